This is an optimization exercise on Yosys and OpenROAD, whose aim is small area, a short achievable clock period and few clock cycles per item, not a production implementation. In this exercise RTL edits were held to simulation tests only and were not proved equivalent to the original. The runs stand in the order in which they began. Some may have run side by side, so a run need not build on the results above it, and the first need not be the original design. Not every run is shown, and edits may drop behaviour that the tests do not exercise.

==> config.mk <==
export PLATFORM = sky130hd
export DESIGN_NAME = simpdec
export DESIGN_NICKNAME = simpdec
export VERILOG_FILES = /design/flow/design.v
export SDC_FILE = /design/flow/constraint.sdc
export NUM_CORES = 4
export LEC_CHECK = 0
export ABC_CLOCK_PERIOD_IN_PS = 40000
export CAP_MARGIN = 40
export CORE_MARGIN = 2
export CORE_UTILIZATION = 30
export PLACE_DENSITY = 0.45
export SLEW_MARGIN = 20
==> constraint.sdc <==
create_clock -name core_clock -period 150.0 [get_ports {clk}]
set_input_delay 30.0000 -clock core_clock [delete_from_list [all_inputs] [get_ports {clk}]]
set_output_delay 30.0000 -clock core_clock [all_outputs]
set_load 0.01 [all_outputs]
==> design.v <==
module fp64_add (
    input  wire [63:0] a,
    input  wire [63:0] b,
    output reg  [63:0] s
);
    localparam [63:0] QNAN = 64'h7FF8000000000000;
    wire        sa = a[63];
    wire        sb = b[63];
    wire [10:0] ea = a[62:52];
    wire [10:0] eb = b[62:52];
    wire [51:0] fa = a[51:0];
    wire [51:0] fb = b[51:0];
    wire a_nan = (ea == 11'h7FF) && (fa != 52'd0);
    wire b_nan = (eb == 11'h7FF) && (fb != 52'd0);
    wire a_inf = (ea == 11'h7FF) && (fa == 52'd0);
    wire b_inf = (eb == 11'h7FF) && (fb == 52'd0);
    wire swap = (b[62:0] > a[62:0]);
    wire        sx = swap ? sb : sa;
    wire        sy = swap ? sa : sb;
    wire [10:0] ex = swap ? eb : ea;
    wire [10:0] ey = swap ? ea : eb;
    wire [51:0] fx = swap ? fb : fa;
    wire [51:0] fy = swap ? fa : fb;
    wire [10:0] ex_e = (ex == 11'd0) ? 11'd1 : ex;
    wire [10:0] ey_e = (ey == 11'd0) ? 11'd1 : ey;
    wire [52:0] mx = {ex != 11'd0, fx};
    wire [52:0] my = {ey != 11'd0, fy};
    wire [10:0] d    = ex_e - ey_e;
    wire [5:0]  dsh  = (d > 11'd63) ? 6'd63 : d[5:0];
    wire [111:0] ysh = {my, 3'b000, 56'd0} >> dsh;
    wire        stk  = |ysh[55:0];
    wire [55:0] xal  = {mx, 3'b000};
    wire [55:0] yal  = {ysh[111:57], ysh[56] | stk};
    wire        sub  = sx ^ sy;
    wire [56:0] sum  = sub ? ({1'b0, xal} - {1'b0, yal}) : ({1'b0, xal} + {1'b0, yal});
    reg [6:0] lz;
    integer i;
    always @* begin
        lz = 7'd56;
        for (i = 0; i < 56; i = i + 1)
            if (sum[i]) lz = 7'd55 - i[6:0];
    end
    reg [55:0] nrm;
    reg [11:0] en;
    reg [6:0]  lsh;
    always @* begin
        if (sum[56]) begin
            nrm = {sum[56:2], sum[1] | sum[0]};
            en  = {1'b0, ex_e} + 12'd1;
            lsh = 7'd0;
        end else begin
            lsh = ({5'd0, lz} < ex_e - 11'd1) ? lz : ex_e[6:0] - 7'd1;
            nrm = sum[55:0] << lsh;
            en  = {1'b0, ex_e} - {5'd0, lsh};
        end
    end
    wire [52:0] m    = nrm[55:3];
    wire        g    = nrm[2];
    wire        rs   = nrm[1] | nrm[0];
    wire        inc  = g & (rs | m[0]);
    wire [53:0] mr   = {1'b0, m} + {53'd0, inc};
    wire [52:0] mf   = mr[53] ? mr[53:1] : mr[52:0];
    wire [11:0] ef   = mr[53] ? en + 12'd1 : en;
    wire        ovf  = (ef >= 12'd2047);
    wire [10:0] efld = mf[52] ? ef[10:0] : 11'd0;
    always @* begin
        if (a_nan || b_nan || (a_inf && b_inf && (sa != sb)))
            s = QNAN;
        else if (a_inf || b_inf)
            s = {sx, 11'h7FF, 52'd0};
        else if (sum == 57'd0)
            s = {sx & sy, 63'd0};
        else if (ovf)
            s = {sx, 11'h7FF, 52'd0};
        else
            s = {sx, efld, mf[51:0]};
    end
endmodule
module fp64_mul2 (
    input  wire [63:0] a,
    output reg  [63:0] y
);
    wire [10:0] e = a[62:52];
    wire [51:0] f = a[51:0];
    always @* begin
        if (e == 11'h7FF)
            y = (f != 52'd0) ? 64'h7FF8000000000000 : a;
        else if (e == 11'd0)
            y = {a[63], a[61:0], 1'b0};           
        else if (e == 11'h7FE)
            y = {a[63], 11'h7FF, 52'd0};          
        else
            y = {a[63], e + 11'd1, f};
    end
endmodule
module simpdec (
    input  wire        clk,
    input  wire        rst,
    input  wire        in_valid,
    output wire        in_ready,
    input  wire [63:0] in_u,
    input  wire [63:0] in_p,
    input  wire [63:0] in_pr,
    output reg         out_valid,
    input  wire        out_ready,
    output reg  [63:0] out_llr,
    output reg  [63:0] out_ext,
    output reg         out_bit
);
    assign in_ready = !out_valid || out_ready;
    wire [63:0] c, t, llr, dif, ext;
    fp64_add u_add_c (.a(in_u), .b(in_p), .s(c));
    fp64_mul2 u_mul2 (.a(c), .y(t));
    fp64_add u_add_llr (.a(t), .b(in_pr), .s(llr));
    fp64_add u_sub_pr (.a(llr), .b({~in_pr[63], in_pr[62:0]}), .s(dif));
    fp64_add u_sub_t (.a(dif), .b({~t[63], t[62:0]}), .s(ext));
    wire llr_pos = !llr[63] && (llr[62:0] != 63'd0) &&
                   !((llr[62:52] == 11'h7FF) && (llr[51:0] != 52'd0));
    always @(posedge clk) begin
        if (rst) begin
            out_valid <= 1'b0;
        end else if (in_ready) begin
            out_valid <= in_valid;
        end
    end
    always @(posedge clk) begin
        if (in_valid && in_ready) begin
            out_llr <= llr;
            out_ext <= ext;
            out_bit <= llr_pos;
        end
    end
endmodule
==> run.sh <==
#!/bin/bash
# synth_recipe.tcl (not shown) runs the flow's synth.tcl, then flattens the netlist and writes it again
# the make line also repeats each setting of config.mk as NAME=value (left out here)
make -C /OpenROAD-flow-scripts/flow DESIGN_CONFIG=/design/flow/config.mk WORK_HOME=/design/flow/orfs CLKGATE_MAP_FILE= SYNTH_SCRIPT=/design/flow/synth_recipe.tcl finish
==> results of run 1 <==
-- state kept, by name, summed over array words and instances, names as in the netlist --
signal / count
out_valid: 1
out_llr: 64
out_bit: 1
out_ext: 64
-- routing by layer --
layer | vias up | part of all wire (%)
met5 | - | 0.018
met4 | 24 | 6.4
met3 | 2238 | 10
met2 | 10900 | 41
met1 | 82500 | 42
li1 | 72600 | -
-- worst register-to-register path, cell delays in order (launching register included) --
cell                       delay (ns)
sky130_fd_sc_hd__dfxtp_1         0.32
sky130_fd_sc_hd__nand2b_1        0.10
sky130_fd_sc_hd__and2_4          0.41
sky130_fd_sc_hd__buf_4           0.71
-- per-stage QoR --
| step | cells | setup WS (ns) | area [um2] | utilization (%) | hold slack [ns] |
|---|---|---|---|---|---|
| global placement | 24700 | 3.32 | 140000 | 30.7 | 0.532 |
| global route | 25000 | 0.0790 | 143000 | 31.4 | 0.580 |
| finish | 25000 | 8.21 | 143000 | 31.4 | 0.536 |
| floorplan | 19100 | 24.87 | 137000 | - | 0.593 |
| detailed placement | 24900 | 6.11 | 141000 | 31.0 | 0.523 |
| CTS | 24900 | 6.24 | 142000 | 31.2 | 0.541 |
-- path summary, 6_finish.rpt --
path | start | endpoint | slack [ns]
hold / removal | out_valid$_SDFFE_PP0N_ | out_valid$_SDFFE_PP0N_ | 0.54
setup reg to reg | out_valid$_SDFFE_PP0N_ | out_llr[15]$_DFFE_PP_ | 147.98
setup / recovery | in_u[45] | out_ext[6]$_SDFFCE_PP0P_ | 8.21
hold reg to reg | out_valid$_SDFFE_PP0N_ | out_valid$_SDFFE_PP0N_ | 0.54
-- cells in the mapped netlist, types with 187 or more instances --
cell | number | area share, %
sky130_fd_sc_hd__a31oi_1 | 263 | 1.2
sky130_fd_sc_hd__nor4_1 | 232 | 1.1
sky130_fd_sc_hd__nor3_1 | 630 | 2.3
sky130_fd_sc_hd__o211ai_1 | 222 | 1.2
sky130_fd_sc_hd__clkbuf_1 | 401 | 1.1
sky130_fd_sc_hd__a211oi_1 | 214 | 1.2
sky130_fd_sc_hd__xnor2_1 | 400 | 2.6
sky130_fd_sc_hd__nand4_1 | 289 | 1.3
sky130_fd_sc_hd__nand3_1 | 627 | 2.3
sky130_fd_sc_hd__mux2i_1 | 449 | 3.3
sky130_fd_sc_hd__o22ai_1 | 206 | 0.94
sky130_fd_sc_hd__o31ai_1 | 193 | 1.1
sky130_fd_sc_hd__nand2_1 | 1884 | 5.2
sky130_fd_sc_hd__clkbuf_8 | 319 | 3.2
sky130_fd_sc_hd__a21oi_1 | 1445 | 5.3
sky130_fd_sc_hd__ha_1 | 809 | 7.4
sky130_fd_sc_hd__a21o_1 | 280 | 1.5
sky130_fd_sc_hd__buf_6 | 187 | 1.5
sky130_fd_sc_hd__o21ai_0 | 1249 | 4.6
sky130_fd_sc_hd__nor2_1 | 1942 | 5.3
sky130_fd_sc_hd__o21ai_1 | 224 | 0.82
sky130_fd_sc_hd__inv_1 | 820 | 2.2
-- cell type report --
class	instances	share of cell area [%]
repair buffers	1320	7.51
flip-flops and latches	130	2.72
clock buffers	27	0.442
multi-input cells	16700	81.7
inverters	859	2.28
clock inverters	6	0.0358
diodes	18	0.0315
well taps	6000	5.24
-- timing repair --
action | CTS | global route
endpoints found under the setup margin | 0 | 63
hold buffers | 0 | 0
setup buffers | 0 | 26
resized for setup | 0 | 43
-- logic make-up after synthesis --
family	synth area share, %
and+or+nand+nor	28.0
AOI/OAI and AO/OA	38.6
buffers and inverters	12.4
adders and majority gates	7.65
muxes	5.86
xor gates and xnor gates	4.67
DFF	2.84
==> notes.md, run 1 <==
Finish
The final layout contains between 20k and 25k nets. The library cells used most frequently in the layout, excluding fill and tap cells, are 1931 x sky130_fd_sc_hd__nor2_1, 1884 x sky130_fd_sc_hd__nand2_1, 1439 x sky130_fd_sc_hd__a21oi_1, 1216 x sky130_fd_sc_hd__o21ai_0, 817 x sky130_fd_sc_hd__inv_1. Summing all multi-input logic gate instances after layout gives 117000 um2. Leaving out fill and tap cells, the most frequent cell in the layout is sky130_fd_sc_hd__nor2_1. The filler cell count in the final layout is roughly 50k.

The signed area change from the synthesized netlist to the final layout is 4.55%. Cells with a size suffix above 1 make up 16.3% of the layout. The register area is 3890 um2.

Critical path
Data on the critical path arrives at its endpoint at 142.10 ns. The largest incremental delay on the critical path is 0.95 ns. The critical path startpoint category is an input port. The startpoint-to-endpoint class of the critical path is input port to flop. The worst-case reg-to-reg path depth is 3. The slowest cell on the critical path is sky130_fd_sc_hd__a22oi_1. The instance count on the critical path is just under 500. The maximum net fanout on the critical path is 57. In this design, the largest share of critical-path delay is due to compound AO/OA/AOI/OAI gates.

The sort of element at the end of the critical path is a flop. The number of buffers and inverters on the critical path is 37. In this design, the critical path's most frequently occurring cell is sky130_fd_sc_hd__nor2_1. The data required time of the worst path is 150.31 ns.

Synth
The number of instances in the synthesized netlist is 19.1k. The dominant synthesized flop cell is sky130_fd_sc_hd__edfxtp_1. Each instance of the synthesized netlist takes up on average 7.18 um2.

The proportion of synthesized flip-flops having asynchronous set or reset is 0%. During synthesis, Yosys emitted a total of 3 warnings. In this run, distinct cell masters in the synthesized netlist total roughly 250.

Sequential elements use ~2.8% of the synthesized area. The number of nets in the synthesized netlist is 20.1k. After synthesis the netlist holds a flip-flop and latch count of 130.

The post-synthesis instance area is roughly 140000 um2. The number of synthesized flops with an enable pin is 129.

Timing
In the final timing run, aggregate negative setup slack is 0 ns. The minimum clock period is 141.79 ns. Setup repair after global routing left no endpoint under its margin. Static timing analysis puts the maximum clock frequency at 7.05 MHz. The count of final max-slew check failures is 0. The post-route clock skew is a little under 0.05 ns. The final critical-path share of the clock period is between 90% and 100%.

The count of endpoints failing setup in the final report is 0. The final hold violation count came to 0. The headroom to the max-slew limit is 18.2%. For the pin with the worst max-slew slack, the measured transition is 1.23 ns.

Placement
At the end of routability-driven placement, the weighted congestion stood at 1.07. The quantity of I/O buffers inserted on ports is 326. The placed wire-length estimate after detailed placement is 702000 um.

Routing
The final layout contains routed wiring with a total length of 877000 um. After detailed routing, the number of remaining DRC violations is 0. After detailed routing, the number of vias per cell comes to 6.72. The first-pass detailed-route iteration total is 14. The violation count after the first detailed-routing iteration is 25.6k. Dividing the detail-routed wire length by the instance count gives 35.0 um. The routed layout has 168k vias. The detail route stage leaves a number of antenna-violating nets equal to 0.

Floorplanning
The height of the chip is 680 um. Once the floorplan was initialized, standard cells occupied between 30% and 40% of the core. The floorplan has around 250 rows. From left edge to right edge, the die measures 680 um. The die area is between 400000 and 500000 um2. The core region is 456000 um2. The count of boundary I/O pins is 327.

Global route
In this run the most used layer during global routing was met2. The global-route total usage across every layer is 35.7%. The maximum number of pins on one net before global-route repair is between 80 and 90. The met3 usage in global routing is approximately 8%.

For met2 alone, demand over resource in global routing was 52.3%. Summed over all layers, the global routing overflow is 0. The first global-routing pass estimated 1220000 um of wire. The via count of the first global-routing pass is 154k. For met1 alone, demand over resource in global routing was 48.3%. The initial antenna violation count is 39.

CTS
The clock transition time at the flip-flop clock pins of the worst setup and hold paths is 0.10 ns. TritonCTS built the clock tree. Counting along the longest clock path gives a buffer depth of 3. The clock net sink count is 130. The H-tree was split into 4 levels. The root buffer cell chosen for the clock tree is sky130_fd_sc_hd__clkbuf_16. TritonCTS created 25 clock buffers. At the later pin of the worst-skew pair, clock insertion delay measures 0.63 ns.

Worst hold path
The path type of the worst min-delay path is flop to flop. Along the worst hold path, the cell count comes to 2.

Job
The number of max-cap violations is 0.

Outcome
The flow ran to the end and the layout has no timing, DRC or antenna violations.
Testbench counts, summed over its fixed seeds: cycles 160,008, items 160,000.
Power of run 1 is not shown: default switching activity piles up to over one toggle a cycle in this logic, so the estimate is an artifact.
==> run 2: changes to the inputs <==
==> design.v (replaced) <==
module fp_lzc64 (
    input  wire [63:0] x,
    output wire [5:0]  n
);
    reg [31:0] z1; reg [31:0] c1;
    reg [15:0] z2; reg [31:0] c2;
    reg [7:0]  z3; reg [23:0] c3;
    reg [3:0]  z4; reg [15:0] c4;
    reg [1:0]  z5; reg [9:0]  c5;
    reg [5:0]  c6;
    integer g;
    always @* begin
        for (g = 0; g < 32; g = g + 1) begin
            z1[g] = ~x[2*g+1] & ~x[2*g];
            c1[g] = ~x[2*g+1];
        end
        for (g = 0; g < 16; g = g + 1) begin
            z2[g] = z1[2*g+1] & z1[2*g];
            c2[2*g +: 2] = z1[2*g+1] ? {1'b1, c1[2*g]} : {1'b0, c1[2*g+1]};
        end
        for (g = 0; g < 8; g = g + 1) begin
            z3[g] = z2[2*g+1] & z2[2*g];
            c3[3*g +: 3] = z2[2*g+1] ? {1'b1, c2[2*(2*g) +: 2]} : {1'b0, c2[2*(2*g+1) +: 2]};
        end
        for (g = 0; g < 4; g = g + 1) begin
            z4[g] = z3[2*g+1] & z3[2*g];
            c4[4*g +: 4] = z3[2*g+1] ? {1'b1, c3[3*(2*g) +: 3]} : {1'b0, c3[3*(2*g+1) +: 3]};
        end
        for (g = 0; g < 2; g = g + 1) begin
            z5[g] = z4[2*g+1] & z4[2*g];
            c5[5*g +: 5] = z4[2*g+1] ? {1'b1, c4[4*(2*g) +: 4]} : {1'b0, c4[4*(2*g+1) +: 4]};
        end
        c6 = z5[1] ? {1'b1, c5[4:0]} : {1'b0, c5[9:5]};
    end
    assign n = c6;
endmodule
module fp64_add_core #(
    parameter DBL = 0
) (
    input  wire [63:0] a,
    input  wire [63:0] b,
    output wire [63:0] s,         
    output wire        swap,      
    output wire [52:0] mx,
    output wire [52:0] my,
    output wire [10:0] ey_e,
    output wire [10:0] ex_e,
    output wire [10:0] d,
    output wire        sx,
    output wire        sub,
    output wire [56:0] sum,
    output wire        nonfin,    
    output wire        ovf,       
    output wire        inc,
    output wire        g,
    output wire        r,
    output wire        st
);
    localparam [63:0] QNAN = 64'h7FF8000000000000;
    wire        sa = a[63];
    wire        sb = b[63];
    wire [10:0] ea = a[62:52];
    wire [10:0] eb = b[62:52];
    wire [51:0] fa = a[51:0];
    wire [51:0] fb = b[51:0];
    wire ea_max = &ea;
    wire eb_max = &eb;
    wire fa_z = (fa == 52'd0);
    wire fb_z = (fb == 52'd0);
    wire a_nan = ea_max & ~fa_z;
    wire b_nan = eb_max & ~fb_z;
    wire a_inf = ea_max & fa_z;
    wire b_inf = eb_max & fb_z;
    assign nonfin = ea_max | eb_max;
    wire ha = |ea;
    wire hb = |eb;
    wire [10:0] ea_e = {ea[10:1], ea[0] | ~ha};
    wire [10:0] eb_e = {eb[10:1], eb[0] | ~hb};
    assign swap = (b[62:0] > a[62:0]);
    assign sx = swap ? sb : sa;
    wire   sy = swap ? sa : sb;
    assign ex_e = swap ? eb_e : ea_e;
    assign ey_e = swap ? ea_e : eb_e;
    assign mx = swap ? {hb, fb} : {ha, fa};
    assign my = swap ? {ha, fa} : {hb, fb};
    wire [10:0] dab = ea_e - eb_e;
    wire [10:0] dba = eb_e - ea_e;
    assign d = swap ? dba : dab;
    wire [5:0]  dsh = (|d[10:6]) ? 6'd63 : d[5:0];
    reg [55:0] v;
    reg        stk;
    integer k;
    always @* begin
        v   = {my, 3'b000};
        stk = 1'b0;
        for (k = 0; k < 6; k = k + 1) begin
            if (dsh[k]) begin
                stk = stk | |(v & ((56'd1 << (1 << k)) - 56'd1));
                v   = v >> (1 << k);
            end
        end
    end
    wire [55:0] xal = {mx, 3'b000};
    wire [55:0] yal = {v[55:1], v[0] | stk};
    assign sub = sx ^ sy;
    assign sum = {1'b0, xal} + {sub, yal ^ {56{sub}}} + {56'd0, sub};
    wire [5:0]  lz;
    fp_lzc64 u_lzc (.x({sum[55:0], 8'h80}), .n(lz));
    wire [11:0] exd = {1'b0, ex_e} + DBL;             
    wire [11:0] cap = exd - 12'd1;
    wire [5:0]  lsh = ({6'd0, lz} < cap) ? lz : cap[5:0];
    wire [55:0] nl  = sum[55:0] << lsh;
    wire [55:0] nrm = sum[56] ? {sum[56:2], sum[1] | sum[0]} : nl;
    wire [11:0] en  = sum[56] ? exd + 12'd1 : exd - {6'd0, lsh};
    wire [52:0] m  = nrm[55:3];
    assign g   = nrm[2];
    assign r   = nrm[1];
    assign st  = nrm[0];
    assign inc = g & (r | st | m[0]);
    wire [53:0] mr   = {1'b0, m} + {53'd0, inc};
    wire [11:0] ef   = en + {11'd0, mr[53]};
    assign ovf = (ef >= 12'd2047);
    wire [10:0] efld = (mr[52] | mr[53]) ? ef[10:0] : 11'd0;
    wire zero = (sum == 57'd0);
    assign s = (a_nan | b_nan | (a_inf & b_inf & (sa ^ sb))) ? QNAN :
               (a_inf | b_inf | (ovf & ~zero)) ? {sx, 11'h7FF, 52'd0} :
               zero ? {sx & sy, 63'd0} :
               {sx, efld, mr[51:0]};
endmodule
module fp64_add #(
    parameter DBL = 0
) (
    input  wire [63:0] a,
    input  wire [63:0] b,
    output wire [63:0] s
);
    wire        swap, sx, sub, nonfin, ovf, inc, g, r, st;
    wire [52:0] mx, my;
    wire [10:0] ey_e, ex_e, d;
    wire [56:0] sum;
    fp64_add_core #(.DBL(DBL)) u_core (
        .a(a), .b(b), .s(s), .swap(swap), .mx(mx), .my(my), .ey_e(ey_e),
        .ex_e(ex_e), .d(d), .sx(sx), .sub(sub), .sum(sum), .nonfin(nonfin),
        .ovf(ovf), .inc(inc), .g(g), .r(r), .st(st));
endmodule
module fp64_llr_ext (
    input  wire [63:0] t,
    input  wire [63:0] pr,
    output wire [63:0] llr,
    output wire [63:0] ext,
    output wire        bit_o
);
    localparam [63:0] QNAN = 64'h7FF8000000000000;
    wire        swap, sx, sub, nonfin, ovf, inc, g, r, st;
    wire [52:0] mx, my;
    wire [10:0] ey_e, ex_e, d;
    wire [56:0] sum;
    fp64_add_core #(.DBL(0)) u_core (
        .a(t), .b(pr), .s(llr), .swap(swap), .mx(mx), .my(my), .ey_e(ey_e),
        .ex_e(ex_e), .d(d), .sx(sx), .sub(sub), .sum(sum), .nonfin(nonfin),
        .ovf(ovf), .inc(inc), .g(g), .r(r), .st(st));
    wire cy   = sum[56];                  
    wire nosh = ~sum[56] & sum[55];       
    wire [5:0]  dsh = (|d[10:6]) ? 6'd63 : d[5:0];
    wire [53:0] tm;
    genvar gi;
    generate
        for (gi = 0; gi < 54; gi = gi + 1) begin : g_tm
            assign tm[gi] = (dsh > gi);
        end
    endgenerate
    wire [52:0] mk = cy ? {tm[51:0], 1'b1} : nosh ? tm[52:0] : tm[53:1];
    wire [52:0] oh = {tm[51:0], 1'b1} & ~tm[52:0];      
    wire [52:0] rf = (my & mk) ^ (oh & {53{cy & mx[0]}});
    wire negsel = inc ^ sub;
    reg  [52:0] below;
    integer i;
    always @* begin
        below[0] = 1'b0;
        for (i = 1; i < 53; i = i + 1) below[i] = below[i-1] | rf[i-1];
    end
    wire [52:0] em = mk & (rf ^ (below & {53{negsel}}));
    wire        ez = ~|em;
    wire [5:0]  lze;
    fp_lzc64 u_lzc (.x({em, 11'h400}), .n(lze));
    wire [10:0] cape = ey_e - 11'd1;
    wire [5:0]  she  = ({5'd0, lze} < cape) ? lze : cape[5:0];
    wire [52:0] ne   = em << she;
    wire [10:0] ee   = ne[52] ? ey_e - {5'd0, she} : 11'd0;
    wire [63:0] ext_f = ez ? 64'd0 : {~(inc ? ~sx : sx), ee, ne[51:0]};
    wire pow2  = (mx[51:0] == 52'd0);
    wire tie   = g & ~r & ~st;
    wire hit_c = inc ? (~r | (~st & mx[0])) : (g | (r & (st | mx[0])));
    wire hit_n = inc ? (tie & mx[0]) : pow2 ? (g | (r & st)) : (tie & mx[0]);
    wire hit   = cy ? hit_c : nosh ? hit_n : 1'b0;
    wire half  = ~cy & ~inc & pow2;
    wire sgn_n = inc ? sx : ~sx;
    wire [11:0] ue  = {1'b0, ex_e} - 12'd52 - {11'd0, half};
    wire [5:0]  ush = ex_e[5:0] - 6'd1 - {5'd0, half};
    wire [51:0] usub = 52'd1 << ush;
    wire [63:0] ext_n = ~hit ? 64'd0 :
                        (~ue[11] && ue[10:0] != 11'd0) ? {sgn_n, ue[10:0], 52'd0} :
                        {sgn_n, 11'd0, usub};
    wire case_n = ~swap & (d != 11'd0);
    wire llr_inf = (llr[62:52] == 11'h7FF);
    assign ext = nonfin ? QNAN :
                 llr_inf ? llr :
                 case_n ? ext_n : ext_f;
    assign bit_o = ~llr[63] & (llr[62:0] != 63'd0) & ~(llr_inf & (llr[51:0] != 52'd0));
endmodule
module simpdec (
    input  wire        clk,
    input  wire        rst,
    input  wire        in_valid,
    output wire        in_ready,
    input  wire [63:0] in_u,
    input  wire [63:0] in_p,
    input  wire [63:0] in_pr,
    output wire        out_valid,
    input  wire        out_ready,
    output wire [63:0] out_llr,
    output wire [63:0] out_ext,
    output wire        out_bit
);
    reg         av;
    reg  [63:0] au, ap, apr;
    reg  [1:0]  cnt;
    reg         wp, rp;
    reg  [63:0] q0_llr, q0_ext, q1_llr, q1_ext;
    reg         q0_bit, q1_bit;
    wire room = ~cnt[1];                        
    assign in_ready = ~av | room;
    wire push = av & room;
    assign out_valid = (cnt != 2'd0);
    wire pop = out_valid & out_ready;
    always @(posedge clk) begin
        if (rst) begin
            av <= 1'b0;
        end else if (in_ready) begin
            av <= in_valid;
        end
    end
    always @(posedge clk) begin
        if (in_ready) begin
            au  <= in_u;
            ap  <= in_p;
            apr <= in_pr;
        end
    end
    wire [63:0] t, llr, ext;
    wire        bit_w;
    fp64_add #(.DBL(1)) u_add_t (.a(au), .b(ap), .s(t));
    fp64_llr_ext u_llr_ext (.t(t), .pr(apr), .llr(llr), .ext(ext), .bit_o(bit_w));
    always @(posedge clk) begin
        if (rst) begin
            cnt <= 2'd0;
            wp  <= 1'b0;
            rp  <= 1'b0;
        end else begin
            cnt <= cnt + {1'b0, push} - {1'b0, pop};
            if (push) wp <= ~wp;
            if (pop)  rp <= ~rp;
        end
    end
    always @(posedge clk) begin
        if (push & ~wp) begin
            q0_llr <= llr;
            q0_ext <= ext;
            q0_bit <= bit_w;
        end
        if (push & wp) begin
            q1_llr <= llr;
            q1_ext <= ext;
            q1_bit <= bit_w;
        end
    end
    assign out_llr = rp ? q1_llr : q0_llr;
    assign out_ext = rp ? q1_ext : q0_ext;
    assign out_bit = rp ? q1_bit : q0_bit;
endmodule
--- a/config.mk
+++ b/config.mk
@@ -6,8 +6,9 @@
 export NUM_CORES = 4
 export LEC_CHECK = 0
+export ABC_AREA = 1
 export ABC_CLOCK_PERIOD_IN_PS = 40000
 export CAP_MARGIN = 40
 export CORE_MARGIN = 2
-export CORE_UTILIZATION = 30
-export PLACE_DENSITY = 0.45
+export CORE_UTILIZATION = 40
+export PLACE_DENSITY = 0.55
 export SLEW_MARGIN = 20
==> run 2 against run 1 <==
Against the previous run: critical path depth down 293; count of clock-buffer cells in the layout is 37 higher; critical endpoint is now q0_bit$_DFFE_PP_; clock skew down 0.0039 ns; sequential share of layout area rose by 15 points; routed wire length shrank 58%; final cell count is 45% lower; maximum frequency rose to 3.4 times the previous value; highest routed layer unchanged; final area fell by 47%; still clean on timing, DRC and antenna; synthesized cell count shrank 41%; area after synthesis is 49% lower; critical path type is now flop to flop; first-iteration DRC count fell by 61%; global-route usage grew 3.7 points.
==> notes.md, run 2 <==
Outcome
The flow ran to the end and the layout has no timing, DRC or antenna violations.

Critical path
The critical path is of the flop to flop type. The maximum net fanout on the critical path is 125 (+120%). In this run the critical register-to-register path is launched from au[61]$_DFFE_PP_. The largest incremental delay on the critical path is 0.69 ns (-0.26 ns).

The slowest cell on the critical path is sky130_fd_sc_hd__nand2_4. The critical path data arrival time is 41.87 ns (-100.23 ns). The start point of the critical path is au[61]$_DFFE_PP_. STA classifies the critical path startpoint as a flop. The library cell appearing most often on the critical path is sky130_fd_sc_hd__nand2_1. The slack of the worst reg-to-reg path was 108.53 ns (-39.45 ns). The data required time of the worst path is 150.40 ns (+0.09 ns).

STA classifies the critical path endpoint as a flop.

Synth
After synthesis, the most frequently instantiated cells are 3265 x sky130_fd_sc_hd__nand2_1, 1343 x sky130_fd_sc_hd__nand3_1, 1183 x sky130_fd_sc_hd__inv_1, 820 x sky130_fd_sc_hd__nor2_1, 768 x sky130_fd_sc_hd__o21ai_0. The proportion of synthesized chip area in sequential cells is 19.6% (+17 points). By area the synthesized netlist is led by sky130_fd_sc_hd__edfxtp_1 19%, sky130_fd_sc_hd__nand2_1 18%, sky130_fd_sc_hd__nand3_1 9.7%. Of all cell types, the one taking the most synthesized area is sky130_fd_sc_hd__edfxtp_1. The post-synthesis instance area is 69500 um2 (-49%). The warning count from the yosys run is 5 (+2).

The fraction of synthesized cell area taken by the top area cell type is 19.4% (+12 points). By instance count, the leading cell after synthesis is sky130_fd_sc_hd__nand2_1. The number of nets in the synthesized netlist was 11.7k (-42%). The number of instances in the synthesized netlist is 11.2k (-41%). The most used flip-flop cell after synthesis is sky130_fd_sc_hd__edfxtp_1.

The synthesized area per cell is 6.21 um2 (-14%). The flop and latch count out of synthesis is 455 (+250%). The number of synthesized flops with an enable pin is 450 (+250%).

The count of unique library cells instantiated by Yosys is 108 (-56%). The proportion of synthesized flip-flops having asynchronous set or reset is 0% (unchanged).

Floorplanning
The die area is 177000 um2 (-62%). The count of boundary I/O pins is 327 (unchanged). The height of the chip is 421 um (-38%). The area of the core came to 173000 um2 (-62%). The row count came to 153 (-38%). The starting density of the core is 40.1% (+10 points).

The horizontal die dimension is 421 um (-38%).

CTS
The number of buffers added to fix hold violations after cts is 0 (unchanged). The clock latency on the worst-skew pair is 0.69 ns (+0.06 ns). The maximum buffer depth of the clock tree is 3 (unchanged). CTS placed an instance of sky130_fd_sc_hd__clkbuf_16 at the clock tree root.

The number of setup buffers added after CTS is 0 (unchanged). The H-tree depth is 2 (-2). The clock net sink count is 455 (+250%). The number of buffers added by the clock tree synthesis step was 49 (+96%).

The post-cts sizing count is 0 (unchanged). The clock transition time at the flip-flop clock pins of the worst setup and hold paths came to 0.06 ns (-0.04 ns). TritonCTS built the clock tree.

Worst hold path
The startpoint of the worst hold path is wp$_SDFFE_PP0P_. The worst hold path belongs to the class flop to flop.

Timing
The count of final max-slew check failures came to 0 (unchanged). The minimum clock period is 41.47 ns (-100.32 ns). The final critical-path share of the clock period was 27.6% (-67 points). Setup repair after global routing left no endpoint under its margin.

The total negative slack for setup checks came to 0 ns (unchanged). The achievable frequency is 24.1 MHz (+240%). The headroom to the max-slew limit is 29.2% (+11 points).

The count of endpoints failing setup in the final report came to 0 (unchanged). The post-route clock skew is 0.0452 ns (-0.00390 ns). The transition time at the pin with the least slew margin is 1.05 ns (-0.176 ns).

The final hold violation count came to 0 (unchanged).

Global route
The via count of the first global-routing pass is 74.9k (-51%). The global-route total usage across every layer came to 39.3% (+3.7 points). The wire length of the first global-routing pass was 518000 um (-58%).

The residual overflow from global routing was 0 (unchanged). The maximum number of pins on one net before global-route repair is 126 (+52%). The initial antenna violation count is 45 (+15%).

Finish
Relative to the synthesized area, the layout overhead comes to 8.74%. The number of nets in the finished design is 11.8k (-41%). The top cell types in the final layout, fill and taps aside, are 3262 x sky130_fd_sc_hd__nand2_1, 1343 x sky130_fd_sc_hd__nand3_1, 1181 x sky130_fd_sc_hd__inv_1, 815 x sky130_fd_sc_hd__nor2_1, 721 x sky130_fd_sc_hd__o21ai_0.

The share of layout cells above drive strength 1 is 8.83% (-7.5 points). The leading cell type in the layout, fill and taps excluded is sky130_fd_sc_hd__nand2_1.

Routing
The post-detailed-route count of antenna-violating nets is 0 (unchanged). The total vias in the final route is 80.5k (-52%). The violation count after the first detailed-routing iteration is 9944 (-61%). The first-pass detailed-route iteration total came to 9 (-5). The average vias per placed instance is 5.89 (-12%). The routed wirelength normalized by instance count came to 26.7 um (-24%). The DRC violations left is 0 (unchanged). The final wirelength is 365000 um (-58%).

Placement
The quantity of I/O buffers inserted on ports is 326 (unchanged). The weighted congestion reported at the end of routability-driven placement was 1.11 (+4.0%). The placed wire-length estimate after detailed placement came to 305000 um (-57%).

Job
The number of max-cap violations came to 0 (unchanged).
## run 2: cell types whose count changed in the layout (fill, tap and decap cells not counted), sizes merged, moves of 234 or more
cell / change
nand2: +1605
nor2: -1103
a21oi: -1053
nand3: +798
buf: -766
o21ai: -645
nor3: -579
ha: -480
mux2i: -451
inv: +400
xnor2: -380
a21o: -324
edfxtp: +321
a211oi: -234
## run 2: layer usage
layer / vias to the layer above / share of wire (%) / track usage [%]
met5: - / 0.093 / 0.565
met4: 32 / 7.5 / 24.8
met3: 958 / 9.2 / 9.29
met2: 4046 / 45 / 64.5
met1: 37800 / 38 / 46.1
li1: 37600 / - / -
## run 2: cell families (layout without fill, tap and decap cells)
group / Yosys count / in the layout / share of synthesized area [%]
buf+inv: 1751 / 1871 / 12.0
simple gates: 6508 / 6508 / 43.1
other cells: 0 / 25 / 0
flops: 455 / 455 / 19.6
compound gates: 1794 / 1794 / 14.7
mux: 26 / 26 / 0.374
xor+xnor: 326 / 326 / 4.16
fa+ha+maj: 337 / 337 / 6.15
## run 2: metrics by stage
step	instance area [um2]	util (%)	instances	setup WS (ns)	hold WS, ns
floorplan	69500	-	11200	115.51	0.495
detailed placement	73900	42.7	13500	109.41	0.551
finish	75600	43.6	13700	108.53	0.569
global placement	73300	42.3	13500	108.67	0.551
CTS	75400	43.5	13600	109.21	0.562
global route	75600	43.6	13700	105.61	0.586
## run 2: area by class of cell
| type | instances | area [um2] |
|---|---|---|
| timing repair buffer | 525 | 4980 |
| clock buffer | 64 | 1300 |
| multi-input combinational | 8991 | 47800 |
| tap | 2325 | 2910 |
| clock inverter | 25 | 176 |
| sequential | 455 | 13600 |
| fill | 18800 | 97600 |
| inverter | 1257 | 4780 |
| antenna | 25 | 62.6 |
## run 2: worst paths after layout
| kind | to | depth (start not counted) |
|---|---|---|
| max | q0_bit$_DFFE_PP_ | 203 |
| min | wp$_SDFFE_PP0P_ | 2 |
| max reg2reg | q0_bit$_DFFE_PP_ | 203 |
| min reg2reg | wp$_SDFFE_PP0P_ | 2 |
## run 2: critical path, delay by kind of cell (launching register included)
| family | cells | cell delay, ns |
|---|---|---|
| XOR/XNOR | 8 | 1.99 |
| flip-flops | 1 | 0.46 |
| AND/OR/NAND/NOR | 124 | 21.33 |
| AO/OA/AOI/OAI | 27 | 6.35 |
| buffers and inverters | 35 | 7.75 |
| adder cells (fa/ha/maj) | 9 | 2.93 |
Testbench counts for the RTL of run 2, summed over its fixed seeds: cycles 160,016, items 160,000.
Power of run 2 is left out for the same reason.
==> run 3: changes to the inputs <==
--- a/design.v
+++ b/design.v
@@ -35,4 +35,55 @@
     assign n = c6;
 endmodule
+module fp_addw #(
+    parameter W = 8
+) (
+    input  wire [W-1:0] a,
+    input  wire [W-1:0] b,
+    input  wire         cin,
+    output wire [W-1:0] s,
+    output wire         co
+);
+    reg [W-1:0] G, P, c;
+    integer l, i;
+    always @* begin
+        G = a & b;
+        P = a ^ b;
+        G[0] = G[0] | (P[0] & cin);
+        for (l = 0; (1 << l) < W; l = l + 1)
+            for (i = (2 << l) - 1; i < W; i = i + (2 << l)) begin
+                G[i] = G[i] | (P[i] & G[i - (1 << l)]);
+                P[i] = P[i] & P[i - (1 << l)];
+            end
+        for (l = 5; l >= 0; l = l - 1)
+            if ((1 << l) < W)
+                for (i = 3 * (1 << l) - 1; i < W; i = i + (2 << l)) begin
+                    G[i] = G[i] | (P[i] & G[i - (1 << l)]);
+                    P[i] = P[i] & P[i - (1 << l)];
+                end
+        c = {G[W-2:0], cin};
+    end
+    assign s  = a ^ b ^ c;
+    assign co = G[W-1];
+endmodule
+module fp_gtw #(
+    parameter W = 8
+) (
+    input  wire [W-1:0] a,
+    input  wire [W-1:0] b,
+    output wire         gt
+);
+    reg [W-1:0] G, T;
+    integer l, i;
+    always @* begin
+        G = b & ~a;
+        T = b | ~a;
+        for (l = 0; (1 << l) < W; l = l + 1)
+            for (i = (2 << l) - 1; i < W; i = i + (2 << l)) begin
+                G[i] = G[i] | (T[i] & G[i - (1 << l)]);
+                T[i] = T[i] & T[i - (1 << l)];
+            end
+    end
+    assign gt = G[W-1];
+endmodule
 module fp64_add_core #(
     parameter DBL = 0
@@ -77,5 +128,5 @@
     wire [10:0] ea_e = {ea[10:1], ea[0] | ~ha};
     wire [10:0] eb_e = {eb[10:1], eb[0] | ~hb};
-    assign swap = (b[62:0] > a[62:0]);
+    fp_gtw #(.W(64)) u_cmp (.a({1'b0, a[62:0]}), .b({1'b0, b[62:0]}), .gt(swap));
     assign sx = swap ? sb : sa;
     wire   sy = swap ? sa : sb;
@@ -104,5 +155,8 @@
     wire [55:0] yal = {v[55:1], v[0] | stk};
     assign sub = sx ^ sy;
-    assign sum = {1'b0, xal} + {sub, yal ^ {56{sub}}} + {56'd0, sub};
+    wire [55:0] sum_lo;
+    wire        sum_co;
+    fp_addw #(.W(56)) u_add (.a(xal), .b(yal ^ {56{sub}}), .cin(sub), .s(sum_lo), .co(sum_co));
+    assign sum = {sum_co ^ sub, sum_lo};
     wire [5:0]  lz;
     fp_lzc64 u_lzc (.x({sum[55:0], 8'h80}), .n(lz));
@@ -118,5 +172,8 @@
     assign st  = nrm[0];
     assign inc = g & (r | st | m[0]);
-    wire [53:0] mr   = {1'b0, m} + {53'd0, inc};
+    wire [52:0] mr_lo;
+    wire        mr_co;
+    fp_addw #(.W(53)) u_inc (.a(m), .b(53'd0), .cin(inc), .s(mr_lo), .co(mr_co));
+    wire [53:0] mr   = {mr_co, mr_lo};
     wire [11:0] ef   = en + {11'd0, mr[53]};
     assign ovf = (ef >= 12'd2047);
@@ -174,10 +231,16 @@
     wire [52:0] rf = (my & mk) ^ (oh & {53{cy & mx[0]}});
     wire negsel = inc ^ sub;
-    reg  [52:0] below;
-    integer i;
+    reg  [52:0] po;
+    integer l, i;
     always @* begin
-        below[0] = 1'b0;
-        for (i = 1; i < 53; i = i + 1) below[i] = below[i-1] | rf[i-1];
+        po = rf;
+        for (l = 0; (1 << l) < 53; l = l + 1)
+            for (i = (2 << l) - 1; i < 53; i = i + (2 << l))
+                po[i] = po[i] | po[i - (1 << l)];
+        for (l = 5; l >= 0; l = l - 1)
+            for (i = 3 * (1 << l) - 1; i < 53; i = i + (2 << l))
+                po[i] = po[i] | po[i - (1 << l)];
     end
+    wire [52:0] below = {po[51:0], 1'b0};
     wire [52:0] em = mk & (rf ^ (below & {53{negsel}}));
     wire        ez = ~|em;
@@ -229,7 +292,10 @@
     reg  [63:0] q0_llr, q0_ext, q1_llr, q1_ext;
     reg         q0_bit, q1_bit;
+    reg         mv;
+    reg  [63:0] mt, mpr;
     wire room = ~cnt[1];                        
-    assign in_ready = ~av | room;
-    wire push = av & room;
+    wire push = mv & room;
+    wire m_en = ~mv | room;
+    assign in_ready = ~av | m_en;
     assign out_valid = (cnt != 2'd0);
     wire pop = out_valid & out_ready;
@@ -237,6 +303,8 @@
         if (rst) begin
             av <= 1'b0;
-        end else if (in_ready) begin
-            av <= in_valid;
+            mv <= 1'b0;
+        end else begin
+            if (in_ready) av <= in_valid;
+            if (m_en)     mv <= av;
         end
     end
@@ -248,8 +316,15 @@
         end
     end
-    wire [63:0] t, llr, ext;
-    wire        bit_w;
+    wire [63:0] t;
     fp64_add #(.DBL(1)) u_add_t (.a(au), .b(ap), .s(t));
-    fp64_llr_ext u_llr_ext (.t(t), .pr(apr), .llr(llr), .ext(ext), .bit_o(bit_w));
+    always @(posedge clk) begin
+        if (m_en) begin
+            mt  <= t;
+            mpr <= apr;
+        end
+    end
+    wire [63:0] llr, ext;
+    wire        bit_w;
+    fp64_llr_ext u_llr_ext (.t(mt), .pr(mpr), .llr(llr), .ext(ext), .bit_o(bit_w));
     always @(posedge clk) begin
         if (rst) begin
==> run 3 against run 2 <==
Against the previous run: still clean on timing, DRC and antenna; setup slack gained 8.5 ns; via count shrank 12%; maximum frequency increased by 26%; critical path depth fell by 197; sequential share of layout area rose by 5.8 points; critical endpoint is now out_ext[2]; largest cell class unchanged.
==> notes.md, run 3 <==
Outcome
The flow ran to the end and the layout has no timing, DRC or antenna violations.

Global route
The global-route total usage across every layer is 32.2% (-7.1 points). The wire length of the first global-routing pass is 414000 um (-20%). The via count of the first global-routing pass is 65.1k (-13%).

The maximum number of pins on one net before global-route repair was 110 (-13%). The residual overflow from global routing is 0 (unchanged). The initial antenna violation count is 2 (-96%).

Routing
The DRC violations left is 0 (unchanged). The total vias in the final route came to 70.8k (-12%). The final wirelength is 281000 um (-23%).

The routed wirelength normalized by instance count is 22.1 um (-17%). The first-pass detailed-route iteration total is 7 (-2). The post-detailed-route count of antenna-violating nets was 0 (unchanged).

The average vias per placed instance came to 5.57 (-5.4%). The violation count after the first detailed-routing iteration is 7712 (-22%).

Critical path
The worst-case reg-to-reg path depth is 126 (-38%). The data required time of the worst path is 120.00 ns (-30.40 ns). The setup path with the least slack is of type flop to output pin.

The critical path startpoint category is a flop. The maximum net fanout on the critical path came to 81 (-35%). The sort of element at the end of the critical path is an output pin. The critical path data arrival time was 2.99 ns (-38.88 ns).

Timing
The transition time at the pin with the least slew margin came to 0.948 ns (-0.103 ns). The slack of the critical path is 117.01 ns (+8.48 ns). The count of endpoints failing setup in the final report was 0 (unchanged). The post-route clock skew is 0.0438 ns (-0.00136 ns).

The total negative slack for setup checks is 0 ns (unchanged). The final critical-path share of the clock period is 22.0% (-5.7 points). The minimum clock period was 32.99 ns (-8.48 ns). The headroom to the max-slew limit came to 36.1% (+7.0 points). Setup repair after global routing left no endpoint under its margin. The final hold violation count was 0 (unchanged). The count of final max-slew check failures is 0 (unchanged). The achievable frequency is 30.3 MHz (+26%).

Floorplanning
The starting density of the core is 40.4% (+0.22 points). The height of the chip is 410 um (-2.7%). The area of the core is 163000 um2 (-5.8%). The row count was 148 (-3.3%). The die area is 168000 um2 (-5.3%). The horizontal die dimension was 410 um (-2.7%). The count of boundary I/O pins is 327 (unchanged).

Synth
The flop and latch count out of synthesis is 584 (+28%). The synthesized area per cell came to 6.32 um2 (+1.8%). By area the synthesized netlist is led by sky130_fd_sc_hd__edfxtp_1 26%, sky130_fd_sc_hd__nand2_1 18%, sky130_fd_sc_hd__o21ai_0 9.1%. The count of unique library cells instantiated by Yosys is 75 (-31%). The proportion of synthesized chip area in sequential cells is 26.5% (+7.0 points). The post-synthesis instance area is 65800 um2 (-5.3%). Ranked by instance count, the synthesized netlist is headed by 3186 x sky130_fd_sc_hd__nand2_1, 1296 x sky130_fd_sc_hd__inv_1, 1202 x sky130_fd_sc_hd__o21ai_0, 846 x sky130_fd_sc_hd__nand3_1, 748 x sky130_fd_sc_hd__nor2_1. The most numerous cell in the Yosys netlist is sky130_fd_sc_hd__nand2_1. The number of instances in the synthesized netlist came to 10.4k (-7.0%).

The biggest area contributor in the post-synthesis netlist is sky130_fd_sc_hd__edfxtp_1. The dominant synthesized flop cell is sky130_fd_sc_hd__edfxtp_1. The number of synthesized flops with an enable pin is 578 (+28%). The number of nets in the synthesized netlist is 10.9k (-6.7%). The fraction of synthesized cell area taken by the top area cell type is 26.4% (+6.9 points).

The warning count from the yosys run is 8 (+3). The proportion of synthesized flip-flops having asynchronous set or reset is 0% (unchanged).

Worst hold path
The cell depth of the worst min-delay path came to 0 (-2). The path type of the worst min-delay path is flop to flop.

Finish
The library cell used most frequently in the layout, excluding fill and tap cells, is sky130_fd_sc_hd__nand2_1. The signed area change from the synthesized netlist to the final layout is 11.3%. The share of layout cells above drive strength 1 is 4.39% (-4.4 points). The final cell count without fillers is 12.7k (-7.1%).

The top cell types in the final layout, fill and taps aside, are 3183 x sky130_fd_sc_hd__nand2_1, 1292 x sky130_fd_sc_hd__inv_1, 1196 x sky130_fd_sc_hd__o21ai_0, 845 x sky130_fd_sc_hd__nand3_1, 740 x sky130_fd_sc_hd__nor2_1. The number of nets in the finished design is 11.0k (-6.8%). The filler cell count in the final layout is 17.5k (-6.9%).

CTS
The clock tree from TritonCTS is built. The buffer cell driving the clock tree root is sky130_fd_sc_hd__clkbuf_16. The post-cts sizing count is 0 (unchanged). The H-tree depth is 2 (unchanged). The clock transition time at the flip-flop clock pins of the worst setup and hold paths is 0.06 ns (about the same). The number of buffers added by the clock tree synthesis step is 59 (+20%).

The clock net sink count is 584 (+28%). The clock latency on the worst-skew pair is 0.70 ns (about the same). The number of buffers added to fix hold violations after cts was 0 (unchanged). The number of setup buffers added after CTS is 0 (unchanged).

The maximum buffer depth of the clock tree is 3 (unchanged).

Placement
The placed wire-length estimate after detailed placement is 229000 um (-25%). The weighted congestion reported at the end of routability-driven placement is 1.02 (-8.5%). The quantity of I/O buffers inserted on ports came to 326 (unchanged). The pre-CTS worst setup slack is 117.45 ns (+8.04 ns).

The cell count after placement was 12.6k (-7.1%).

Job
The number of max-cap violations is 0 (unchanged).
==> run 3: metrics by stage <==
step | util [%] | hold slack [ns] | area (um2)
after global routing | 44.9 | 0.422 | 73300
after global placement | 43.3 | 0.404 | 70700
final | 44.9 | 0.413 | 73300
after floorplan | - | 0.400 | 65800
after CTS | 44.8 | 0.417 | 73200
after detailed placement | 43.6 | 0.405 | 71200
==> run 3: worst max-delay path, cell delays in order (launching register included) <==
cell                              delay [ns]
sky130_fd_sc_hd__dfxtp_4                0.50
sky130_fd_sc_hd__inv_4                  0.42
sky130_fd_sc_hd__buf_4                  0.28
sky130_fd_sc_hd__buf_16                 0.26
sky130_fd_sc_hd__nand2_1                0.09
sky130_fd_sc_hd__nand2_1                0.08
sky130_fd_sc_hd__clkdlybuf4s50_1        0.56
==> run 3: final timing paths <==
path	start	endpoint	slack [ns]
setup / recovery	rp$_SDFFE_PP0P_	out_ext[2]	117.01
hold / removal	apr[28]$_DFFE_PP_	mpr[28]$_DFFE_PP_	0.41
setup reg to reg	mt[53]$_SDFFCE_PP1P_	q0_bit$_DFFE_PP_	124.05
hold reg to reg	apr[28]$_DFFE_PP_	mpr[28]$_DFFE_PP_	0.41
==> run 3: final cells by class <==
class                      instances  area (um2)  share of cell area, %
antenna                            1        2.50                0.00341
clock buffer                      69        1510                   2.07
clock inverter                    39         487                  0.664
inverter                        1356        5090                   6.95
multi-input combinational       7957       41200                   56.2
sequential                       584       17500                   23.8
tap                             2175        2720                   3.71
timing repair buffer             521        4840                   6.61
==> run 3: logic make-up after synthesis <==
kind of cell | synth area share [%]
xor+xnor | 4.30
buf+inv | 11.2
compound gates | 16.3
flops | 26.5
mux | 0.487
fa+ha+maj | 7.11
simple gates | 34.1
==> run 3: per-layer routing <==
metal | vias to the layer above | track usage, % | wire, um
met5 | - | 0 | 0
met4 | 0 | 13.5 | 13300
met3 | 473 | 3.82 | 18200
met2 | 2707 | 52.4 | 128000
met1 | 33000 | 43.1 | 122000
li1 | 34600 | - | -
Testbench counts for the RTL of run 3, summed over its fixed seeds: cycles 160,024, items 160,000.
Power of run 3 is left out for the same reason.
==> run 4: changes to the inputs <==
--- a/design.v
+++ b/design.v
@@ -209,15 +209,60 @@
 );
     localparam [63:0] QNAN = 64'h7FF8000000000000;
-    wire        swap, sx, sub, nonfin, ovf, inc, g, r, st;
-    wire [52:0] mx, my;
-    wire [10:0] ey_e, ex_e, d;
-    wire [56:0] sum;
-    fp64_add_core #(.DBL(0)) u_core (
-        .a(t), .b(pr), .s(llr), .swap(swap), .mx(mx), .my(my), .ey_e(ey_e),
-        .ex_e(ex_e), .d(d), .sx(sx), .sub(sub), .sum(sum), .nonfin(nonfin),
-        .ovf(ovf), .inc(inc), .g(g), .r(r), .st(st));
+    wire        sa = t[63];
+    wire        sb = pr[63];
+    wire [10:0] ea = t[62:52];
+    wire [10:0] eb = pr[62:52];
+    wire [51:0] fa = t[51:0];
+    wire [51:0] fb = pr[51:0];
+    wire ea_max = &ea;
+    wire eb_max = &eb;
+    wire fa_z = (fa == 52'd0);
+    wire fb_z = (fb == 52'd0);
+    wire a_nan = ea_max & ~fa_z;
+    wire b_nan = eb_max & ~fb_z;
+    wire a_inf = ea_max & fa_z;
+    wire b_inf = eb_max & fb_z;
+    wire nonfin = ea_max | eb_max;
+    wire ha = |ea;
+    wire hb = |eb;
+    wire [10:0] ea_e = {ea[10:1], ea[0] | ~ha};
+    wire [10:0] eb_e = {eb[10:1], eb[0] | ~hb};
+    wire swap;
+    fp_gtw #(.W(64)) u_cmp (.a({1'b0, t[62:0]}), .b({1'b0, pr[62:0]}), .gt(swap));
+    wire        sx   = swap ? sb : sa;
+    wire        sy   = swap ? sa : sb;
+    wire [10:0] ex_e = swap ? eb_e : ea_e;
+    wire [10:0] ey_e = swap ? ea_e : eb_e;
+    wire [52:0] mx   = swap ? {hb, fb} : {ha, fa};
+    wire [52:0] my   = swap ? {ha, fa} : {hb, fb};
+    wire [10:0] dab = ea_e - eb_e;
+    wire [10:0] dba = eb_e - ea_e;
+    wire [10:0] d   = swap ? dba : dab;
+    wire [5:0]  dsh = (|d[10:6]) ? 6'd63 : d[5:0];
+    wire        near = (d[10:1] == 10'd0);      
+    reg [55:0] v;
+    reg        stk;
+    integer k;
+    always @* begin
+        v   = {my, 3'b000};
+        stk = 1'b0;
+        for (k = 0; k < 6; k = k + 1) begin
+            if (dsh[k]) begin
+                stk = stk | |(v & ((56'd1 << (1 << k)) - 56'd1));
+                v   = v >> (1 << k);
+            end
+        end
+    end
+    wire [55:0] xal = {mx, 3'b000};
+    wire [55:0] yal = {v[55:1], v[0] | stk};
+    wire        sub = sx ^ sy;
+    wire [55:0] sum_lo;
+    wire        sum_co;
+    fp_addw #(.W(56)) u_add (.a(xal), .b(yal ^ {56{sub}}), .cin(sub), .s(sum_lo), .co(sum_co));
+    wire [56:0] sum = {sum_co ^ sub, sum_lo};
     wire cy   = sum[56];                  
     wire nosh = ~sum[56] & sum[55];       
-    wire [5:0]  dsh = (|d[10:6]) ? 6'd63 : d[5:0];
+    wire [55:0] fn = cy ? {sum[56:2], sum[1] | sum[0]} : nosh ? sum[55:0] : {sum[54:0], 1'b0};
+    wire        inc_f = fn[2] & (fn[1] | fn[0] | fn[3]);
     wire [53:0] tm;
     genvar gi;
@@ -230,5 +275,4 @@
     wire [52:0] oh = {tm[51:0], 1'b1} & ~tm[52:0];      
     wire [52:0] rf = (my & mk) ^ (oh & {53{cy & mx[0]}});
-    wire negsel = inc ^ sub;
     reg  [52:0] po;
     integer l, i;
@@ -243,13 +287,35 @@
     end
     wire [52:0] below = {po[51:0], 1'b0};
-    wire [52:0] em = mk & (rf ^ (below & {53{negsel}}));
-    wire        ez = ~|em;
-    wire [5:0]  lze;
-    fp_lzc64 u_lzc (.x({em, 11'h400}), .n(lze));
-    wire [10:0] cape = ey_e - 11'd1;
-    wire [5:0]  she  = ({5'd0, lze} < cape) ? lze : cape[5:0];
-    wire [52:0] ne   = em << she;
-    wire [10:0] ee   = ne[52] ? ey_e - {5'd0, she} : 11'd0;
-    wire [63:0] ext_f = ez ? 64'd0 : {~(inc ? ~sx : sx), ee, ne[51:0]};
+    wire [52:0] em = mk & (rf ^ (below & {53{inc_f ^ sub}}));
+    wire [55:0] nin  = near ? sum[55:0] : {em, 3'b000};
+    wire [10:0] capv = (near ? ex_e : ey_e) - 11'd1;
+    wire [5:0]  lz;
+    fp_lzc64 u_lzc (.x({nin, 8'h80}), .n(lz));
+    wire [5:0]  sh  = ({5'd0, lz} < capv) ? lz : capv[5:0];
+    wire [55:0] nsh = nin << sh;
+    wire [55:0] nrm = (near & ~cy) ? nsh : fn;
+    wire [11:0] en  = cy ? {1'b0, ex_e} + 12'd1 :
+                      near ? {1'b0, ex_e} - {6'd0, sh} :
+                      nosh ? {1'b0, ex_e} : {1'b0, ex_e} - 12'd1;
+    wire [52:0] m   = nrm[55:3];
+    wire        g   = nrm[2];
+    wire        r   = nrm[1];
+    wire        st  = nrm[0];
+    wire        inc = g & (r | st | m[0]);
+    wire [52:0] mr_lo;
+    wire        mr_co;
+    fp_addw #(.W(53)) u_inc (.a(m), .b(53'd0), .cin(inc), .s(mr_lo), .co(mr_co));
+    wire [53:0] mr   = {mr_co, mr_lo};
+    wire [11:0] ef   = en + {11'd0, mr[53]};
+    wire        ovf  = (ef >= 12'd2047);
+    wire [10:0] efld = (mr[52] | mr[53]) ? ef[10:0] : 11'd0;
+    wire zero = (sum == 57'd0);
+    assign llr = (a_nan | b_nan | (a_inf & b_inf & (sa ^ sb))) ? QNAN :
+                 (a_inf | b_inf | (ovf & ~zero)) ? {sx, 11'h7FF, 52'd0} :
+                 zero ? {sx & sy, 63'd0} :
+                 {sx, efld, mr[51:0]};
+    wire        ez_f = ~|em;
+    wire [10:0] ee   = nsh[55] ? ey_e - {5'd0, sh} : 11'd0;
+    wire [1:0]  em2  = mk[1:0] & (rf[1:0] ^ ({rf[0], 1'b0} & {2{inc ^ sub}}));
     wire pow2  = (mx[51:0] == 52'd0);
     wire tie   = g & ~r & ~st;
@@ -258,12 +324,15 @@
     wire hit   = cy ? hit_c : nosh ? hit_n : 1'b0;
     wire half  = ~cy & ~inc & pow2;
-    wire sgn_n = inc ? sx : ~sx;
-    wire [11:0] ue  = {1'b0, ex_e} - 12'd52 - {11'd0, half};
-    wire [5:0]  ush = ex_e[5:0] - 6'd1 - {5'd0, half};
-    wire [51:0] usub = 52'd1 << ush;
-    wire [63:0] ext_n = ~hit ? 64'd0 :
-                        (~ue[11] && ue[10:0] != 11'd0) ? {sgn_n, ue[10:0], 52'd0} :
-                        {sgn_n, 11'd0, usub};
     wire case_n = ~swap & (d != 11'd0);
+    wire [11:0] kk  = case_n ? {1'b0, ex_e} - 12'd52 - {11'd0, half}
+                             : {1'b0, ey_e} - 12'd52 + {11'd0, em2[1]};
+    wire        kn  = ~kk[11] & (kk[10:0] != 11'd0);
+    wire [5:0]  ksh = kk[5:0] + 6'd51;
+    wire [51:0] ksub = 52'd1 << ksh;
+    wire [62:0] p2  = kn ? {kk[10:0], 52'd0} : {11'd0, ksub};
+    wire s_e = inc ? sx : ~sx;                  
+    wire [63:0] ext_n = hit ? {s_e, p2} : 64'd0;
+    wire [63:0] ext_f = near ? ((em2 == 2'd0) ? 64'd0 : {s_e, p2}) :
+                        ez_f ? 64'd0 : {s_e, ee, nsh[54:3]};
     wire llr_inf = (llr[62:52] == 11'h7FF);
     assign ext = nonfin ? QNAN :
@@ -288,23 +357,24 @@
     reg         av;
     reg  [63:0] au, ap, apr;
-    reg  [1:0]  cnt;
-    reg         wp, rp;
-    reg  [63:0] q0_llr, q0_ext, q1_llr, q1_ext;
-    reg         q0_bit, q1_bit;
     reg         mv;
     reg  [63:0] mt, mpr;
-    wire room = ~cnt[1];                        
-    wire push = mv & room;
-    wire m_en = ~mv | room;
+    reg         bv, sv;
+    reg  [63:0] b_llr, b_ext, s_llr, s_ext;
+    reg         b_bit, s_bit;
+    wire push  = mv & ~sv;                      
+    wire m_en  = ~mv | ~sv;
     assign in_ready = ~av | m_en;
-    assign out_valid = (cnt != 2'd0);
-    wire pop = out_valid & out_ready;
+    wire bfree = ~bv | out_ready;               
     always @(posedge clk) begin
         if (rst) begin
             av <= 1'b0;
             mv <= 1'b0;
+            bv <= 1'b0;
+            sv <= 1'b0;
         end else begin
             if (in_ready) av <= in_valid;
             if (m_en)     mv <= av;
+            if (bfree)    bv <= sv | push;
+            sv <= ~bfree & (sv | push);
         end
     end
@@ -328,28 +398,18 @@
     fp64_llr_ext u_llr_ext (.t(mt), .pr(mpr), .llr(llr), .ext(ext), .bit_o(bit_w));
     always @(posedge clk) begin
-        if (rst) begin
-            cnt <= 2'd0;
-            wp  <= 1'b0;
-            rp  <= 1'b0;
-        end else begin
-            cnt <= cnt + {1'b0, push} - {1'b0, pop};
-            if (push) wp <= ~wp;
-            if (pop)  rp <= ~rp;
-        end
-    end
-    always @(posedge clk) begin
-        if (push & ~wp) begin
-            q0_llr <= llr;
-            q0_ext <= ext;
-            q0_bit <= bit_w;
-        end
-        if (push & wp) begin
-            q1_llr <= llr;
-            q1_ext <= ext;
-            q1_bit <= bit_w;
+        if (push) begin
+            s_llr <= llr;
+            s_ext <= ext;
+            s_bit <= bit_w;
+        end
+        if (bfree) begin
+            b_llr <= sv ? s_llr : llr;
+            b_ext <= sv ? s_ext : ext;
+            b_bit <= sv ? s_bit : bit_w;
         end
     end
-    assign out_llr = rp ? q1_llr : q0_llr;
-    assign out_ext = rp ? q1_ext : q0_ext;
-    assign out_bit = rp ? q1_bit : q0_bit;
+    assign out_valid = bv;
+    assign out_llr   = b_llr;
+    assign out_ext   = b_ext;
+    assign out_bit   = b_bit;
 endmodule
==> run 4 against run 3 <==
Against the previous run: first-iteration DRC count grew 6.7%; final cell count shrank 1.6%; clock skew grew 0.035 ns.
==> notes.md, run 4 <==
Critical path
The cell class contributing the biggest share of worst-path delay is flip-flops. The startpoint-to-endpoint class of the critical path is flop to output pin. The number of buffers and inverters on the critical path is 1 (-3). The slowest stage of the critical path belongs to the cell sky130_fd_sc_hd__dfxtp_4. The largest incremental delay on the critical path is 0.60 ns (+0.04 ns).

The slack of the worst reg-to-reg path was 123.89 ns (-0.16 ns). The worst setup path is captured at an output pin. The critical path data arrival time was 2.04 ns (-0.95 ns). Traced cell by cell, the critical path runs through nand3_4 -> clkdlybuf4s50_1. The maximum net fanout on the critical path is 33 (-59%). The critical path startpoint category is a flop. The data required time of the worst path is 120.00 ns (about the same).

CTS
The clock latency on the worst-skew pair is 0.71 ns (about the same). The number of buffers added by the clock tree synthesis step was 68 (+15%). The buffer cell driving the clock tree root is sky130_fd_sc_hd__clkbuf_16. The number of setup buffers added after CTS is 0 (unchanged). The clock net sink count came to 582 (-0.34%). The number of buffers added to fix hold violations after cts is 0 (unchanged).

The clock transition time at the flip-flop clock pins of the worst setup and hold paths is 0.06 ns (about the same). TritonCTS built the clock tree. The post-cts sizing count is 0 (unchanged). The H-tree depth is 3 (+1).

The maximum buffer depth of the clock tree is 3 (unchanged).

Routing
The first-pass detailed-route iteration total is 6 (-1). The average vias per placed instance is 5.61 (+0.62%). The DRC violations left is 0 (unchanged). The violation count after the first detailed-routing iteration is 8232 (+6.7%). The post-detailed-route count of antenna-violating nets was 0 (unchanged). The total vias in the final route is 70.1k (-0.94%).

The routed wirelength normalized by instance count is 22.9 um (+3.5%). The final wirelength is 286000 um (+1.9%).

Outcome
The flow ran to the end and the layout has no timing, DRC or antenna violations.

Timing
The count of final max-slew check failures is 0 (unchanged). The post-route clock skew is 0.0787 ns (+0.0349 ns). The final critical-path share of the clock period is 21.4% (-0.63 points). Setup repair after global routing left no endpoint under its margin.

The achievable frequency is 31.2 MHz (+2.9%). The transition time at the pin with the least slew margin is 0.975 ns (+0.0270 ns). The headroom to the max-slew limit is 34.5% (-1.6 points). The minimum clock period is 32.04 ns (-0.945 ns). The final hold violation count is 0 (unchanged).

The count of endpoints failing setup in the final report was 0 (unchanged). The total negative slack for setup checks is 0 ns (unchanged).

Finish
The signed area change from the synthesized netlist to the final layout is 11.5%. The share of layout cells above drive strength 1 is 5.14% (+0.75 points). The share of the core filled with cells in the final layout was 44.8% (-0.13 points). The library cell used most frequently in the layout, excluding fill and tap cells, is sky130_fd_sc_hd__nand2_1.

The final cell count without fillers was 12.5k (-1.6%). The number of nets in the finished design is 10.8k (-1.9%). Leaving out fill and tap cells, the most frequent cells in the layout are 2923 x sky130_fd_sc_hd__nand2_1, 1287 x sky130_fd_sc_hd__inv_1, 1085 x sky130_fd_sc_hd__o21ai_0, 971 x sky130_fd_sc_hd__nand3_1, 794 x sky130_fd_sc_hd__nor2_1.

Synth
The proportion of synthesized flip-flops having asynchronous set or reset was 0% (unchanged). The number of instances in the synthesized netlist is 10.2k (-2.1%). The proportion of synthesized chip area in sequential cells is 26.8% (+0.21 points). The count of unique library cells instantiated by Yosys is 91 (+21%). The number of synthesized flops with an enable pin is 578 (unchanged). The number of nets in the synthesized netlist is 10.7k (-2.1%). The post-synthesis instance area is 65200 um2 (-1.0%).

The most numerous cell in the Yosys netlist is sky130_fd_sc_hd__nand2_1. The synthesized design spends more area on one cell type than any other, namely sky130_fd_sc_hd__edfxtp_1. The warning count from the yosys run was 7 (-1). The fraction of synthesized cell area taken by the top area cell type was 26.6% (+0.27 points). The synthesized area per cell is 6.39 um2 (+1.1%). Counting instances in the post-synthesis netlist gives the leading cell types as 2930 x sky130_fd_sc_hd__nand2_1, 1290 x sky130_fd_sc_hd__inv_1, 1089 x sky130_fd_sc_hd__o21ai_0, 972 x sky130_fd_sc_hd__nand3_1, 803 x sky130_fd_sc_hd__nor2_1. By area the synthesized netlist is led by sky130_fd_sc_hd__edfxtp_1 27%, sky130_fd_sc_hd__nand2_1 17%, sky130_fd_sc_hd__o21ai_0 8.4%. The dominant synthesized flop cell is sky130_fd_sc_hd__edfxtp_1. The flop and latch count out of synthesis is 582 (-0.34%).

Global route
The residual overflow from global routing is 0 (unchanged). The via count of the first global-routing pass is 64.2k (-1.3%). The maximum number of pins on one net before global-route repair was 148 (+35%).

The initial antenna violation count is 6 (+4). The wire length of the first global-routing pass is 417000 um (+0.57%). The global-route total usage across every layer is 33.1% (+0.87 points).

Floorplanning
The count of boundary I/O pins was 327 (unchanged). The starting density of the core is 40.2% (-0.18 points). The area of the core is 162000 um2 (-0.57%). The row count is 148 (unchanged). The height of the chip was 408 um (-0.50%). The horizontal die dimension is 408 um (-0.50%). The die area was 166000 um2 (-0.99%).

Placement
The weighted congestion reported at the end of routability-driven placement is 1.03 (+1.9%). The cell count after placement is 12.4k (-1.7%). The quantity of I/O buffers inserted on ports came to 326 (unchanged). The placed wire-length estimate after detailed placement came to 231000 um (+1.2%).

Worst hold path
The path type of the worst min-delay path is flop to flop.

Job
The number of max-cap violations is 0 (unchanged).
run 4: cell types whose count changed after synthesis, moves of 29 or more:
cell / change
sky130_fd_sc_hd__a21oi_1: -29
sky130_fd_sc_hd__clkbuf_1: -34
sky130_fd_sc_hd__nand2_1: -256
sky130_fd_sc_hd__nand3_1: +126
sky130_fd_sc_hd__nor2_1: +55
sky130_fd_sc_hd__o211ai_1: -30
sky130_fd_sc_hd__o21ai_0: -113
run 4: area by class of cell:
cell class,instances,area [um2]
repair buffers,512,4810
inverters,1357,5100
diodes,3,7.51
multi-input cells,7755,40300
well taps,2175,2720
fillers,17400,89500
clock buffers,82,1790
flip-flops and latches,582,17400
clock inverters,39,488
run 4: worst paths after layout:
path | start | endpoint | cells after the start
max reg2reg | mpr[61]$_DFFE_PP_ | b_bit$_DFFE_PP_ | 142
min | apr[2]$_DFFE_PP_ | mpr[2]$_DFFE_PP_ | 0
max | sv$_SDFF_PP0_ | in_ready | 2
min reg2reg | apr[2]$_DFFE_PP_ | mpr[2]$_DFFE_PP_ | 0
run 4: worst register-to-register path, delay by kind of cell (launching register included):
family	cells	cell delay, ns
AOI/OAI and AO/OA	14	3.50
xor gates and xnor gates	1	0.08
adders and majority gates	8	2.36
buffers and inverters	21	4.65
DFF	1	0.46
and+or+nand+nor	98	14.79
run 4: cell families after synthesis:
| kind of cell | count (synthesis) | share of synthesized area (%) |
|---|---|---|
| AO/OA/AOI/OAI | 1864 | 16.0 |
| XOR/XNOR | 290 | 3.91 |
| adder cells (fa/ha/maj) | 327 | 6.97 |
| buffers and inverters | 1858 | 11.6 |
| flip-flops | 582 | 26.8 |
| multiplexers | 23 | 0.353 |
| AND/OR/NAND/NOR | 5251 | 34.4 |
run 4: per-stage QoR:
stage          setup WS (ns)  hold WS, ns  cell area, um2
5_1_grt               117.86        0.434           72700
3_3_place_gp          117.49        0.406           69700
6_report              117.96        0.414           72700
3_5_place_dp          117.64        0.405           70200
2_1_floorplan         114.78        0.400           65200
4_1_cts               117.90        0.417           72500
run 4: metal layers:
metal  routed length [um]  track usage [%]  part of all wire, %  vias up
li1                     -                -                    -    34000
met1               118000             43.1                   41    32800
met2               134000             55.3                   47     2814
met3                20000             3.66                  7.0      487
met4                14000             14.3                  4.9        2
met5                   12                0               0.0042        -
Testbench counts for the RTL of run 4, summed over its fixed seeds: cycles 160,024, items 160,000.
Power of run 4 is left out for the same reason.
==> run 5: changes to the inputs <==
--- a/design.v
+++ b/design.v
@@ -364,6 +364,12 @@
     wire push  = mv & ~sv;                      
     wire m_en  = ~mv | ~sv;
-    assign in_ready = ~av | m_en;
+    wire a_en  = ~av | m_en;
     wire bfree = ~bv | out_ready;               
+    wire av_n = a_en ? in_valid : av;
+    wire mv_n = m_en ? av : mv;
+    wire bv_n = bfree ? (sv | push) : bv;
+    wire sv_n = ~bfree & (sv | push);
+    reg  ir;
+    assign in_ready = ir;
     always @(posedge clk) begin
         if (rst) begin
@@ -372,13 +378,15 @@
             bv <= 1'b0;
             sv <= 1'b0;
+            ir <= 1'b1;
         end else begin
-            if (in_ready) av <= in_valid;
-            if (m_en)     mv <= av;
-            if (bfree)    bv <= sv | push;
-            sv <= ~bfree & (sv | push);
+            av <= av_n;
+            mv <= mv_n;
+            bv <= bv_n;
+            sv <= sv_n;
+            ir <= ~av_n | ~mv_n | ~sv_n;
         end
     end
     always @(posedge clk) begin
-        if (in_ready) begin
+        if (a_en) begin
             au  <= in_u;
             ap  <= in_p;
==> run 5 against run 4 <==
Against the previous run: critical path depth is 1 lower; critical path type unchanged; highest routed layer unchanged; register-to-register slack better by 0.22 ns; sequential share of layout area hardly changed; final cell count is 0.97% higher; largest cell class unchanged; synthesized cell count is 1.4% higher; global-route usage is 0.78 points lower; area after synthesis hardly changed.
==> notes.md, run 5 <==
Synth
The post-synthesis instance area was 65200 um2 (about the same). After synthesis, the cell types taking the most area are sky130_fd_sc_hd__edfxtp_1 27%, sky130_fd_sc_hd__nand2_1 17%, sky130_fd_sc_hd__o21ai_0 8.6%. The synthesized area per cell is 6.31 um2 (-1.3%).

The proportion of synthesized chip area in sequential cells is 26.8% (+0.028 points). By count the netlist is led by 3033 x sky130_fd_sc_hd__nand2_1, 1312 x sky130_fd_sc_hd__inv_1, 1122 x sky130_fd_sc_hd__o21ai_0, 1008 x sky130_fd_sc_hd__nand3_1, 776 x sky130_fd_sc_hd__nor2_1. The proportion of synthesized flip-flops having asynchronous set or reset is 0% (unchanged).

The fraction of synthesized cell area taken by the top area cell type came to 26.6% (about the same). The number of nets in the synthesized netlist is 10.9k (+1.3%). The cell accounting for the most synthesized area is sky130_fd_sc_hd__edfxtp_1. The number of instances in the synthesized netlist is 10.3k (+1.4%). The flop and latch count out of synthesis came to 583 (+0.17%). Among all cell types in the netlist, the one instantiated most often is sky130_fd_sc_hd__nand2_1. Among all flip-flop cells after synthesis, the most frequent one is sky130_fd_sc_hd__edfxtp_1.

The number of synthesized flops with an enable pin is 578 (unchanged). The count of unique library cells instantiated by Yosys came to 82 (-9.9%). The warning count from the yosys run is 7 (unchanged).

Timing
The post-route clock skew is 0.0423 ns (-0.0364 ns). The achievable frequency came to 31.6 MHz (+1.3%). Setup repair after global routing left no endpoint under its margin. The final hold violation count is 0 (unchanged). The final critical-path share of the clock period is 21.1% (-0.27 points). The transition time at the pin with the least slew margin came to 0.931 ns (-0.0440 ns). The total negative slack for setup checks is 0 ns (unchanged). The count of final max-slew check failures was 0 (unchanged). The count of endpoints failing setup in the final report is 0 (unchanged). The minimum clock period is 31.65 ns (-0.398 ns).

The headroom to the max-slew limit is 37.5% (+3.0 points). The worst-case hold slack is 0.395 ns (-0.0191 ns). The slack of the critical path is 118.35 ns (+0.398 ns).

Floorplanning
The starting density of the core is 40.2% (about the same). The area of the core is 162000 um2 (unchanged). The height of the chip was 408 um (about the same).

The row count is 148 (unchanged). The horizontal die dimension is 408 um (about the same). The die area is 166000 um2 (about the same). The count of boundary I/O pins is 327 (unchanged).

Worst hold path
The worst hold path begins at apr[47]$_DFFE_PN_. The path type of the worst min-delay path is flop to flop. The cell depth of the worst min-delay path is 0 (unchanged).

The worst min-delay path endpoint is mpr[47]$_DFFE_PN_.

CTS
The number of buffers added by the clock tree synthesis step is 71 (+4.4%). The buffer cell driving the clock tree root is sky130_fd_sc_hd__clkbuf_16. The H-tree depth came to 3 (unchanged). The number of buffers added to fix hold violations after cts came to 0 (unchanged). The number of setup buffers added after CTS is 0 (unchanged).

The post-cts sizing count is 0 (unchanged). The clock transition time at the flip-flop clock pins of the worst setup and hold paths is 0.06 ns (about the same). The clock net sink count was 583 (+0.17%). The maximum buffer depth of the clock tree was 3 (unchanged). The clock latency on the worst-skew pair is 0.71 ns (about the same).

The clock tree from TritonCTS is built.

Critical path
On the critical path, the stage with the largest delay is an instance of sky130_fd_sc_hd__clkdlybuf4s50_1. The worst setup path is of the flop to output pin kind. The endpoint of the worst register-to-register path is b_bit$_DFFE_PP_. The critical path data arrival time is 1.65 ns (-0.39 ns).

The worst register-to-register path begins at mpr[53]$_DFFE_PN_. The sort of element at the end of the critical path is an output pin. The maximum net fanout on the critical path came to 2 (-94%). The worst-case reg-to-reg path depth is 139 (-2.1%). The number of buffers and inverters on the critical path is 1 (unchanged). The data required time of the worst path is 120.00 ns (about the same). Traced cell by cell, the critical path runs through clkdlybuf4s50_1. The critical path startpoint category is a flop. The largest incremental delay on the critical path is 0.57 ns (-0.03 ns). The cell class contributing the biggest share of worst-path delay is buffers and inverters.

The slack of the worst reg-to-reg path is 124.11 ns (+0.22 ns).

Global route
The met3 usage in global routing was 3.97% (+0.31 points). The residual overflow from global routing is 0 (unchanged). The initial antenna violation count is 2 (-4). The most crowded layer after global routing is met2.

The wire length of the first global-routing pass came to 411000 um (-1.4%). The via count of the first global-routing pass came to 65.0k (+1.3%). The global-route total usage across every layer is 32.3% (-0.78 points). The met2 global-route usage was 52.8% (-2.5 points). The met1 demand-to-capacity share in global routing is 41.9% (-1.2 points).

The maximum number of pins on one net before global-route repair came to 119 (-20%).

Placement
The placed wire-length estimate after detailed placement is 225000 um (-2.8%). The pre-CTS worst setup slack came to 117.86 ns (+0.223 ns). The quantity of I/O buffers inserted on ports was 326 (unchanged). The weighted congestion reported at the end of routability-driven placement is 1.04 (+0.11%).

Routing
The first-pass detailed-route iteration total is 7 (+1). The DRC violations left was 0 (unchanged). The final wirelength came to 279000 um (-2.6%).

The routed wirelength normalized by instance count is 22.1 um (-3.5%). The violation count after the first detailed-routing iteration is 8065 (-2.0%). The average vias per placed instance came to 5.62 (+0.24%). The post-detailed-route count of antenna-violating nets is 0 (unchanged). The total vias in the final route is 70.9k (+1.2%).

Finish
The number of nets in the finished design is 10.9k (+1.1%). The area growth from synthesis to layout is 11.8%. The share of layout cells above drive strength 1 was 4.46% (-0.68 points). The leading cell type in the layout, fill and taps excluded is sky130_fd_sc_hd__nand2_1. The filler cell count in the final layout is 17.4k (+0.44%).

In the layout the commonest cells are 3021 x sky130_fd_sc_hd__nand2_1, 1309 x sky130_fd_sc_hd__inv_1, 1115 x sky130_fd_sc_hd__o21ai_0, 1008 x sky130_fd_sc_hd__nand3_1, 771 x sky130_fd_sc_hd__nor2_1. The register area came to 17500 um2 (+0.11%). The multi-input gate area in the final layout is 40500 um2 (+0.49%).

Outcome
The run finished with no timing, DRC or antenna violations.

Job
The number of max-cap violations came to 0 (unchanged).
-- run 5: cell count changes in the layout (fill, tap and decap cells not counted), sizes merged, moves of 16 or more --
| cell | delta |
|---|---|
| a31oi | -35 |
| buf | -21 |
| nor2 | -30 |
| nor3 | +16 |
| nand2 | +79 |
| o21ai | +18 |
| o211ai | +29 |
| nand3 | +37 |
| a21oi | +20 |
| inv | +31 |
-- run 5: layout make-up --
type / count / area share, %
diodes: 1 / 0.00343
clock buffers: 84 / 2.56
clock inverters: 43 / 0.534
inverters: 1394 / 7.19
multi-input cells: 7858 / 55.6
flip-flops and latches: 583 / 24.0
well taps: 2175 / 3.74
repair buffers: 488 / 6.40
-- run 5: metrics by stage --
step                      area, um2  instances  util [%]
after floorplan               65200      10300         -
after global placement        70100      12500      43.2
after detailed placement      70400      12500      43.4
after CTS                     72700      12600      44.8
after global routing          72900      12600      44.9
final                         72900      12600      44.9
-- run 5: cell families after synthesis --
kind of cell | share of synthesized area [%]
mux | 0.276
fa+ha+maj | 6.97
simple gates | 34.9
buf+inv | 11.3
xor+xnor | 3.97
flops | 26.8
compound gates | 15.8
-- run 5: metal layers --
metal  up-vias  wire, um
met1     32900    115000
met5         -        13
met2      3057    128000
li1      34400         -
met3       556     20000
met4         2     15900
-- run 5: how the worst max path moves through the flow --
| stage | cells past startpoint | slack [ns] | end | from |
|---|---|---|---|---|
| final | 1 | 118.35 | out_valid | bv$_SDFFE_PP0P_ |
| after global placement | 4 | 117.67 | b_ext[36]$_DFFE_PP_ | out_ready |
| after CTS | 1 | 118.31 | out_valid | bv$_SDFFE_PP0P_ |
| after detailed placement | 5 | 117.86 | b_ext[36]$_DFFE_PP_ | out_ready |
| after floorplan | 2 | 116.72 | b_bit$_DFFE_PP_ | out_ready |
| after global routing | 1 | 118.32 | out_valid | bv$_SDFFE_PP0P_ |
Testbench counts for the RTL of run 5, summed over its fixed seeds: cycles 160,024, items 160,000.
Power of run 5 is left out for the same reason.

[static timing again, ports no longer ideal]
No port has a modelled driver above. Below, the same layouts with a new extraction and two added sets of constraints. Step 1 (the two cells are an assumption about what drives the block):
set clk [get_ports {clk}]
set_driving_cell -lib_cell sky130_fd_sc_hd__clkbuf_16 $clk
set_driving_cell -lib_cell sky130_fd_sc_hd__buf_2 [delete_from_list [all_inputs] $clk]
Step 2 also shifts input and output timing later by t, the mid clock arrival at the registers, as if the neighbouring blocks saw the same clock. Three values: no drivers, after step 1, after step 2; two values: the first two.
| run | shift t [ns] | setup WS [ns] | worst setup path after step 2 | worst data-port slew with drivers (ns) |
|---|---|---|---|---|
| run 1 | 0.708 | 8.207 / 8.285 / 7.578 | input to register | 0.23 |
| run 2 | 0.759 | 108.529 / 108.529 / 108.529 | register to register | 0.31 |
| run 3 | 0.770 | 117.011 / 116.919 / 117.689 | register to output | 0.11 |
| run 4 | 0.758 | 117.956 / 117.867 / 117.932 | input to register | 0.06 |
| run 5 | 0.768 | 118.354 / 118.271 / 117.814 | input to register | 0.06 |
After both steps every run listed still meets setup and hold. The setup slack of run 1, which loses most, moves by +0.078 ns with the drivers and by -0.629 ns with both steps.
